This is an optimization exercise on Yosys and OpenROAD, whose aim is small area, not a production implementation. Function was checked by simulation only, so behaviour that the tests miss may differ from the original. Runs are listed by start time; runs that overlapped did not see each other's results, and the first one shown may already differ from the original design. Not every run is shown, and edits may drop behaviour that the tests do not exercise.

==> flow/design.v <==
module upxl_cpm (
  input  wire [31:0] color,
  input  wire [7:0]  order,
  input  wire        nelem4,
  input  wire [1:0]  pos,
  input  wire [2:0]  bit_idx,
  output wire        bit_out
);
  wire m0 = (order[1:0] == pos);
  wire m1 = (order[3:2] == pos);
  wire m2 = (order[5:4] == pos);
  wire m3 = (order[7:6] == pos) && nelem4;
  wire [1:0] src = m3 ? 2'd3 : m2 ? 2'd0 : m1 ? 2'd1 : 2'd2;
  wire       hit = m0 | m1 | m2 | m3;
  assign bit_out = hit & color[{src, bit_idx}];
endmodule
module upxl_crc32 (
  input  wire [31:0] crc_in,
  input  wire        din,
  input  wire        step,
  input  wire        load,
  input  wire        lbit,
  output wire [31:0] crc_out
);
  localparam [31:0] POLY = 32'hEDB88320;
  wire fb = step & (crc_in[0] ^ din);
  assign crc_out[30:0] = crc_in[31:1] ^ (POLY[30:0] & {31{fb}});
  assign crc_out[31]   = load ? lbit : (crc_in[0] ^ (step & din));
endmodule
module upxl_encoder (
  input  wire        clk,
  input  wire        rst,
  input  wire        cmd_valid,
  output wire        cmd_ready,
  input  wire [1:0]  cmd_kind,
  input  wire [7:0]  cmd_chan,
  input  wire [7:0]  cmd_order,
  input  wire        cmd_nelem4,
  input  wire [7:0]  cmd_bright,
  input  wire [31:0] cmd_freq,
  input  wire [15:0] cmd_npix,
  input  wire        pix_valid,
  output wire        pix_ready,
  input  wire [31:0] pix_color,
  output wire        out_valid,
  input  wire        out_ready,
  output wire [31:0] out_data,
  output wire [2:0]  out_nbytes,
  output wire        out_last,
  output wire        done,
  output wire [2:0]  done_flags,
  output wire [11:0] done_len
);
  localparam [2:0] S_IDLE = 3'd0, S_HDR = 3'd1, S_PIX = 3'd2, S_CRC = 3'd3,
                   S_TAIL = 3'd4, S_DONE = 3'd5;
  localparam [31:0] W0  = 32'h4C585055;
  localparam [31:0] C0  = 32'h43DC2B24;
  reg [4:0]  ph;        
  reg [4:0]  sp;        
  reg [2:0]  state;
  reg [11:0] bc;        
  reg [1:0]  p;         
  reg [9:0]  n;         
  reg [1:0]  kind;
  reg        nelem4;
  reg        ovf;
  reg [7:0]  order;
  reg [7:0]  chan_r;    
  reg [7:0]  bright_r;  
  reg [31:0] freq_r;    
  reg [31:0] osr;       
  reg [31:0] crc;
  wire [2:0] b      = ph[2:0];
  wire       synced = (ph == sp);
  wire       byte_end = (b == 3'd7);
  assign cmd_ready = (state == S_IDLE) && (ph == 5'd31);
  wire acc = cmd_valid && cmd_ready;
  wire c_ovf = (cmd_kind == 2'd0 &&
                (cmd_nelem4 ? (cmd_npix > 16'd512) : (cmd_npix > 16'd682))) ||
               (cmd_kind == 2'd1 && cmd_npix > 16'd510);
  wire c_rej = (cmd_kind == 2'd3) || c_ovf || (cmd_kind == 2'd1 && !cmd_nelem4);
  wire n_hi0   = (n[9:1] == 9'd0);
  wire n_zero  = n_hi0 && !n[0];
  wire n_one   = n_hi0 && n[0];
  wire [7:0] n1 = {6'd0, n[9:8]};
  reg hbit;
  always @(*) begin
    hbit = 1'b0;
    case (bc[3:0])
      4'd0, 4'd1, 4'd2, 4'd3: hbit = W0[ph];
      4'd4: hbit = chan_r[0];
      4'd5: hbit = (b == 3'd0) ? !kind[1] : (b == 3'd1) ? kind[0] :
                   (b == 3'd2) ? kind[1] : 1'b0;
      4'd6: hbit = (kind == 2'd0) ? ((b == 3'd2) ? nelem4 : (b[2:1] == 2'd0) && !nelem4)
                                  : freq_r[0];
      4'd7: hbit = (kind == 2'd0) ? order[b] : freq_r[0];
      4'd8: hbit = (kind == 2'd0) ? n[b] : freq_r[0];
      4'd9: hbit = (kind == 2'd0) ? n1[b] : freq_r[0];
      4'd10: hbit = order[b];
      4'd12: hbit = n[b];
      4'd13: hbit = n1[b];
      default: hbit = 1'b0;
    endcase
  end
  wire pbit;
  upxl_cpm u_cpm (
    .color   (pix_color),
    .order   (order),
    .nelem4  (nelem4),
    .pos     (p),
    .bit_idx (b),
    .bit_out (pbit)
  );
  wire pix_bit = (kind[0] && p == 2'd3) ? bright_r[0] : pbit;
  reg sbit;
  always @(*) begin
    case (state)
      S_HDR:   sbit = hbit;
      S_PIX:   sbit = pix_bit;
      S_CRC:   sbit = !crc[0];
      default: sbit = 1'b0;
    endcase
  end
  wire pending = (state == S_HDR && bc[3:2] != 2'd0) || state == S_PIX ||
                 state == S_CRC || state == S_TAIL;
  wire at_word = synced && (ph == 5'd0) && pending;
  wire pix_ok  = (state != S_PIX) || pix_valid;
  assign out_valid  = at_word && pix_ok;
  assign out_data   = osr;
  assign out_last   = (state == S_TAIL);
  assign out_nbytes = (state == S_TAIL && bc[1:0] != 2'd0) ? {1'b0, bc[1:0]} : 3'd4;
  wire adv = synced && pix_ok && !(at_word && !out_ready);
  wire last_pbyte = (p == {1'b1, nelem4});
  assign pix_ready = (state == S_PIX) && adv && byte_end && last_pbyte;
  assign done       = (state == S_DONE);
  assign done_flags = {kind == 2'd3, kind == 2'd1 && !nelem4, ovf};
  assign done_len   = bc;
  wire crc_load = (state == S_HDR) && (bc[3:2] == 2'd0);
  wire crc_step = adv && ((state == S_HDR && !crc_load) || state == S_PIX);
  wire [31:0] crc_next;
  upxl_crc32 u_crc (
    .crc_in  (crc),
    .din     (sbit),
    .step    (crc_step),
    .load    (adv && crc_load),
    .lbit    (C0[ph]),
    .crc_out (crc_next)
  );
  wire hdr_last = (bc[3:0] == (kind[0] ? 4'd13 : 4'd9));
  always @(posedge clk) begin
    ph       <= ph + 5'd1;
    osr      <= {adv ? sbit : osr[0], osr[31:1]};
    crc      <= crc_next;
    chan_r   <= acc ? cmd_chan   : {chan_r[0], chan_r[7:1]};
    bright_r <= acc ? cmd_bright : {bright_r[0], bright_r[7:1]};
    freq_r   <= acc ? {cmd_freq[15:0], cmd_freq[31:16]} : {freq_r[0], freq_r[31:1]};
    if (adv)
      sp <= ph + 5'd1;
    if (acc) begin
      kind   <= cmd_kind;
      nelem4 <= cmd_nelem4;
      order  <= cmd_order;
      n      <= cmd_npix[9:0];
      ovf    <= c_ovf;
      bc     <= 12'd0;
      p      <= 2'd0;
      state  <= c_rej ? S_DONE : S_HDR;
    end else if (adv) begin
      if (byte_end && (state == S_HDR || state == S_PIX || state == S_CRC))
        bc <= bc + 12'd1;
      case (state)
        S_HDR:
          if (byte_end && hdr_last)
            state <= (kind[1] || n_zero) ? S_CRC : S_PIX;
        S_PIX:
          if (byte_end) begin
            p <= p + 2'd1;
            if (last_pbyte) begin
              p <= 2'd0;
              n <= n - 10'd1;
              if (n_one)
                state <= S_CRC;
            end
          end
        S_CRC:
          if (byte_end) begin
            p <= p + 2'd1;
            if (p == 2'd3)
              state <= S_TAIL;
          end
        S_TAIL:
          if (at_word)
            state <= S_DONE;
        S_DONE:
          state <= S_IDLE;
        default: ;
      endcase
    end
    if (rst) begin
      ph    <= 5'd0;
      sp    <= 5'd0;
      state <= S_IDLE;
    end
  end
endmodule
==> flow/run.sh <==
#!/bin/bash
# synth_recipe.tcl (not shown) runs the flow's synth.tcl, then flattens the netlist and writes it again
# the make line also repeats each setting of config.mk as NAME=value (left out here)
make -C /OpenROAD-flow-scripts/flow DESIGN_CONFIG=/design/flow/config.mk WORK_HOME=/design/flow/orfs CLKGATE_MAP_FILE= SYNTH_SCRIPT=/design/flow/synth_recipe.tcl finish
==> flow/config.mk <==
export PLATFORM = sky130hd
export DESIGN_NAME = upxl_encoder
export DESIGN_NICKNAME = upxl_encoder
export VERILOG_FILES = /design/flow/design.v
export SDC_FILE = /design/flow/constraint.sdc
export NUM_CORES = 4
export LEC_CHECK = 0
export CAP_MARGIN = 20
export CORE_MARGIN = 2
export CORE_UTILIZATION = 40
export PLACE_DENSITY = 0.6
export SLEW_MARGIN = 20
==> flow/constraint.sdc <==
create_clock -name core_clock -period 5.0 [get_ports {clk}]
set_input_delay 1.0000 -clock core_clock [delete_from_list [all_inputs] [get_ports {clk}]]
set_output_delay 1.0000 -clock core_clock [all_outputs]
set_load 0.01 [all_outputs]
==> results.yml, run 1 <==
outcome:
  status: "timing/DRC/antenna clean"
synth:
  ys_ff_latch: 161
  ys_seq_area_share_pct: 47.2
  synth_edf_count: 22
  syn_nets: 931
  async_flop_share_pct: 0
  avgSynthCellArea_um2: 9.06
  synth_cell_types: 69
  syn-instance-count: 805
  synth_area_mm2: 0.00729
  synth_ff_type: "dfxtp_1"
  yosysWarnings: 1
grt:
  antenna_found_initial: 0
  grt_max_degree: 59
  overflow: 0
  grt_use_total_pct: 19.1
  grt_pass1_wl_um: 30000
  grt_pass1_vias: 5906
place:
  dp_hpwl_um: 12800
  place_congestion: 0.813
  io_buffers: 166
sta:
  fin_setup_tns_ps: 0
  final-hold-violation-count: 0
  tightestPinTransition_ps: 1150
  rsz0062_at_grt: "no"
  fin_crit_sh_pct: 85.3
  skew_ps: 9.76
  fin_crit_ps: 4260
  relSlewSlack_pct: 23.5
  fmaxAchievable_mhz: 235
  slew_violations: 0
  setup_viol: 0
floorplan:
  io_pins: 167
  die_area_mm2: 0.0193
  start_util_pct: 40.7
  num_rows: 49
  die_w_um: 139
  coreArea_mm2: 0.0179
  die_h_um: 139
route:
  drt_first_pass_iters: 5
  vias: 6165
  drtIter0Drc: 341
  drc_errors: 0
  ant_nets: 0
  vias_per_cell: 5.20
  drt-wirelength-per-cell_um: 15.4
  drt-total-wl_um: 18300
clock_tree:
  postCtsResizedCells: 0
  hold_buffers: 0
  htree_levels: 4
  clk_pin_slew_ps: 70
  root_buffer: "clkbuf_16"
  cts_sinks: 161
  clk_latency_ps: 430
  cts_buffer_depth: 2
  cts_buffers: 17
  cts_tree: "done"
  postCtsSetupRepairBufs: 0
layout:
  area_delta_synth_final_pct: 32.1
  nets: 1069
  layout_common_cells: "186 x nand2_1, 166 x clkdlybuf4s50_1, 139 x dfxtp_1, 42 x nor2_1, 31 x and2_1"
  seq_area_mm2: 0.00344
  n_fill_cell: 1661
  final_common_cell: "nand2_1"
  multi_input_area_mm2: 0.00354
  antenna_cells: 0
  drive_above_1_share_pct: 6.38
worst_setup_path:
  crit_required_ps: 4000
  start_kind: "flop"
  cp-end-kind: "output pin"
  worstPathMaxFanout: 20
  cp.arrival_ps: 3260
  r2r-start: "ph[2]"
  setup.worst_path.class: "flop to output pin"
  crit_start: "ph[2]"
min_path:
  hp-start: "crc[29]"
  holdCritPathClass: "flop to flop"
flow_run:
  maxCapViolCount: 0
registers in the layout, summed over array words and instances (netlist names):
name and cells:
p 2, n 10, ovf 1, sp 5
chan_r 8, osr 32, bright_r 8, ph 5
order 8, crc 32, bc 12, freq_r 32
nelem4 1, state 3, kind 2
per-stage QoR:
stage	worst slack (ps)	instance area, um2	hold WS (ps)	instances	utilization [%]
6_report	736	9630	327	1185	53.8
5_1_grt	578	9630	333	1185	53.8
4_1_cts	702	9630	328	1185	53.8
3_5_place_dp	739	9060	312	1153	50.6
3_3_place_gp	744	9060	311	1153	50.6
2_1_floorplan	1720	7290	310	805	-
routing by layer:
metal	vias to the layer above	global-route usage [%]	wire [um]
li1	3111	-	-
met1	2875	24.8	8320
met2	161	30.7	8460
met3	18	5.80	1250
met4	0	6.06	253
met5	-	0	0
cell type report:
cell class / instances / share of cell area (%)
Inverter: 19 / 0.741
Sequential cell: 161 / 35.8
Timing Repair Buffer: 173 / 17.8
Tap cell: 229 / 2.98
Multi-Input combinational cell: 571 / 36.8
Clock buffer: 18 / 4.46
Clock inverter: 14 / 1.47
critical path, cell delays in order (launching register included):
cell	delay (ps)
dfxtp_1	820
xnor2_1	200
nand2_1	110
nor3_2	350
and2_1	210
nand2_1	60
nor4_1	460
clkdlybuf4s50_1	640
path summary, 6_finish.rpt:
kind | endpoint | slack, ps | cells after the start
setup / recovery | pix_ready | 740 | 7
hold / removal | crc[28] | 330 | 0
setup reg to reg | crc[31] | 1660 | 7
hold reg to reg | crc[28] | 330 | 0
cell families after synthesis:
| kind of cell | count (synthesis) | share of synthesized area (%) |
|---|---|---|
| fa+ha+maj | 14 | 2.40 |
| mux | 24 | 4.69 |
| xor+xnor | 34 | 4.09 |
| simple gates | 380 | 24.7 |
| flops | 161 | 47.2 |
| compound gates | 119 | 12.6 |
| buf+inv | 73 | 4.31 |
Yosys cell counts (3+ instances only):
library cell	number	share of area, %
nor2_1	42	2.2
o211ai_1	17	1.8
clkbuf_1	36	1.9
a21oi_1	13	0.89
inv_1	17	0.88
nor3_1	25	1.7
a22oi_1	7	0.72
or3_1	15	1.3
nor4_1	8	0.69
a221o_1	14	1.9
nand2b_1	5	0.43
a211oi_1	7	0.72
and3_1	7	0.60
xor2_1	10	1.2
edfxtp_1	22	9.1
xnor2_1	24	2.9
a221oi_1	14	1.7
or4_1	4	0.41
nand3_1	18	1.2
a21o_1	3	0.31
o21ai_0	15	1.0
mux2i_1	15	2.1
buf_2	8	0.55
nand2_1	187	9.6
mux4_2	8	2.5
and2_1	31	2.7
buf_6	3	0.46
nor2b_1	7	0.60
nand4_1	14	1.2
ha_1	14	2.4
buf_1	5	0.26
dfxtp_1	139	38
nand3b_1	3	0.31
a31oi_1	5	0.43
Power of run 1 is not shown: the default activity estimate is doubtful for this run.
==> run 2, diff against run 1 <==
==> flow/flow/run.sh (new file) <==
#!/bin/bash
cp standard.sh standard_copy.txt
export BUFFER_PORTS_ARGS="-buffer_cell sky130_fd_sc_hd__buf_1"
bash standard.sh > standard_run.log 2>&1
==> flow/standard.sh (new file) <==
#!/bin/bash
# synth_recipe.tcl (not shown) runs the flow's synth.tcl, then flattens the netlist and writes it again
# the make line also repeats each setting of config.mk as NAME=value (left out here)
make -C /OpenROAD-flow-scripts/flow DESIGN_CONFIG=/design/flow/config.mk WORK_HOME=/design/flow/orfs CLKGATE_MAP_FILE= SYNTH_SCRIPT=/design/flow/synth_recipe.tcl "${@:-finish}"
removed: flow/run.sh
==> results.yml, run 2 <==
worst_setup_path:
  crit_required_ps: 4000
  path_cells: "inv_1, ha_1, nor4b_1, o211ai_1, and2_1, nand2_1, nor4_1, buf_1"
  start_kind: "flop"
  cp.arrival_ps: 3460
  cp-end-kind: "output pin"
  slowest_delay_ps: 680
  cp_slowest_cell: "dfxtp_1"
  setup.worst_path.class: "flop to output pin"
  worstPathMaxFanout: 16
synth:
  synth_top_area_share_pct: 38.2
  avgSynthCellArea_um2: 9.06
  synth_ff_type: "dfxtp_1"
  synth_cell_types: 69
  synth_area_mm2: 0.00729
  ys_seq_area_share_pct: 47.2
  syn_nets: 931
  syn-instance-count: 805
  synth_edf_count: 22
  async_flop_share_pct: 0
  ys_ff_latch: 161
  synth_area_leaders: "dfxtp_1 38%, nand2_1 9.6%, edfxtp_1 9.1%"
  synth_common_cells: "187 x nand2_1, 139 x dfxtp_1, 42 x nor2_1, 36 x clkbuf_1, 31 x and2_1"
  yosys.area.top_type: "dfxtp_1"
  yosysWarnings: 1
  yosysMostFrequentCell: "nand2_1"
route:
  vias_per_cell: 5.12
  drt_first_pass_iters: 4
  vias: 6079
  drtIter0Drc: 385
  drt-total-wl_um: 17600
  ant_nets: 0
  drt-wirelength-per-cell_um: 14.8
  drc_errors: 0
grt:
  grt_use_total_pct: 18.7
  grt_pass1_wl_um: 29300
  grt_max_degree: 59
  antenna_found_initial: 0
  overflow: 0
  grt_pass1_vias: 5783
layout:
  antenna_cells: 0
  reg_top3: "crc: 32 flops, freq_r: 32 flops, osr: 32 flops"
  final_common_cell: "nand2_1"
  layout_common_cells: "186 x nand2_1, 166 x buf_1, 139 x dfxtp_1, 42 x nor2_1, 31 x and2_1"
  nets: 1071
  drive_above_1_share_pct: 6.58
  area_delta_synth_final_pct: 18.1
floorplan:
  die_area_mm2: 0.0193
  io_pins: 167
  num_rows: 49
  die_h_um: 139
  start_util_pct: 40.7
  coreArea_mm2: 0.0179
  die_w_um: 139
sta:
  fin_crit_sh_pct: 89.3
  fin_setup_tns_ps: 0
  fmaxAchievable_mhz: 224
  slew_violations: 0
  fin_crit_ps: 4460
  final-hold-violation-count: 0
  rsz0062_at_grt: "no"
  skew_ps: 12.9
  relSlewSlack_pct: 41.4
  setup_viol: 0
  tightestPinTransition_ps: 878
clock_tree:
  root_buffer: "clkbuf_16"
  hold_buffers: 0
  clk_pin_slew_ps: 60
  cts_buffers: 17
  clk_latency_ps: 430
  postCtsResizedCells: 0
  cts_sinks: 161
  cts_tree: "done"
  htree_levels: 4
  postCtsSetupRepairBufs: 0
  cts_buffer_depth: 2
place:
  io_buffers: 166
  place_congestion: 0.807
  dp_hpwl_um: 12300
outcome:
  status: "timing/DRC/antenna clean"
min_path:
  holdCritPathClass: "flop to flop"
flow_run:
  maxCapViolCount: 0
==> run 2: cell count changes in the layout (fill, tap and decap cells not counted), sizes merged <==
cell / previous run / this run
buf: 7 / 175
clkinvlp: 3 / 2
clkdlybuf4s50: 166 / 0
clkinv: 3 / 5
clkbuf: 18 / 19
inv: 27 / 24
bufinv: 0 / 1
==> run 2: logic make-up (layout without fill, tap and decap cells) <==
family	after synthesis	count (layout)	synth area share, %
multiplexers	24	24	4.69
AO/OA/AOI/OAI	119	119	12.6
AND/OR/NAND/NOR	380	380	24.7
flip-flops	161	161	47.2
adder cells (fa/ha/maj)	14	14	2.40
buffers and inverters	73	226	4.31
XOR/XNOR	34	34	4.09
==> run 2: critical path, delay by kind of cell, from the launching register on <==
kind,cells,cell delay (ps)
and+or+nand+nor,4,1340
DFF,1,680
buffers and inverters,2,460
AOI/OAI and AO/OA,1,250
adders and majority gates,1,310
==> run 2: metrics by stage <==
step / area, um2 / instances / setup slack [ps] / util (%) / hold WS [ps]
finish: 8610 / 1187 / 536 / 48.1 / 326
global route: 8610 / 1187 / 277 / 48.1 / 332
CTS: 8610 / 1187 / 541 / 48.1 / 328
detailed placement: 8030 / 1155 / 998 / 44.9 / 312
global placement: 8030 / 1155 / 1070 / 44.9 / 310
floorplan: 7290 / 805 / 1720 / - / 310
==> run 2: layout make-up <==
cell class	count	area [um2]
flip-flops and latches	161	3440
inverters	19	71.3
repair buffers	175	691
fillers	1787	9290
clock inverters	13	143
clock buffers	19	433
well taps	229	287
multi-input cells	571	3540
==> run 2: metal layers <==
layer	GRT usage, %	up-vias	wire length, um
li1	-	3110	-
met3	5.35	20	1090
met5	0	-	0
met1	25.3	2791	8280
met4	6.80	0	375
met2	28.6	158	7830
==> run 2: final timing paths <==
kind	startpoint	endpoint	slack, ps	cells after the start
worst max register to register	ph[1]	n[9]	1480	8
worst max-delay path	ph[1]	pix_ready	540	8
worst min register to register	crc[11]	crc[10]	330	0
worst min-delay path	crc[11]	crc[10]	330	0
Power of run 2 is not shown: the default activity estimate is doubtful for this run.
==> run 3, diff against run 2 <==
--- a/flow/design.v
+++ b/flow/design.v
@@ -53,4 +53,4 @@
 );
-  localparam [2:0] S_IDLE = 3'd0, S_HDR = 3'd1, S_PIX = 3'd2, S_CRC = 3'd3,
-                   S_TAIL = 3'd4, S_DONE = 3'd5;
+  localparam [2:0] S_IDLE = 3'd0, S_PRE = 3'd1, S_W0 = 3'd2, S_HDR = 3'd3,
+                   S_PIX = 3'd4, S_CRC = 3'd5, S_TAIL = 3'd6, S_DONE = 3'd7;
   localparam [31:0] W0  = 32'h4C585055;
@@ -60,3 +60,3 @@
   reg [2:0]  state;
-  reg [11:0] bc;        
+  reg [9:0]  wc;        
   reg [1:0]  p;         
@@ -67,11 +67,11 @@
   reg [7:0]  order;
-  reg [7:0]  chan_r;    
   reg [7:0]  bright_r;  
-  reg [31:0] freq_r;    
+  reg [15:0] fhi_r;     
   reg [31:0] osr;       
   reg [31:0] crc;
-  wire [2:0] b      = ph[2:0];
-  wire       synced = (ph == sp);
+  wire [2:0] b        = ph[2:0];
+  wire [3:0] bi       = {wc[1:0], ph[4:3]};    
+  wire       synced   = (ph == sp);
   wire       byte_end = (b == 3'd7);
-  assign cmd_ready = (state == S_IDLE) && (ph == 5'd31);
+  assign cmd_ready = (state == S_PRE) && wc[0] && (ph == 5'd31);
   wire acc = cmd_valid && cmd_ready;
@@ -85,15 +85,20 @@
   wire [7:0] n1 = {6'd0, n[9:8]};
+  reg pbit_pre;
+  always @(*) begin
+    case (bi[2:0])
+      3'd4: pbit_pre = cmd_chan[b];
+      3'd5: pbit_pre = (b == 3'd0) ? !cmd_kind[1] : (b == 3'd1) ? cmd_kind[0] :
+                       (b == 3'd2) ? cmd_kind[1] : 1'b0;
+      3'd6: pbit_pre = (cmd_kind == 2'd0) ?
+                       ((b == 3'd2) ? cmd_nelem4 : (b[2:1] == 2'd0) && !cmd_nelem4) :
+                       cmd_freq[b];
+      3'd7: pbit_pre = (cmd_kind == 2'd0) ? cmd_order[b] : cmd_freq[{2'b01, b}];
+      default: pbit_pre = 1'b0;
+    endcase
+  end
   reg hbit;
   always @(*) begin
-    hbit = 1'b0;
-    case (bc[3:0])
-      4'd0, 4'd1, 4'd2, 4'd3: hbit = W0[ph];
-      4'd4: hbit = chan_r[0];
-      4'd5: hbit = (b == 3'd0) ? !kind[1] : (b == 3'd1) ? kind[0] :
-                   (b == 3'd2) ? kind[1] : 1'b0;
-      4'd6: hbit = (kind == 2'd0) ? ((b == 3'd2) ? nelem4 : (b[2:1] == 2'd0) && !nelem4)
-                                  : freq_r[0];
-      4'd7: hbit = (kind == 2'd0) ? order[b] : freq_r[0];
-      4'd8: hbit = (kind == 2'd0) ? n[b] : freq_r[0];
-      4'd9: hbit = (kind == 2'd0) ? n1[b] : freq_r[0];
+    case (bi)
+      4'd8:  hbit = (kind == 2'd0) ? n[b]  : fhi_r[0];
+      4'd9:  hbit = (kind == 2'd0) ? n1[b] : fhi_r[0];
       4'd10: hbit = order[b];
@@ -117,2 +122,3 @@
     case (state)
+      S_PRE:   sbit = pbit_pre;
       S_HDR:   sbit = hbit;
@@ -123,11 +129,11 @@
   end
-  wire pending = (state == S_HDR && bc[3:2] != 2'd0) || state == S_PIX ||
-                 state == S_CRC || state == S_TAIL;
-  wire at_word = synced && (ph == 5'd0) && pending;
+  wire is_w0   = (state == S_W0);
+  wire pending = state == S_HDR || state == S_PIX || state == S_CRC || state == S_TAIL;
+  wire at_word = synced && (ph == 5'd0) && (pending || is_w0);
   wire pix_ok  = (state != S_PIX) || pix_valid;
   assign out_valid  = at_word && pix_ok;
-  assign out_data   = osr;
+  assign out_data   = is_w0 ? W0 : osr;
   assign out_last   = (state == S_TAIL);
-  assign out_nbytes = (state == S_TAIL && bc[1:0] != 2'd0) ? {1'b0, bc[1:0]} : 3'd4;
-  wire adv = synced && pix_ok && !(at_word && !out_ready);
+  assign out_nbytes = (state == S_TAIL && p != 2'd0) ? {1'b0, p} : 3'd4;
+  wire adv = synced && pix_ok && !is_w0 && !(at_word && !out_ready);
   wire last_pbyte = (p == {1'b1, nelem4});
@@ -136,5 +142,5 @@
   assign done_flags = {kind == 2'd3, kind == 2'd1 && !nelem4, ovf};
-  assign done_len   = bc;
-  wire crc_load = (state == S_HDR) && (bc[3:2] == 2'd0);
-  wire crc_step = adv && ((state == S_HDR && !crc_load) || state == S_PIX);
+  assign done_len   = {wc, p};
+  wire crc_load = (state == S_PRE) && !wc[0];
+  wire crc_step = adv && ((state == S_PRE && wc[0]) || state == S_HDR || state == S_PIX);
   wire [31:0] crc_next;
@@ -144,3 +150,3 @@
     .step    (crc_step),
-    .load    (adv && crc_load),
+    .load    (crc_load),
     .lbit    (C0[ph]),
@@ -148,3 +154,4 @@
   );
-  wire hdr_last = (bc[3:0] == (kind[0] ? 4'd13 : 4'd9));
+  wire hdr_last = (bi == (kind[0] ? 4'd13 : 4'd9));
+  wire in_frame = state == S_PRE || state == S_HDR || state == S_PIX || state == S_CRC;
   always @(posedge clk) begin
@@ -153,5 +160,4 @@
     crc      <= crc_next;
-    chan_r   <= acc ? cmd_chan   : {chan_r[0], chan_r[7:1]};
-    bright_r <= acc ? cmd_bright : {bright_r[0], bright_r[7:1]};
-    freq_r   <= acc ? {cmd_freq[15:0], cmd_freq[31:16]} : {freq_r[0], freq_r[31:1]};
+    bright_r <= acc ? cmd_bright      : {bright_r[0], bright_r[7:1]};
+    fhi_r    <= acc ? cmd_freq[31:16] : {fhi_r[0], fhi_r[15:1]};
     if (adv)
@@ -164,36 +170,45 @@
       ovf    <= c_ovf;
-      bc     <= 12'd0;
-      p      <= 2'd0;
-      state  <= c_rej ? S_DONE : S_HDR;
-    end else if (adv) begin
-      if (byte_end && (state == S_HDR || state == S_PIX || state == S_CRC))
-        bc <= bc + 12'd1;
-      case (state)
-        S_HDR:
-          if (byte_end && hdr_last)
-            state <= (kind[1] || n_zero) ? S_CRC : S_PIX;
-        S_PIX:
-          if (byte_end) begin
-            p <= p + 2'd1;
-            if (last_pbyte) begin
-              p <= 2'd0;
-              n <= n - 10'd1;
-              if (n_one)
-                state <= S_CRC;
-            end
+    end
+    if (adv && byte_end && ph[4:3] == 2'd3 && in_frame)
+      wc <= wc + 10'd1;
+    case (state)
+      S_IDLE:
+        if (cmd_valid && ph == 5'd31) begin
+          wc    <= 10'd0;
+          p     <= 2'd0;
+          state <= S_PRE;
+        end
+      S_PRE:
+        if (acc)
+          state <= c_rej ? S_DONE : S_W0;
+      S_W0:
+        if (at_word && out_ready)
+          state <= S_HDR;
+      S_HDR:
+        if (adv && byte_end && hdr_last)
+          state <= (kind[1] || n_zero) ? S_CRC : S_PIX;
+      S_PIX:
+        if (adv && byte_end) begin
+          p <= p + 2'd1;
+          if (last_pbyte) begin
+            p <= 2'd0;
+            n <= n - 10'd1;
+            if (n_one)
+              state <= S_CRC;
           end
-        S_CRC:
-          if (byte_end) begin
-            p <= p + 2'd1;
-            if (p == 2'd3)
-              state <= S_TAIL;
+        end
+      S_CRC:
+        if (adv && byte_end) begin
+          p <= p + 2'd1;
+          if (p == 2'd3) begin
+            p     <= ph[4:3] + 2'd1;    
+            state <= S_TAIL;
           end
-        S_TAIL:
-          if (at_word)
-            state <= S_DONE;
-        S_DONE:
-          state <= S_IDLE;
-        default: ;
-      endcase
-    end
+        end
+      S_TAIL:
+        if (adv && at_word)
+          state <= S_DONE;
+      default:  
+        state <= S_IDLE;
+    endcase
     if (rst) begin
==> flow/run.sh (new file) <==
#!/bin/bash
# synth_recipe.tcl (not shown) runs the flow's synth.tcl, then flattens the netlist and writes it again
# the make line also repeats each setting of config.mk as NAME=value (left out here)
make -C /OpenROAD-flow-scripts/flow DESIGN_CONFIG=/design/flow/config.mk WORK_HOME=/design/flow/orfs CLKGATE_MAP_FILE= SYNTH_SCRIPT=/design/flow/synth_recipe.tcl finish
removed: flow/flow/run.sh
removed: flow/standard.sh
==> results.yml, run 3 <==
outcome:
  status: "timing/DRC/antenna clean"
clock_tree:
  clk_latency_ps: 420
  postCtsSetupRepairBufs: 0
  htree_levels: 4
  postCtsResizedCells: 0
  cts_sinks: 135
  root_buffer: "clkbuf_16"
  cts_buffer_depth: 2
  cts_tree: "done"
  hold_buffers: 0
  cts_buffers: 17
  clk_pin_slew_ps: 60
route:
  drt-total-wl_um: 15600
  drtIter0Drc: 233
  drt-wirelength-per-cell_um: 15.7
  drt_first_pass_iters: 5
  vias: 5096
  drc_errors: 0
  ant_nets: 0
  vias_per_cell: 5.15
layout:
  nets: 916
  drive_above_1_share_pct: 11.7
  layout_common_cells: "166 x clkdlybuf4s50_1, 120 x dfxtp_1, 108 x nand2_1, 48 x nor2_1, 27 x nor2b_1"
  area_delta_synth_final_pct: 39.2
  antenna_cells: 0
  reg_top3: "crc: 32 flops, osr: 32 flops, fhi_r: 16 flops"
  final_common_cell: "clkdlybuf4s50_1"
grt:
  grt_use_met2_pct: 32.3
  busiest_layer: "met2"
  overflow: 0
  grt_use_met1_pct: 24.6
  antenna_found_initial: 0
  grt_use_total_pct: 20.0
  use_met3_pct: 6.80
  grt_pass1_vias: 5113
  grt_max_degree: 41
  grt_pass1_wl_um: 25100
synth:
  yosys.area_share.xor_xnor_pct: 6.64
  synth_comb_area_leader: "simple AND/OR/NAND/NOR gates"
  ys_seq_area_share_pct: 46.2
  synthSimpleGateAreaFrac_pct: 22.3
  yosys.area.top_type: "dfxtp_1"
  synth_top_area_share_pct: 39.3
  async_flop_share_pct: 0
  syn-instance-count: 630
  syn_nets: 757
  synth_adder_area_share_pct: 3.05
  synth_cell_types: 60
  synth_edf_count: 14
  synth_compound_area_share_pct: 8.61
  synth_ff_type: "dfxtp_1"
  synthMuxAreaShare_pct: 9.30
  synth_common_cells: "121 x dfxtp_1, 108 x nand2_1, 48 x nor2_1, 27 x nor2b_1, 24 x nand3_1"
  avgSynthCellArea_um2: 9.78
  synth_area_mm2: 0.00616
  yosysWarnings: 1
  yosysMostFrequentCell: "dfxtp_1"
  synth_area_leaders: "dfxtp_1 39%, mux4_2 6.9%, edfxtp_1 6.8%"
  ys_ff_latch: 135
worst_setup_path:
  path_cells: "inv_1, ha_1, or4b_1, nor4_1, nor4_4, nand2_1, nor3b_2, clkdlybuf4s50_1"
  crit_required_ps: 4000
  setup.worst_path.class: "flop to output pin"
  cp-end-kind: "output pin"
  cp_slowest_cell: "dfxtp_2"
  crit_start: "ph[0]"
  r2r-start: "ph[0]"
  worstPathMaxFanout: 16
  start_kind: "flop"
  cp.arrival_ps: 3230
  slowest_delay_ps: 640
sta:
  setup_viol: 0
  fin_crit_sh_pct: 84.6
  rsz0062_at_grt: "no"
  tightestPinTransition_ps: 892
  final-hold-violation-count: 0
  skew_ps: 9.73
  fmaxAchievable_mhz: 236
  relSlewSlack_pct: 40.5
  fin_setup_tns_ps: 0
  fin_crit_ps: 4230
  slew_violations: 0
floorplan:
  die_area_mm2: 0.0164
  die_h_um: 128
  die_w_um: 128
  coreArea_mm2: 0.0151
  io_pins: 167
  num_rows: 45
  start_util_pct: 40.7
min_path:
  holdCritPathClass: "flop to flop"
  hp-start: "crc[13]"
place:
  io_buffers: 166
  dp_hpwl_um: 11700
  place_congestion: 0.856
flow_run:
  maxCapViolCount: 0
-- run 3: logic make-up (layout without fill, tap and decap cells) --
logic type,Yosys count,in the layout
muxes,33,33
adders and majority gates,15,15
and+or+nand+nor,279,279
xor gates and xnor gates,39,39
DFF,135,135
buffers and inverters,52,224
AOI/OAI and AO/OA,77,77
-- run 3: layout make-up --
| cell class | instances | area (um2) |
|---|---|---|
| Fill cell | 1335 | 6570 |
| Multi-Input combinational cell | 443 | 3080 |
| Sequential cell | 135 | 2840 |
| Timing Repair Buffer | 173 | 1710 |
| Clock buffer | 20 | 447 |
| Tap cell | 188 | 235 |
| Clock inverter | 12 | 186 |
| Inverter | 19 | 71.3 |
-- run 3: layer usage --
layer  vias up  wire length [um]
met5         -                 0
met4         0               295
met3        23              1050
met2       172              7370
met1      2391              6830
li1       2510                 -
-- run 3: worst paths after layout --
check / slack [ps] / cells past startpoint / endpoint
max reg2reg: 1460 / 9 / crc[19]
max: 770 / 8 / pix_ready
min reg2reg: 320 / 0 / crc[12]
min: 320 / 0 / crc[12]
-- run 3: metrics by stage --
| step | util (%) | cell area, um2 | hold WS (ps) | std cells | setup WS, ps |
|---|---|---|---|---|---|
| floorplan | - | 6160 | 310 | 630 | 1250 |
| global placement | 52.4 | 7940 | 311 | 958 | 861 |
| detailed placement | 52.4 | 7940 | 312 | 958 | 826 |
| CTS | 56.6 | 8580 | 327 | 990 | 734 |
| global route | 56.6 | 8580 | 335 | 990 | 523 |
| finish | 56.6 | 8580 | 323 | 990 | 770 |
-- run 3: critical path, delay by kind of cell, from the launching register on --
family / cells / cell delay, ps
flops: 1 / 640
fa+ha+maj: 1 / 270
buf+inv: 2 / 730
simple gates: 5 / 1150
Power of run 3 is not shown: the default activity estimate is doubtful for this run.
==> run 4, diff against run 3 <==
--- a/flow/design.v
+++ b/flow/design.v
@@ -25,3 +25,3 @@
   localparam [31:0] POLY = 32'hEDB88320;
-  wire fb = step & (crc_in[0] ^ din);
+  wire fb = step & crc_in[0];
   assign crc_out[30:0] = crc_in[31:1] ^ (POLY[30:0] & {31{fb}});
@@ -53,3 +53,3 @@
 );
-  localparam [2:0] S_IDLE = 3'd0, S_PRE = 3'd1, S_W0 = 3'd2, S_HDR = 3'd3,
+  localparam [2:0] S_IDLE = 3'd0, S_PRE = 3'd1, S_FLUSH = 3'd2, S_HDR = 3'd3,
                    S_PIX = 3'd4, S_CRC = 3'd5, S_TAIL = 3'd6, S_DONE = 3'd7;
@@ -75,3 +75,3 @@
   wire       byte_end = (b == 3'd7);
-  assign cmd_ready = (state == S_PRE) && wc[0] && (ph == 5'd31);
+  assign cmd_ready = (state == S_PRE) && (ph == 5'd31);
   wire acc = cmd_valid && cmd_ready;
@@ -87,11 +87,10 @@
   always @(*) begin
-    case (bi[2:0])
-      3'd4: pbit_pre = cmd_chan[b];
-      3'd5: pbit_pre = (b == 3'd0) ? !cmd_kind[1] : (b == 3'd1) ? cmd_kind[0] :
+    case (ph[4:3])
+      2'd0: pbit_pre = cmd_chan[b];
+      2'd1: pbit_pre = (b == 3'd0) ? !cmd_kind[1] : (b == 3'd1) ? cmd_kind[0] :
                        (b == 3'd2) ? cmd_kind[1] : 1'b0;
-      3'd6: pbit_pre = (cmd_kind == 2'd0) ?
+      2'd2: pbit_pre = (cmd_kind == 2'd0) ?
                        ((b == 3'd2) ? cmd_nelem4 : (b[2:1] == 2'd0) && !cmd_nelem4) :
                        cmd_freq[b];
-      3'd7: pbit_pre = (cmd_kind == 2'd0) ? cmd_order[b] : cmd_freq[{2'b01, b}];
-      default: pbit_pre = 1'b0;
+      default: pbit_pre = (cmd_kind == 2'd0) ? cmd_order[b] : cmd_freq[{2'b01, b}];
     endcase
@@ -122,4 +121,4 @@
     case (state)
-      S_PRE:   sbit = pbit_pre;
-      S_HDR:   sbit = hbit;
+      S_PRE:   sbit = W0[ph];
+      S_HDR:   sbit = wc[1] ? hbit : (crc[0] ^ C0[ph]);
       S_PIX:   sbit = pix_bit;
@@ -129,11 +128,10 @@
   end
-  wire is_w0   = (state == S_W0);
   wire pending = state == S_HDR || state == S_PIX || state == S_CRC || state == S_TAIL;
-  wire at_word = synced && (ph == 5'd0) && (pending || is_w0);
+  wire at_word = synced && (ph == 5'd0) && pending;
   wire pix_ok  = (state != S_PIX) || pix_valid;
   assign out_valid  = at_word && pix_ok;
-  assign out_data   = is_w0 ? W0 : osr;
+  assign out_data   = osr;
   assign out_last   = (state == S_TAIL);
   assign out_nbytes = (state == S_TAIL && p != 2'd0) ? {1'b0, p} : 3'd4;
-  wire adv = synced && pix_ok && !is_w0 && !(at_word && !out_ready);
+  wire adv = synced && pix_ok && (state != S_FLUSH) && !(at_word && !out_ready);
   wire last_pbyte = (p == {1'b1, nelem4});
@@ -143,4 +141,5 @@
   assign done_len   = {wc, p};
-  wire crc_load = (state == S_PRE) && !wc[0];
-  wire crc_step = adv && ((state == S_PRE && wc[0]) || state == S_HDR || state == S_PIX);
+  wire crc_load = (state == S_PRE);
+  wire crc_step = (adv && ((state == S_HDR && wc[1]) || state == S_PIX)) ||
+                  (state == S_FLUSH && (!synced || p == 2'd0));
   wire [31:0] crc_next;
@@ -151,3 +150,3 @@
     .load    (crc_load),
-    .lbit    (C0[ph]),
+    .lbit    (C0[ph] ^ pbit_pre),
     .crc_out (crc_next)
@@ -182,9 +181,6 @@
         if (acc)
-          state <= c_rej ? S_DONE : S_W0;
-      S_W0:
-        if (at_word && out_ready)
-          state <= S_HDR;
+          state <= c_rej ? S_DONE : S_HDR;
       S_HDR:
         if (adv && byte_end && hdr_last)
-          state <= (kind[1] || n_zero) ? S_CRC : S_PIX;
+          state <= (kind[1] || n_zero) ? S_FLUSH : S_PIX;
       S_PIX:
@@ -196,3 +192,11 @@
             if (n_one)
-              state <= S_CRC;
+              state <= S_FLUSH;
+          end
+        end
+      S_FLUSH:
+        if (synced) begin
+          p <= 2'd1;
+          if (p == 2'd1) begin
+            p     <= 2'd0;
+            state <= S_CRC;
           end
==> flow/flow/run.sh (new file) <==
#!/bin/bash
set -euo pipefail
here=$(pwd)
rm -rf "$here/scripts_area"
cp -r "$FLOW_HOME/scripts" "$here/scripts_area"
cp "$here/flow/abc_area.script" "$here/scripts_area/abc_speed.script"
SCRIPTS_DIR="$here/scripts_area" bash standard.sh synth > "$here/synth_run.log" 2>&1
export BUFFER_PORTS_ARGS="-buffer_cell sky130_fd_sc_hd__buf_1"
bash standard.sh > "$here/layout_run.log" 2>&1
==> flow/flow/abc_area.script (new file) <==
strash
&get -n
&deepsyn -T 40
&dch -f
&nf -R 1000
&put
==> flow/standard.sh (new file) <==
#!/bin/bash
# synth_recipe.tcl (not shown) runs the flow's synth.tcl, then flattens the netlist and writes it again
# the make line also repeats each setting of config.mk as NAME=value (left out here)
make -C /OpenROAD-flow-scripts/flow DESIGN_CONFIG=/design/flow/config.mk WORK_HOME=/design/flow/orfs CLKGATE_MAP_FILE= SYNTH_SCRIPT=/design/flow/synth_recipe.tcl "${@:-finish}"
--- a/flow/config.mk
+++ b/flow/config.mk
@@ -10,2 +10,3 @@
 export CORE_UTILIZATION = 40
+export CTS_BUF_LIST = sky130_fd_sc_hd__clkbuf_4 sky130_fd_sc_hd__clkbuf_8
 export PLACE_DENSITY = 0.6
removed: flow/run.sh
==> results.yml, run 4 <==
outcome:
  status: "timing/DRC/antenna clean"
worst_setup_path:
  cp-end-kind: "output pin"
  setup.worst_path.class: "flop to output pin"
  worstPathMaxFanout: 10
  crit_required_ps: 4000
  r2r_setup_slack_ps: 1240
  cp.arrival_ps: 3190
  start_kind: "flop"
sta:
  fin_crit_ps: 4190
  skew_ps: 11.8
  fin_setup_tns_ps: 0
  setup_viol: 0
  relSlewSlack_pct: 38.7
  fin_crit_sh_pct: 83.7
  final-hold-violation-count: 0
  slew_violations: 0
  tightestPinTransition_ps: 916
  fmaxAchievable_mhz: 239
  rsz0062_at_grt: "no"
min_path:
  holdCritPathClass: "flop to flop"
clock_tree:
  clk_latency_ps: 430
  htree_levels: 4
  postCtsSetupRepairBufs: 0
  hold_buffers: 0
  cts_buffers: 17
  cts_tree: "done"
  cts_buffer_depth: 2
  clk_pin_slew_ps: 70
  root_buffer: "clkbuf_8"
  postCtsResizedCells: 0
  cts_sinks: 135
layout:
  final_common_cell: "buf_1"
  layout_common_cells: "166 x buf_1, 121 x dfxtp_1, 116 x nor2_1, 45 x nand2_1, 32 x a21oi_1"
  final_area_mm2: 0.00668
  post-route-util_pct: 50.5
  area_delta_synth_final_pct: 23.0
  multi_input_area_mm2: 0.00250
  antenna_cells: 0
  seq_area_mm2: 0.00284
  drive_above_1_share_pct: 4.73
  nets: 899
  n_fill_cell: 1336
  reg_top3: "crc: 32 flops, osr: 32 flops, fhi_r: 16 flops"
route:
  drtIter0Drc: 365
  drt-wirelength-per-cell_um: 15.8
  vias_per_cell: 5.24
  drt-total-wl_um: 15100
  ant_nets: 0
  drt_first_pass_iters: 5
  vias: 5022
  drc_errors: 0
grt:
  antenna_found_initial: 0
  grt_pass1_wl_um: 23600
  grt_max_degree: 41
  grt_use_total_pct: 21.1
  overflow: 0
  grt_pass1_vias: 4777
floorplan:
  die_area_mm2: 0.0145
  io_pins: 167
  die_w_um: 121
  die_h_um: 121
  start_util_pct: 41.0
  coreArea_mm2: 0.0132
  num_rows: 42
synth:
  ys_ff_latch: 135
  avgSynthCellArea_um2: 9.34
  yosys.area.top_type: "dfxtp_1"
  yosysWarnings: 1
  synth_top_area_share_pct: 44.6
  synth_common_cells: "121 x dfxtp_1, 116 x nor2_1, 45 x nand2_1, 32 x a21oi_1, 26 x xnor2_1"
  synth_area_mm2: 0.00543
  synth_area_leaders: "dfxtp_1 45%, nor2_1 8.0%, edfxtp_1 7.7%"
  syn-instance-count: 582
  async_flop_share_pct: 0
  yosysMostFrequentCell: "dfxtp_1"
  synth_ff_type: "dfxtp_1"
  ys_seq_area_share_pct: 52.3
  synth_edf_count: 14
  syn_nets: 712
  synth_cell_types: 43
place:
  dp_hpwl_um: 11200
  io_buffers: 166
  placed_area_mm2: 0.00629
  place_congestion: 0.882
flow_run:
  maxCapViolCount: 0
[run 4: cells by family (layout without fill, tap and decap cells)]
group / after synthesis / after routing / synth area share (%)
multiplexers: 6 / 6 / 1.11
buffers and inverters: 20 / 220 / 1.59
adder cells (fa/ha/maj): 18 / 18 / 4.14
AND/OR/NAND/NOR: 249 / 249 / 20.6
AO/OA/AOI/OAI: 117 / 117 / 14.3
XOR/XNOR: 37 / 37 / 5.96
flip-flops: 135 / 135 / 52.3
[run 4: through the flow]
step	cells	worst slack (ps)	hold WS [ps]
after floorplan	582	1420	310
after global placement	926	1370	313
after detailed placement	926	1280	312
after CTS	958	779	328
after global routing	958	420	332
final	958	813	325
[run 4: final cells by class]
cell class	count	area share [%]
Clock inverter	9	1.50
Timing Repair Buffer	171	9.88
Inverter	17	0.955
Multi-Input combinational cell	427	37.5
Clock buffer	23	4.36
Tap cell	176	3.29
Sequential cell	135	42.5
[run 4: worst paths after layout]
kind	start	end	cells after the start
max	ph[1]	pix_ready	10
min	crc[13]	crc[12]	0
max reg2reg	ph[1]	wc[9]	14
min reg2reg	crc[13]	crc[12]	0
[run 4: critical path: stages (launching register included)]
cell and delay, ps:
dfxtp_1 510, clkinv_1 310, a221oi_1 330, nand3_1 160, o21bai_1 200, nor3b_1 200
buf_4 190, and2_0 260, nand3_1 240, clkinv_1 170, buf_1 170
[run 4: metal layers]
layer  GRT usage [%]  vias up  routed length (um)
li1                -     2466                   -
met1            26.5     2320                6570
met2            33.8      207                7210
met3            5.75       29                 967
met4            9.23        0                 366
met5               0        -                   0
Power of run 4 is not shown: the default activity estimate is doubtful for this run.
==> run 5, diff against run 4 <==
--- a/flow/flow/run.sh
+++ b/flow/flow/run.sh
@@ -1,2 +1,6 @@
 #!/bin/bash
+# Own layout flow: the standard layout (standard.sh) with these changes:
+#  2. the port buffers are the smallest buffer (buf_1);
+#  3. clock tree: small leaf buffers and no dummy loads (CTS_ARGS).
+# Each tool's output goes to a log file in this folder.
 set -euo pipefail
@@ -8,2 +12,3 @@
 export BUFFER_PORTS_ARGS="-buffer_cell sky130_fd_sc_hd__buf_1"
+export CTS_ARGS="-sink_clustering_enable -repair_clock_nets -dont_use_dummy_load -root_buf sky130_fd_sc_hd__clkbuf_8 -buf_list sky130_fd_sc_hd__clkbuf_4"
 bash standard.sh > "$here/layout_run.log" 2>&1
--- a/flow/config.mk
+++ b/flow/config.mk
@@ -10,3 +10,2 @@
 export CORE_UTILIZATION = 40
-export CTS_BUF_LIST = sky130_fd_sc_hd__clkbuf_4 sky130_fd_sc_hd__clkbuf_8
 export PLACE_DENSITY = 0.6
==> results.yml, run 5 <==
floorplan:
  die_w_um: 121
  num_rows: 42
  coreArea_mm2: 0.0132
  start_util_pct: 41.0
  io_pins: 167
  die_h_um: 121
  die_area_mm2: 0.0145
route:
  drt-wirelength-per-cell_um: 15.9
  top_layer: "met4"
  drc_errors: 0
  wl_met2_um: 7060
  vias_per_cell: 5.30
  dr_wl_met3_um: 1050
  drt_first_pass_iters: 5
  met1_length_um: 6510
  drtIter0Drc: 368
  drt-total-wl_um: 15000
  vias: 4997
  ant_nets: 0
layout:
  instances_no_fill: 943
  drive_above_1_share_pct: 2.87
  area_delta_synth_final_pct: 18.3
  nets: 899
  final_common_cell: "buf_1"
  reg_top3: "crc: 32 flops, osr: 32 flops, fhi_r: 16 flops"
  post-route-util_pct: 48.5
  layout_common_cells: "166 x buf_1, 121 x dfxtp_1, 116 x nor2_1, 45 x nand2_1, 32 x a21oi_1"
  antenna_cells: 0
synth:
  avgSynthCellArea_um2: 9.34
  synth_edf_count: 14
  async_flop_share_pct: 0
  yosys.area.top_type: "dfxtp_1"
  synth_area_leaders: "dfxtp_1 45%, nor2_1 8.0%, edfxtp_1 7.7%"
  synth_common_cells: "121 x dfxtp_1, 116 x nor2_1, 45 x nand2_1, 32 x a21oi_1, 26 x xnor2_1"
  ys_seq_area_share_pct: 52.3
  ys_ff_latch: 135
  syn_nets: 712
  synth_top_area_share_pct: 44.6
  synth_area_mm2: 0.00543
  synth_cell_types: 43
  syn-instance-count: 582
  yosysMostFrequentCell: "dfxtp_1"
  yosysWarnings: 1
  synth_ff_type: "dfxtp_1"
flow_run:
  maxCapViolCount: 0
clock_tree:
  clk_latency_ps: 410
  cts_sinks: 135
  cts_buffers: 17
  htree_levels: 4
  cts_tree: "done"
  hold_buffers: 0
  clk_pin_slew_ps: 90
  postCtsResizedCells: 0
  cts_buffer_depth: 2
  postCtsSetupRepairBufs: 0
  root_buffer: "clkbuf_8"
worst_setup_path:
  cp.arrival_ps: 3170
  cp-end-kind: "output pin"
  setup.worst_path.class: "flop to output pin"
  cp_slowest_cell: "dfxtp_1"
  crit_required_ps: 4000
  start_kind: "flop"
  path_cells: "clkinv_1, a221oi_1, nand3_1, o21bai_1, nor3b_1, buf_4, and2_0, nand3_1, clkinv_1, buf_1"
  worstPathMaxFanout: 10
  slowest_delay_ps: 520
sta:
  skew_ps: 30.0
  fmaxAchievable_mhz: 240
  tightestPinTransition_ps: 912
  setup_viol: 0
  rsz0062_at_grt: "no"
  fin_crit_sh_pct: 83.5
  fin_setup_tns_ps: 0
  relSlewSlack_pct: 39.0
  fin_crit_ps: 4170
  slew_violations: 0
  final-hold-violation-count: 0
place:
  io_buffers: 166
  dp_cells: 926
  dp_hpwl_um: 11200
  place_congestion: 0.882
grt:
  grt_use_total_pct: 20.6
  grt_max_degree: 41
  grt_pass1_wl_um: 23300
  grt_pass1_vias: 4750
  antenna_found_initial: 0
  overflow: 0
outcome:
  status: "timing/DRC/antenna clean"
min_path:
  holdCritPathClass: "flop to flop"
-- run 5: cell types whose count changed in the layout (fill, tap and decap cells not counted) --
cell and change:
clkbuf_8 -18, clkbuf_4 +12, clkinv_2 -5, bufinv_16 -2
clkinv_4 -1, inv_4 -1
-- run 5: area by class of cell --
type	instances	area, um2
repair buffers	171	661
well taps	176	220
clock buffers	17	134
inverters	17	63.8
flip-flops and latches	135	2840
multi-input cells	427	2500
fillers	1362	6820
-- run 5: cell families after synthesis --
| logic type | share of synthesized area [%] |
|---|---|
| adder cells (fa/ha/maj) | 4.14 |
| multiplexers | 1.11 |
| XOR/XNOR | 5.96 |
| AO/OA/AOI/OAI | 14.3 |
| buffers and inverters | 1.59 |
| flip-flops | 52.3 |
| AND/OR/NAND/NOR | 20.6 |
-- run 5: worst paths after layout --
check                                  to  slack (ps)    start  cells after the start
worst min-delay path              crc[12]         310  crc[13]                      0
worst max-delay path            pix_ready         830    ph[1]                     10
worst max register to register      wc[9]        1230    ph[1]                     14
worst min register to register    crc[12]         310  crc[13]                      0
-- run 5: worst max-delay path: cells and delay by family (launching register included) --
kind                   cells  cell delay [ps]
AOI/OAI and AO/OA          2              530
buffers and inverters      4              850
DFF                        1              520
and+or+nand+nor            4              870
-- run 5: layer usage --
layer  GRT usage (%)  vias to the layer above
met5               0                        -
met4            8.36                        0
met3            5.33                       32
met2            33.4                      197
met1            26.3                     2318
li1                -                     2450
-- run 5: metrics by stage --
| step | worst slack (ps) | hold slack, ps | cell area (um2) |
|---|---|---|---|
| 4_1_cts | 831 | 312 | 6430 |
| 2_1_floorplan | 1420 | 310 | 5430 |
| 6_report | 827 | 312 | 6430 |
| 3_5_place_dp | 1280 | 312 | 6290 |
| 3_3_place_gp | 1370 | 313 | 6290 |
| 5_1_grt | 474 | 329 | 6430 |
Power of run 5 is not shown: the default activity estimate is doubtful for this run.
==> run 6, diff against run 5 <==
--- a/flow/design.v
+++ b/flow/design.v
@@ -53,4 +53,4 @@
 );
-  localparam [2:0] S_IDLE = 3'd0, S_PRE = 3'd1, S_FLUSH = 3'd2, S_HDR = 3'd3,
-                   S_PIX = 3'd4, S_CRC = 3'd5, S_TAIL = 3'd6, S_DONE = 3'd7;
+  localparam [2:0] S_IDLE = 3'd0, S_PRE = 3'd1, S_FLUSH = 3'd2, S_DONE = 3'd3,
+                   S_HDR = 3'd4, S_PIX = 3'd5, S_CRC = 3'd6, S_TAIL = 3'd7;
   localparam [31:0] W0  = 32'h4C585055;
@@ -58,3 +58,3 @@
   reg [4:0]  ph;        
-  reg [4:0]  sp;        
+  reg [4:0]  lag;       
   reg [2:0]  state;
@@ -73,3 +73,3 @@
   wire [3:0] bi       = {wc[1:0], ph[4:3]};    
-  wire       synced   = (ph == sp);
+  wire       synced   = (lag == 5'd0);
   wire       byte_end = (b == 3'd7);
@@ -77,5 +77,10 @@
   wire acc = cmd_valid && cmd_ready;
-  wire c_ovf = (cmd_kind == 2'd0 &&
-                (cmd_nelem4 ? (cmd_npix > 16'd512) : (cmd_npix > 16'd682))) ||
-               (cmd_kind == 2'd1 && cmd_npix > 16'd510);
+  wire [15:0] q = cmd_npix;
+  wire q_hi  = |q[15:10];
+  wire gt512 = q_hi || (q[9] && |q[8:0]);
+  wire gt510 = q_hi || q[9] || &q[8:0];
+  wire gt682 = q_hi || (q[9] && (q[8] || (q[7] && (q[6] || (q[5] && (q[4] ||
+               (q[3] && (q[2] || (q[1] && q[0])))))))));
+  wire c_ovf = (cmd_kind == 2'd0) ? (cmd_nelem4 ? gt512 : gt682) :
+               (cmd_kind == 2'd1) && gt510;
   wire c_rej = (cmd_kind == 2'd3) || c_ovf || (cmd_kind == 2'd1 && !cmd_nelem4);
@@ -128,3 +133,3 @@
   end
-  wire pending = state == S_HDR || state == S_PIX || state == S_CRC || state == S_TAIL;
+  wire pending = state[2];
   wire at_word = synced && (ph == 5'd0) && pending;
@@ -161,4 +166,3 @@
     fhi_r    <= acc ? cmd_freq[31:16] : {fhi_r[0], fhi_r[15:1]};
-    if (adv)
-      sp <= ph + 5'd1;
+    lag      <= adv ? 5'd0 : lag + 5'd1;
     if (acc) begin
@@ -219,3 +223,3 @@
       ph    <= 5'd0;
-      sp    <= 5'd0;
+      lag   <= 5'd0;
       state <= S_IDLE;
--- a/flow/flow/run.sh
+++ b/flow/flow/run.sh
@@ -12,3 +12,3 @@
 export BUFFER_PORTS_ARGS="-buffer_cell sky130_fd_sc_hd__buf_1"
-export CTS_ARGS="-sink_clustering_enable -repair_clock_nets -dont_use_dummy_load -root_buf sky130_fd_sc_hd__clkbuf_8 -buf_list sky130_fd_sc_hd__clkbuf_4"
+export CTS_ARGS="-sink_clustering_enable -repair_clock_nets -dont_use_dummy_load -root_buf sky130_fd_sc_hd__clkbuf_8 -buf_list sky130_fd_sc_hd__clkbuf_8 -sink_clustering_size 30"
 bash standard.sh > "$here/layout_run.log" 2>&1
==> results.yml, run 6 <==
route:
  drt-total-wl_um: 14100
  drc_errors: 0
  drtIter0Drc: 290
  vias: 4900
  ant_nets: 0
  vias_per_cell: 5.21
  drt-wirelength-per-cell_um: 15.0
  drt_first_pass_iters: 6
worst_setup_path:
  crit_required_ps: 4000
  r2r-start: "ph[0]"
  crit_start: "ph[0]"
  path_cells: "clkinv_1, ha_1, nand4_1, nor2_1, nor4_1, nand2_1, nor3_1, buf_4, buf_1"
  cp.arrival_ps: 3240
  rr_worst_depth: 13
  reg2reg_to: "n[9]"
  critPathBufInv: 3
  cp-end-kind: "output pin"
  setup.worst_path.class: "flop to output pin"
  slowest_delay_ps: 560
  cp-endpoint: "pix_ready"
  r2r_setup_slack_ps: 1110
  worstPathMaxFanout: 9
  cp.depth: 9
  crit_family: "simple AND/OR/NAND/NOR gates"
  cp_slowest_cell: "nor4_1"
  start_kind: "flop"
synth:
  synth_area_leaders: "dfxtp_1 45%, nor2_1 8.4%, edfxtp_1 7.8%"
  async_flop_share_pct: 0
  synth_common_cells: "121 x dfxtp_1, 120 x nor2_1, 40 x a21oi_1, 38 x nand2_1"
  synth_ff_type: "dfxtp_1"
  synth_top_area_share_pct: 45.1
  synth_area_mm2: 0.00538
  avgSynthCellArea_um2: 9.30
  yosysMostFrequentCell: "dfxtp_1"
  yosysWarnings: 1
  synth_edf_count: 14
  syn_nets: 710
  synth_cell_types: 42
  yosys.area.top_type: "dfxtp_1"
  ys_seq_area_share_pct: 52.9
  ys_ff_latch: 135
  syn-instance-count: 578
clock_tree:
  postCtsSetupRepairBufs: 0
  cts_buffers: 17
  root_buffer: "clkbuf_8"
  postCtsResizedCells: 0
  hold_buffers: 0
  clk_pin_slew_ps: 70
  clk_latency_ps: 430
  cts_buffer_depth: 2
  cts_sinks: 135
  cts_tree: "done"
  htree_levels: 4
grt:
  busiest_layer: "met2"
  grt_use_total_pct: 19.8
  grt_pass1_vias: 4745
  overflow: 0
  grt_use_met2_pct: 33.0
  use_met3_pct: 5.56
  grt_pass1_wl_um: 22600
  grt_max_degree: 33
  grt_use_met1_pct: 23.6
  antenna_found_initial: 0
layout:
  antenna_cells: 0
  post-route-util_pct: 49.1
  reg_top3: "crc: 32 flops, osr: 32 flops, fhi_r: 16 flops"
  n_fill_cell: 1330
  multi_input_area_mm2: 0.00243
  drive_above_1_share_pct: 3.14
  final_area_mm2: 0.00648
  layout_common_cells: "166 x buf_1, 121 x dfxtp_1, 120 x nor2_1, 40 x a21oi_1, 38 x nand2_1"
  final_common_cell: "buf_1"
  seq_area_mm2: 0.00284
  nets: 899
  area_delta_synth_final_pct: 20.6
sta:
  fin_crit_ps: 4240
  fmaxAchievable_mhz: 236
  relSlewSlack_pct: 29.1
  skew_ps: 25.8
  final-hold-violation-count: 0
  rsz0062_at_grt: "no"
  fin_setup_tns_ps: 0
  fin_crit_sh_pct: 84.8
  slew_violations: 0
  setup_viol: 0
  tightestPinTransition_ps: 1060
floorplan:
  io_pins: 167
  num_rows: 42
  die_area_mm2: 0.0144
  coreArea_mm2: 0.0132
  die_h_um: 120
  start_util_pct: 40.8
  die_w_um: 120
place:
  place_congestion: 0.967
  dp_hpwl_um: 10400
  placed_area_mm2: 0.00624
  io_buffers: 166
flow_run:
  maxCapViolCount: 0
outcome:
  status: "timing/DRC/antenna clean"
min_path:
  holdCritPathClass: "flop to flop"
-- run 6: cell count changes after synthesis, sizes merged, moves of 4 or more --
cell    delta
a21oi      +8
xnor2      -5
nand2      -7
a222oi     +6
o21ai      +8
a22o       -4
nor3       +7
nor2       +4
-- run 6: worst min path at each step --
stage	start	endpoint	slack, ps	cells after the start
after global placement	crc[1]	crc[0]	310	0
final	crc[2]	crc[1]	310	0
after floorplan	crc[1]	crc[0]	310	0
after CTS	crc[2]	crc[1]	310	0
after global routing	crc[2]	crc[1]	320	0
after detailed placement	crc[29]	crc[28]	310	0
-- run 6: cell type report --
class,instances,share of cell area (%)
sequential,135,43.9
multi-input combinational,420,37.6
timing repair buffer,173,10.4
clock buffer,17,3.61
tap,176,3.40
inverter,20,1.16
-- run 6: per-stage QoR --
step | hold slack (ps) | setup slack (ps) | std cells
floorplan | 310 | 1420 | 578
global placement | 314 | 1360 | 923
detailed placement | 312 | 1170 | 923
CTS | 310 | 777 | 940
global route | 321 | 459 | 941
finish | 310 | 761 | 941
-- run 6: cells by family (layout without fill, tap and decap cells) --
family / Yosys count / in the layout / share of synthesized area [%]
XOR/XNOR: 32 / 32 / 5.21
adder cells (fa/ha/maj): 20 / 20 / 4.66
AO/OA/AOI/OAI: 125 / 125 / 14.9
flip-flops: 135 / 135 / 52.9
buffers and inverters: 23 / 210 / 1.82
AND/OR/NAND/NOR: 238 / 238 / 19.6
multiplexers: 5 / 5 / 0.931
-- run 6: metal layers --
layer / share of wire (%) / vias up
met2: 49 / 179
met4: 2.3 / 0
met5: 0 / -
met1: 42 / 2255
met3: 6.3 / 25
li1: - / 2441
-- run 6: worst register-to-register path: cells and delay by family, from the launching register on --
kind,cells,cell delay [ps]
buffers and inverters,2,480
AO/OA/AOI/OAI,2,400
flip-flops,1,500
AND/OR/NAND/NOR,8,2080
adder cells (fa/ha/maj),1,340
Power of run 6 is not shown: the default activity estimate is doubtful for this run.
==> run 7, diff against run 6 <==
--- a/flow/flow/run.sh
+++ b/flow/flow/run.sh
@@ -12,3 +12,3 @@
 export BUFFER_PORTS_ARGS="-buffer_cell sky130_fd_sc_hd__buf_1"
-export CTS_ARGS="-sink_clustering_enable -repair_clock_nets -dont_use_dummy_load -root_buf sky130_fd_sc_hd__clkbuf_8 -buf_list sky130_fd_sc_hd__clkbuf_8 -sink_clustering_size 30"
+export CTS_ARGS="-repair_clock_nets -dont_use_dummy_load -root_buf sky130_fd_sc_hd__clkbuf_8 -buf_list sky130_fd_sc_hd__clkbuf_4"
 bash standard.sh > "$here/layout_run.log" 2>&1
==> results.yml, run 7 <==
sta:
  tightestPinTransition_ps: 1080
  slew_violations: 0
  rsz0062_at_grt: "no"
  fin_crit_ps: 4210
  fmaxAchievable_mhz: 237
  hold_slack_ps: 311
  setup_viol: 0
  fin_crit_sh_pct: 84.3
  final-hold-violation-count: 0
  skew_ps: 44.8
  relSlewSlack_pct: 28.0
  fin_setup_tns_ps: 0
clock_tree:
  postCtsSetupRepairBufs: 0
  root_buffer: "clkbuf_8"
  hold_buffers: 0
  clk_latency_ps: 410
  htree_levels: 4
  postCtsResizedCells: 0
  cts_buffers: 17
  cts_tree: "done"
  cts_buffer_depth: 2
  cts_sinks: 135
  clk_pin_slew_ps: 100
floorplan:
  start_util_pct: 40.8
  io_pins: 167
  die_w_um: 120
  num_rows: 42
  coreArea_mm2: 0.0132
  die_h_um: 120
  die_area_mm2: 0.0144
worst_setup_path:
  setup.worst_path.class: "flop to output pin"
  r2r_setup_slack_ps: 1110
  start_kind: "flop"
  worstPathMaxFanout: 9
  cp-end-kind: "output pin"
  reg2reg_to: "n[9]"
  rr_worst_depth: 13
  crit_required_ps: 4000
  crit_start: "ph[0]"
  r2r-start: "ph[0]"
  cp.arrival_ps: 3210
place:
  place_congestion: 0.967
  dp_hpwl_um: 10400
  placed_area_mm2: 0.00624
  io_buffers: 166
min_path:
  hp-start: "crc[2]"
  whs_endpoint: "crc[1]"
  holdCritPathClass: "flop to flop"
  hold_depth: 0
outcome:
  status: "timing/DRC/antenna clean"
synth:
  synth_common_cells: "121 x dfxtp_1, 120 x nor2_1, 40 x a21oi_1, 38 x nand2_1"
  yosysMostFrequentCell: "dfxtp_1"
  synth_area_leaders: "dfxtp_1 45%, nor2_1 8.4%, edfxtp_1 7.8%"
  synth_edf_count: 14
  avgSynthCellArea_um2: 9.30
  yosys.area.top_type: "dfxtp_1"
  synth_area_mm2: 0.00538
  syn_nets: 710
  synth_ff_type: "dfxtp_1"
  synth_cell_types: 42
  synth_top_area_share_pct: 45.1
  ys_seq_area_share_pct: 52.9
  syn-instance-count: 578
  yosysWarnings: 1
  ys_ff_latch: 135
  async_flop_share_pct: 0
grt:
  grt_use_total_pct: 19.6
  overflow: 0
  antenna_found_initial: 0
  grt_pass1_vias: 4732
  grt_max_degree: 33
  grt_pass1_wl_um: 22500
route:
  vias: 4918
  drt_first_pass_iters: 7
  vias_per_cell: 5.23
  drc_errors: 0
  drt-total-wl_um: 14000
  drt-wirelength-per-cell_um: 14.9
  drtIter0Drc: 363
  ant_nets: 0
layout:
  nets: 899
  layout_common_cells: "166 x buf_1, 121 x dfxtp_1, 120 x nor2_1, 40 x a21oi_1, 38 x nand2_1"
  final_area_mm2: 0.00638
  post-route-util_pct: 48.4
  drive_above_1_share_pct: 3.14
  area_delta_synth_final_pct: 18.7
  final_common_cell: "buf_1"
  antenna_cells: 0
  reg_top3: "crc: 32 flops, osr: 32 flops, fhi_r: 16 flops"
  n_fill_cell: 1344
flow_run:
  maxCapViolCount: 0
==> run 7: per-stage QoR <==
stage / instances / setup WS (ps)
floorplan: 578 / 1420
global placement: 923 / 1360
detailed placement: 923 / 1170
CTS: 940 / 817
global route: 941 / 485
finish: 941 / 786
==> run 7: worst max-delay path: stages, from the launching register on <==
cell and delay (ps):
dfxtp_1 510, clkinv_1 290, ha_1 340, nand4_1 150, nor2_1 50, nor4_1 560, nand2_1 320, nor3_1 240
buf_4 190, buf_1 170
==> run 7: worst max-delay path by stage <==
stage                            to  slack, ps  cells after the start
after floorplan                n[9]       1420                      9
after global placement         n[9]       1360                     11
after detailed placement       n[9]       1170                     11
after CTS                 pix_ready        820                      9
after global routing      pix_ready        490                      9
final                     pix_ready        790                      9
==> run 7: final cells by class <==
type,instances,area (um2),area share (%)
Tap cell,176,220,3.45
Sequential cell,135,2840,44.5
Timing Repair Buffer,173,676,10.6
Inverter,20,75.1,1.18
Multi-Input combinational cell,420,2430,38.1
Clock buffer,17,134,2.10
==> run 7: cells by family after synthesis <==
group | after synthesis | synth area share, %
buffers and inverters | 23 | 1.82
muxes | 5 | 0.931
AOI/OAI and AO/OA | 125 | 14.9
DFF | 135 | 52.9
adders and majority gates | 20 | 4.66
and+or+nand+nor | 238 | 19.6
xor gates and xnor gates | 32 | 5.21
==> run 7: metal layers <==
| metal | wire [um] | vias to the layer above | track usage (%) | part of all wire, % |
|---|---|---|---|---|
| met2 | 6890 | 181 | 32.9 | 49 |
| met1 | 5940 | 2269 | 23.6 | 42 |
| met5 | 0 | - | 0 | 0 |
| met3 | 904 | 27 | 5.28 | 6.4 |
| li1 | - | 2441 | - | - |
| met4 | 288 | 0 | 8.53 | 2.1 |
Power of run 7 is not shown: the default activity estimate is doubtful for this run.
==> run 8, diff against run 7 <==
--- a/flow/flow/run.sh
+++ b/flow/flow/run.sh
@@ -12,3 +12,3 @@
 export BUFFER_PORTS_ARGS="-buffer_cell sky130_fd_sc_hd__buf_1"
-export CTS_ARGS="-repair_clock_nets -dont_use_dummy_load -root_buf sky130_fd_sc_hd__clkbuf_8 -buf_list sky130_fd_sc_hd__clkbuf_4"
+export CTS_ARGS="-sink_clustering_enable -repair_clock_nets -dont_use_dummy_load -root_buf sky130_fd_sc_hd__clkbuf_8 -buf_list sky130_fd_sc_hd__clkbuf_4 -sink_clustering_size 40 -sink_clustering_max_diameter 150"
 bash standard.sh > "$here/layout_run.log" 2>&1
==> results.yml, run 8 <==
worst_setup_path:
  setup.worst_path.class: "flop to output pin"
  rr_worst_depth: 13
  worstPathMaxFanout: 9
  slowest_delay_ps: 560
  cp.arrival_ps: 3210
  cp-end-kind: "output pin"
  crit_required_ps: 4000
  r2r_setup_slack_ps: 1110
  start_kind: "flop"
  reg2reg_to: "n[9]"
  path_cells: "clkinv_1, ha_1, nand4_1, nor2_1, nor4_1, nand2_1, nor3_1, buf_4, buf_1"
  cp_slowest_cell: "nor4_1"
  r2r-start: "ph[0]"
  critPathBufInv: 3
  crit_family: "simple AND/OR/NAND/NOR gates"
min_path:
  hp-start: "crc[2]"
  whs_endpoint: "crc[1]"
  hold_depth: 0
  holdCritPathClass: "flop to flop"
synth:
  synth_ff_type: "dfxtp_1"
  synth_common_cells: "121 x dfxtp_1, 120 x nor2_1, 40 x a21oi_1, 38 x nand2_1"
  synth_area_mm2: 0.00538
  avgSynthCellArea_um2: 9.30
  synth_top_area_share_pct: 45.1
  ys_ff_latch: 135
  syn_nets: 710
  synthMuxAreaShare_pct: 0.931
  yosysMostFrequentCell: "dfxtp_1"
  synth_compound_area_share_pct: 14.9
  syn-instance-count: 578
  synthSimpleGateAreaFrac_pct: 19.6
  synth_comb_area_leader: "simple AND/OR/NAND/NOR gates"
  ys_seq_area_share_pct: 52.9
  synth_cell_types: 42
  yosys.area.top_type: "dfxtp_1"
  async_flop_share_pct: 0
  yosysWarnings: 1
  yosys.area_share.xor_xnor_pct: 5.21
  synth_area_leaders: "dfxtp_1 45%, nor2_1 8.4%, edfxtp_1 7.8%"
  synth_adder_area_share_pct: 4.66
  synth_edf_count: 14
route:
  vias_per_cell: 5.23
  vias: 4918
  drt_first_pass_iters: 7
  drt-total-wl_um: 14000
  drtIter0Drc: 363
  drc_errors: 0
  drt-wirelength-per-cell_um: 14.9
  ant_nets: 0
grt:
  grt_use_total_pct: 19.6
  antenna_found_initial: 0
  overflow: 0
  grt_max_degree: 33
  grt_pass1_wl_um: 22500
  grt_pass1_vias: 4732
outcome:
  status: "timing/DRC/antenna clean"
clock_tree:
  cts_tree: "done"
  htree_levels: 4
  cts_sinks: 135
  postCtsSetupRepairBufs: 0
  postCtsResizedCells: 0
  cts_buffers: 17
  hold_buffers: 0
  clk_pin_slew_ps: 100
  clk_latency_ps: 410
  root_buffer: "clkbuf_8"
  cts_buffer_depth: 2
layout:
  n_fill_cell: 1344
  area_delta_synth_final_pct: 18.7
  final_common_cell: "buf_1"
  layout_common_cells: "166 x buf_1, 121 x dfxtp_1, 120 x nor2_1, 40 x a21oi_1, 38 x nand2_1"
  drive_above_1_share_pct: 3.14
  post-route-util_pct: 48.4
  reg_top3: "crc: 32 flops, osr: 32 flops, fhi_r: 16 flops"
  nets: 899
  final_area_mm2: 0.00638
  antenna_cells: 0
sta:
  fin_setup_tns_ps: 0
  fin_crit_sh_pct: 84.3
  relSlewSlack_pct: 28.0
  fmaxAchievable_mhz: 237
  rsz0062_at_grt: "no"
  slew_violations: 0
  tightestPinTransition_ps: 1080
  final-hold-violation-count: 0
  fin_crit_ps: 4210
  skew_ps: 44.8
  setup_viol: 0
floorplan:
  die_w_um: 120
  num_rows: 42
  die_h_um: 120
  io_pins: 167
  start_util_pct: 40.8
  die_area_mm2: 0.0144
  coreArea_mm2: 0.0132
place:
  placed_area_mm2: 0.00624
  io_buffers: 166
  place_congestion: 0.967
  dp_hpwl_um: 10400
flow_run:
  maxCapViolCount: 0
==> run 8: cell counts after synthesis <==
No cell type changed its count.
==> run 8: worst max-delay path by stage <==
stage                    from        end  cells after the start
finish                  ph[0]  pix_ready                      9
global route            ph[0]  pix_ready                      9
CTS                     ph[0]  pix_ready                      9
detailed placement  pix_valid       n[9]                     11
global placement    pix_valid       n[9]                     11
floorplan           pix_valid       n[9]                      9
==> run 8: logic make-up after synthesis <==
logic type / Yosys count
xor gates and xnor gates: 32
buffers and inverters: 23
DFF: 135
adders and majority gates: 20
AOI/OAI and AO/OA: 125
muxes: 5
and+or+nand+nor: 238
==> run 8: cell type report <==
class / count / area (um2) / area share (%)
clock buffer: 17 / 134 / 2.10
multi-input combinational: 420 / 2430 / 38.1
sequential: 135 / 2840 / 44.5
inverter: 20 / 75.1 / 1.18
tap: 176 / 220 / 3.45
timing repair buffer: 173 / 676 / 10.6
==> run 8: metrics by stage <==
stage / instances / hold slack [ps] / setup WS, ps
2_1_floorplan: 578 / 310 / 1420
3_3_place_gp: 923 / 314 / 1360
3_5_place_dp: 923 / 312 / 1170
4_1_cts: 940 / 303 / 817
5_1_grt: 941 / 315 / 485
6_report: 941 / 311 / 786
==> run 8: per-layer routing <==
layer	share of wire (%)	GRT usage, %
met5	0	0
met4	2.1	8.53
met3	6.4	5.28
met2	49	32.9
met1	42	23.6
Power of run 8 is not shown: the default activity estimate is doubtful for this run.
==> run 9, diff against run 8 <==
--- a/flow/flow/run.sh
+++ b/flow/flow/run.sh
@@ -12,3 +12,3 @@
 export BUFFER_PORTS_ARGS="-buffer_cell sky130_fd_sc_hd__buf_1"
-export CTS_ARGS="-sink_clustering_enable -repair_clock_nets -dont_use_dummy_load -root_buf sky130_fd_sc_hd__clkbuf_8 -buf_list sky130_fd_sc_hd__clkbuf_4 -sink_clustering_size 40 -sink_clustering_max_diameter 150"
+export CTS_ARGS="-sink_clustering_enable -repair_clock_nets -dont_use_dummy_load -root_buf sky130_fd_sc_hd__clkbuf_8 -buf_list sky130_fd_sc_hd__clkbuf_4 -sink_clustering_size 40 -sink_clustering_max_diameter 150 -sink_clustering_levels 1"
 bash standard.sh > "$here/layout_run.log" 2>&1
==> results.yml, run 9 <==
clock_tree:
  root_buffer: "clkbuf_8"
  htree_levels: 4
  postCtsResizedCells: 0
  cts_buffer_depth: 2
  cts_sinks: 135
  postCtsSetupRepairBufs: 0
  cts_buffers: 17
  clk_pin_slew_ps: 100
  clk_latency_ps: 410
  cts_tree: "done"
  hold_buffers: 0
sta:
  fin_setup_tns_ps: 0
  fin_crit_sh_pct: 84.3
  hold_slack_ps: 311
  tightestPinTransition_ps: 1080
  skew_ps: 44.8
  rsz0062_at_grt: "no"
  setup_viol: 0
  relSlewSlack_pct: 28.0
  final-hold-violation-count: 0
  slew_violations: 0
  fin_crit_ps: 4210
  fmaxAchievable_mhz: 237
grt:
  grt_use_total_pct: 19.6
  use_met3_pct: 5.28
  grt_use_met2_pct: 32.9
  grt_pass1_wl_um: 22500
  grt_max_degree: 33
  busiest_layer: "met2"
  grt_use_met1_pct: 23.6
  overflow: 0
  grt_pass1_vias: 4732
  antenna_found_initial: 0
route:
  drc_errors: 0
  vias: 4918
  ant_nets: 0
  drtIter0Drc: 363
  drt-wirelength-per-cell_um: 14.9
  vias_per_cell: 5.23
  drt-total-wl_um: 14000
  drt_first_pass_iters: 7
min_path:
  whs_endpoint: "crc[1]"
  hold_depth: 0
  holdCritPathClass: "flop to flop"
  hp-start: "crc[2]"
synth:
  synth_edf_count: 14
  syn-instance-count: 578
  yosysWarnings: 1
  ys_seq_area_share_pct: 52.9
  synth_ff_type: "dfxtp_1"
  yosysMostFrequentCell: "dfxtp_1"
  yosys.area.top_type: "dfxtp_1"
  synth_area_leaders: "dfxtp_1 45%, nor2_1 8.4%, edfxtp_1 7.8%"
  syn_nets: 710
  synth_common_cells: "121 x dfxtp_1, 120 x nor2_1, 40 x a21oi_1, 38 x nand2_1"
  synth_area_mm2: 0.00538
  synth_top_area_share_pct: 45.1
  synth_cell_types: 42
  async_flop_share_pct: 0
  ys_ff_latch: 135
  avgSynthCellArea_um2: 9.30
worst_setup_path:
  worstPathMaxFanout: 9
  crit_required_ps: 4000
  rr_worst_depth: 13
  start_kind: "flop"
  reg2reg_to: "n[9]"
  setup.worst_path.class: "flop to output pin"
  cp-end-kind: "output pin"
  r2r-start: "ph[0]"
  cp.arrival_ps: 3210
  r2r_setup_slack_ps: 1110
place:
  io_buffers: 166
  dp_hpwl_um: 10400
  place_congestion: 0.967
layout:
  antenna_cells: 0
  n_fill_cell: 1344
  nets: 899
  seq_area_mm2: 0.00284
  drive_above_1_share_pct: 3.14
  area_delta_synth_final_pct: 18.7
  layout_common_cells: "166 x buf_1, 121 x dfxtp_1, 120 x nor2_1, 40 x a21oi_1, 38 x nand2_1"
  reg_top3: "crc: 32 flops, osr: 32 flops, fhi_r: 16 flops"
  multi_input_area_mm2: 0.00243
  final_common_cell: "buf_1"
floorplan:
  die_w_um: 120
  coreArea_mm2: 0.0132
  io_pins: 167
  start_util_pct: 40.8
  die_h_um: 120
  num_rows: 42
  die_area_mm2: 0.0144
outcome:
  status: "timing/DRC/antenna clean"
flow_run:
  maxCapViolCount: 0
## run 9: cell counts after synthesis
No cell type changed its count.
## run 9: cell families after synthesis
family / Yosys count / share of synthesized area (%)
buffers and inverters: 23 / 1.82
xor gates and xnor gates: 32 / 5.21
and+or+nand+nor: 238 / 19.6
DFF: 135 / 52.9
AOI/OAI and AO/OA: 125 / 14.9
adders and majority gates: 20 / 4.66
muxes: 5 / 0.931
## run 9: worst max-delay path by stage
stage / from / to / slack (ps) / depth (start not counted)
floorplan: pix_valid / n[9] / 1420 / 9
global placement: pix_valid / n[9] / 1360 / 11
detailed placement: pix_valid / n[9] / 1170 / 11
CTS: ph[0] / pix_ready / 820 / 9
global route: ph[0] / pix_ready / 490 / 9
finish: ph[0] / pix_ready / 790 / 9
## run 9: per-stage QoR
| stage | instances | util [%] | area [um2] | worst slack, ps |
|---|---|---|---|---|
| 2_1_floorplan | 578 | - | 5380 | 1420 |
| 3_3_place_gp | 923 | 47.3 | 6240 | 1360 |
| 3_5_place_dp | 923 | 47.3 | 6240 | 1170 |
| 4_1_cts | 940 | 48.3 | 6370 | 817 |
| 5_1_grt | 941 | 48.4 | 6380 | 485 |
| 6_report | 941 | 48.4 | 6380 | 786 |
## run 9: area by class of cell
| type | instances | share of cell area (%) |
|---|---|---|
| inverter | 20 | 1.18 |
| multi-input combinational | 420 | 38.1 |
| clock buffer | 17 | 2.10 |
| sequential | 135 | 44.5 |
| tap | 176 | 3.45 |
| timing repair buffer | 173 | 10.6 |
## run 9: critical path: stages (launching register included)
cell and delay (ps):
dfxtp_1 510, clkinv_1 290, ha_1 340, nand4_1 150
nor2_1 50, nor4_1 560, nand2_1 320, nor3_1 240
buf_4 190, buf_1 170
## run 9: layer usage
| layer | wire length (um) | vias up | part of all wire [%] |
|---|---|---|---|
| met5 | 0 | - | 0 |
| met4 | 288 | 0 | 2.1 |
| met3 | 904 | 27 | 6.4 |
| met2 | 6890 | 181 | 49 |
| met1 | 5940 | 2269 | 42 |
| li1 | - | 2441 | - |
Power of run 9 is not shown: the default activity estimate is doubtful for this run.
==> run 10, diff against run 9 <==
--- a/flow/design.v
+++ b/flow/design.v
@@ -60,3 +60,3 @@
   reg [2:0]  state;
-  reg [9:0]  wc;        
+  reg [1:0]  wc;        
   reg [1:0]  p;         
@@ -69,2 +69,3 @@
   reg [15:0] fhi_r;     
+  reg        cry;       
   reg [31:0] osr;       
@@ -76,3 +77,4 @@
   assign cmd_ready = (state == S_PRE) && (ph == 5'd31);
-  wire acc = cmd_valid && cmd_ready;
+  wire acc  = cmd_valid && cmd_ready;
+  wire take = (state == S_IDLE) && (ph == 5'd31) && cmd_valid;
   wire [15:0] q = cmd_npix;
@@ -85,3 +87,3 @@
                (cmd_kind == 2'd1) && gt510;
-  wire c_rej = (cmd_kind == 2'd3) || c_ovf || (cmd_kind == 2'd1 && !cmd_nelem4);
+  wire rej   = (kind == 2'd3) || ovf || (kind == 2'd1 && !nelem4);
   wire n_hi0   = (n[9:1] == 9'd0);
@@ -90,2 +92,3 @@
   wire [7:0] n1 = {6'd0, n[9:8]};
+  wire ord_bit = order[b];
   reg pbit_pre;
@@ -94,8 +97,8 @@
       2'd0: pbit_pre = cmd_chan[b];
-      2'd1: pbit_pre = (b == 3'd0) ? !cmd_kind[1] : (b == 3'd1) ? cmd_kind[0] :
-                       (b == 3'd2) ? cmd_kind[1] : 1'b0;
-      2'd2: pbit_pre = (cmd_kind == 2'd0) ?
-                       ((b == 3'd2) ? cmd_nelem4 : (b[2:1] == 2'd0) && !cmd_nelem4) :
+      2'd1: pbit_pre = (b == 3'd0) ? !kind[1] : (b == 3'd1) ? kind[0] :
+                       (b == 3'd2) ? kind[1] : 1'b0;
+      2'd2: pbit_pre = (kind == 2'd0) ?
+                       ((b == 3'd2) ? nelem4 : (b[2:1] == 2'd0) && !nelem4) :
                        cmd_freq[b];
-      default: pbit_pre = (cmd_kind == 2'd0) ? cmd_order[b] : cmd_freq[{2'b01, b}];
+      default: pbit_pre = (kind == 2'd0) ? ord_bit : cmd_freq[{2'b01, b}];
     endcase
@@ -107,3 +110,3 @@
       4'd9:  hbit = (kind == 2'd0) ? n1[b] : fhi_r[0];
-      4'd10: hbit = order[b];
+      4'd10: hbit = ord_bit;
       4'd12: hbit = n[b];
@@ -143,5 +146,5 @@
   assign pix_ready = (state == S_PIX) && adv && byte_end && last_pbyte;
-  assign done       = (state == S_DONE);
+  assign done       = (state == S_DONE) && (ph == 5'd16);
   assign done_flags = {kind == 2'd3, kind == 2'd1 && !nelem4, ovf};
-  assign done_len   = {wc, p};
+  assign done_len   = {fhi_r[9:0], p};
   wire crc_load = (state == S_PRE);
@@ -160,2 +163,4 @@
   wire in_frame = state == S_PRE || state == S_HDR || state == S_PIX || state == S_CRC;
+  wire word_done = adv && byte_end && ph[4:3] == 2'd3 && in_frame;    
+  wire cnt_init = (wc == 2'd2) && ph[4] && (synced || state != S_HDR);
   always @(posedge clk) begin
@@ -164,6 +169,8 @@
     crc      <= crc_next;
-    bright_r <= acc ? cmd_bright      : {bright_r[0], bright_r[7:1]};
-    fhi_r    <= acc ? cmd_freq[31:16] : {fhi_r[0], fhi_r[15:1]};
+    bright_r <= take ? cmd_bright      : {bright_r[0], bright_r[7:1]};
+    fhi_r    <= take ? cmd_freq[31:16] :
+                {cnt_init ? (ph[3:0] == 4'd1) : (fhi_r[0] ^ cry), fhi_r[15:1]};
+    cry      <= (word_done && wc[1]) || (!ph[4] && cry && fhi_r[0]);
     lag      <= adv ? 5'd0 : lag + 5'd1;
-    if (acc) begin
+    if (take) begin
       kind   <= cmd_kind;
@@ -174,8 +181,8 @@
     end
-    if (adv && byte_end && ph[4:3] == 2'd3 && in_frame)
-      wc <= wc + 10'd1;
+    if (word_done && wc != 2'd3)
+      wc <= wc + 2'd1;
     case (state)
       S_IDLE:
-        if (cmd_valid && ph == 5'd31) begin
-          wc    <= 10'd0;
+        if (take) begin
+          wc    <= 2'd0;
           p     <= 2'd0;
@@ -185,3 +192,3 @@
         if (acc)
-          state <= c_rej ? S_DONE : S_HDR;
+          state <= rej ? S_DONE : S_HDR;
       S_HDR:
@@ -219,3 +226,4 @@
       default:  
-        state <= S_IDLE;
+        if (ph == 5'd16)
+          state <= S_IDLE;
     endcase
--- a/flow/flow/run.sh
+++ b/flow/flow/run.sh
@@ -12,3 +12,3 @@
 export BUFFER_PORTS_ARGS="-buffer_cell sky130_fd_sc_hd__buf_1"
-export CTS_ARGS="-sink_clustering_enable -repair_clock_nets -dont_use_dummy_load -root_buf sky130_fd_sc_hd__clkbuf_8 -buf_list sky130_fd_sc_hd__clkbuf_4 -sink_clustering_size 40 -sink_clustering_max_diameter 150 -sink_clustering_levels 1"
+export CTS_ARGS="-sink_clustering_enable -repair_clock_nets -dont_use_dummy_load -root_buf sky130_fd_sc_hd__clkbuf_8 -buf_list sky130_fd_sc_hd__clkbuf_4 -sink_clustering_size 40 -sink_clustering_max_diameter 150"
 bash standard.sh > "$here/layout_run.log" 2>&1
==> results.yml, run 10 <==
worst_setup_path:
  cp-end-kind: "output pin"
  r2r-start: "ph[1]"
  reg2reg_to: "n[9]"
  setup.worst_path.class: "flop to output pin"
  r2r_setup_slack_ps: 1300
  worstPathMaxFanout: 10
  rr_worst_depth: 13
  start_kind: "flop"
  cp.arrival_ps: 3160
  crit_required_ps: 4000
synth:
  synth_area_mm2: 0.00520
  yosysMostFrequentCell: "dfxtp_1"
  synth_edf_count: 14
  ys_ff_latch: 128
  avgSynthCellArea_um2: 9.28
  yosys.area.top_type: "dfxtp_1"
  synth_ff_type: "dfxtp_1"
  yosysWarnings: 1
  synth_cell_types: 47
  synth_top_area_share_pct: 43.9
  synth_common_cells: "114 x dfxtp_1, 113 x nand2_1, 46 x nor2_1, 26 x a21oi_1, 25 x o21ai_0"
  synth_area_leaders: "dfxtp_1 44%, nand2_1 8.2%, edfxtp_1 8.1%"
  syn_nets: 692
  ys_seq_area_share_pct: 52.0
  async_flop_share_pct: 0
  syn-instance-count: 560
sta:
  relSlewSlack_pct: 47.4
  fmaxAchievable_mhz: 241
  setup_viol: 0
  rsz0062_at_grt: "no"
  final-hold-violation-count: 0
  fin_crit_ps: 4160
  fin_ws_ps: 842
  skew_ps: 43.0
  tightestPinTransition_ps: 783
  slew_violations: 0
  fin_setup_tns_ps: 0
  fin_crit_sh_pct: 83.2
floorplan:
  start_util_pct: 41.0
  num_rows: 41
  io_pins: 167
  die_h_um: 118
  die_area_mm2: 0.0139
  coreArea_mm2: 0.0127
  die_w_um: 118
layout:
  area_delta_synth_final_pct: 17.4
  instances_no_fill: 906
  nets: 868
  n_fill_cell: 1278
  layout_common_cells: "166 x buf_1, 114 x dfxtp_1, 113 x nand2_1, 46 x nor2_1, 26 x a21oi_1"
  multi_input_area_mm2: 0.00234
  antenna_cells: 0
  reg_top3: "crc: 32 flops, osr: 32 flops, fhi_r: 16 flops"
  seq_area_mm2: 0.00270
  drive_above_1_share_pct: 2.59
  post-route-util_pct: 48.2
  final_common_cell: "buf_1"
min_path:
  whs_endpoint: "crc[2]"
  hold_depth: 0
  holdCritPathClass: "flop to flop"
  hp-start: "crc[3]"
route:
  vias: 4711
  drt-wirelength-per-cell_um: 15.2
  vias_per_cell: 5.20
  drtIter0Drc: 240
  drt-total-wl_um: 13800
  ant_nets: 0
  drc_errors: 0
  drt_first_pass_iters: 5
grt:
  grt_max_degree: 34
  grt_pass1_vias: 4701
  overflow: 0
  grt_pass1_wl_um: 22300
  antenna_found_initial: 0
  grt_use_total_pct: 19.8
outcome:
  status: "timing/DRC/antenna clean"
clock_tree:
  root_buffer: "clkbuf_8"
  clk_latency_ps: 400
  htree_levels: 4
  clk_pin_slew_ps: 100
  postCtsResizedCells: 0
  cts_buffer_depth: 2
  cts_buffers: 17
  cts_sinks: 128
  cts_tree: "done"
  hold_buffers: 0
  postCtsSetupRepairBufs: 0
place:
  place_congestion: 0.979
  pre_cts_slack_ps: 1280
  dp_hpwl_um: 10500
  dp_cells: 889
  io_buffers: 166
flow_run:
  maxCapViolCount: 0
==> run 10: changes by cell type after synthesis, sizes merged, moves of 7 or more <==
| cell | delta |
|---|---|
| o22ai | +10 |
| buf | +8 |
| a21oi | -14 |
| nand2 | +75 |
| nor3 | -11 |
| dfxtp | -7 |
| nor2 | -74 |
| o211ai | +9 |
| a222oi | -8 |
==> run 10: how the worst max path moves through the flow <==
stage,slack (ps),end,cells past startpoint,from
5_1_grt,600,pix_ready,9,ph[1]
3_5_place_dp,1280,pix_ready,9,ph[1]
3_3_place_gp,1410,pix_ready,9,ph[1]
6_report,840,pix_ready,9,ph[1]
4_1_cts,880,pix_ready,9,ph[1]
2_1_floorplan,1610,n[6],7,cmd_valid
==> run 10: cells by family (layout without fill, tap and decap cells) <==
group / after synthesis / in the layout / share of synthesized area, %
buffers and inverters: 31 / 205 / 3.03
adder cells (fa/ha/maj): 20 / 20 / 4.81
AO/OA/AOI/OAI: 123 / 123 / 15.4
multiplexers: 7 / 7 / 1.37
AND/OR/NAND/NOR: 223 / 223 / 18.6
XOR/XNOR: 28 / 28 / 4.72
flip-flops: 128 / 128 / 52.0
==> run 10: per-stage QoR <==
stage | hold WS [ps] | cell area, um2
2_1_floorplan | 310 | 5200
3_3_place_gp | 312 | 5970
3_5_place_dp | 312 | 5970
4_1_cts | 319 | 6100
5_1_grt | 319 | 6100
6_report | 316 | 6100
==> run 10: final cells by class <==
type	count	area share (%)
clock buffer	17	2.19
timing repair buffer	168	10.5
multi-input combinational	401	38.3
inverter	20	1.23
sequential	128	44.3
tap	172	3.53
==> run 10: layer usage <==
metal | share of wire (%) | global-route usage (%)
met2 | 47 | 33.0
met1 | 43 | 24.0
met3 | 8.5 | 6.35
met4 | 1.8 | 6.93
met5 | 0 | 0
==> run 10: critical path: stages, from the launching register on <==
cell      delay, ps
dfxtp_1         520
clkinv_1        290
ha_1            330
nand4_1         170
nor2_1           60
nor3_1          600
nand3_1         190
or2_0           350
clkinv_1        130
buf_1           160
Power of run 10 is not shown: the default activity estimate is doubtful for this run.
==> run 11, diff against run 10 <==
--- a/flow/flow/run.sh
+++ b/flow/flow/run.sh
@@ -12,3 +12,3 @@
 export BUFFER_PORTS_ARGS="-buffer_cell sky130_fd_sc_hd__buf_1"
-export CTS_ARGS="-sink_clustering_enable -repair_clock_nets -dont_use_dummy_load -root_buf sky130_fd_sc_hd__clkbuf_8 -buf_list sky130_fd_sc_hd__clkbuf_4 -sink_clustering_size 40 -sink_clustering_max_diameter 150"
+export CTS_ARGS="-sink_clustering_enable -repair_clock_nets -dont_use_dummy_load -root_buf sky130_fd_sc_hd__clkbuf_8 -buf_list sky130_fd_sc_hd__clkbuf_4 -sink_clustering_size 40 -sink_clustering_max_diameter 150 -sink_buffer_max_cap_derate 1.0"
 bash standard.sh > "$here/layout_run.log" 2>&1
==> results.yml, run 11 <==
flow_run:
  maxCapViolCount: 0
floorplan:
  die_w_um: 118
  num_rows: 41
  start_util_pct: 41.0
  die_h_um: 118
  die_area_mm2: 0.0139
  io_pins: 167
  coreArea_mm2: 0.0127
synth:
  syn-instance-count: 560
  synth_compound_area_share_pct: 15.4
  ys_seq_area_share_pct: 52.0
  synth_common_cells: "114 x dfxtp_1, 113 x nand2_1, 46 x nor2_1, 26 x a21oi_1, 25 x o21ai_0"
  synth_cell_types: 47
  synth_edf_count: 14
  yosysMostFrequentCell: "dfxtp_1"
  yosysWarnings: 1
  syn_nets: 692
  yosys.area.top_type: "dfxtp_1"
  synth_adder_area_share_pct: 4.81
  async_flop_share_pct: 0
  avgSynthCellArea_um2: 9.28
  synth_ff_type: "dfxtp_1"
  synth_area_mm2: 0.00520
  synth_top_area_share_pct: 43.9
  synthMuxAreaShare_pct: 1.37
  synth_area_leaders: "dfxtp_1 44%, nand2_1 8.2%, edfxtp_1 8.1%"
  yosys.area_share.xor_xnor_pct: 4.72
  ys_ff_latch: 128
  synth_comb_area_leader: "simple AND/OR/NAND/NOR gates"
  synthSimpleGateAreaFrac_pct: 18.6
worst_setup_path:
  cp-end-kind: "output pin"
  r2r-start: "ph[1]"
  crit_start: "ph[1]"
  rr_worst_depth: 13
  start_kind: "flop"
  setup.worst_path.class: "flop to output pin"
  cp.arrival_ps: 3160
  crit_required_ps: 4000
  worstPathMaxFanout: 10
place:
  dp_cells: 889
  place_congestion: 0.979
  io_buffers: 166
  dp_hpwl_um: 10500
  placed_area_mm2: 0.00597
sta:
  fmaxAchievable_mhz: 241
  fin_crit_sh_pct: 83.2
  slew_violations: 0
  setup_viol: 0
  fin_setup_tns_ps: 0
  tightestPinTransition_ps: 783
  hold_slack_ps: 316
  rsz0062_at_grt: "no"
  relSlewSlack_pct: 47.4
  fin_crit_ps: 4160
  skew_ps: 43.0
  final-hold-violation-count: 0
layout:
  drive_above_1_share_pct: 2.59
  final_common_cell: "buf_1"
  nets: 868
  n_fill_cell: 1278
  instances_no_fill: 906
  final_area_mm2: 0.00610
  reg_top3: "crc: 32 flops, osr: 32 flops, fhi_r: 16 flops"
  area_delta_synth_final_pct: 17.4
  layout_common_cells: "166 x buf_1, 114 x dfxtp_1, 113 x nand2_1, 46 x nor2_1, 26 x a21oi_1"
  antenna_cells: 0
route:
  vias: 4711
  drt-total-wl_um: 13800
  drt_first_pass_iters: 5
  drtIter0Drc: 240
  ant_nets: 0
  drc_errors: 0
  drt-wirelength-per-cell_um: 15.2
  vias_per_cell: 5.20
grt:
  grt_max_degree: 34
  grt_pass1_vias: 4701
  grt_use_total_pct: 19.8
  overflow: 0
  antenna_found_initial: 0
  grt_pass1_wl_um: 22300
clock_tree:
  cts_sinks: 128
  postCtsSetupRepairBufs: 0
  postCtsResizedCells: 0
  cts_buffers: 17
  root_buffer: "clkbuf_8"
  clk_pin_slew_ps: 100
  cts_tree: "done"
  hold_buffers: 0
  clk_latency_ps: 400
  cts_buffer_depth: 2
  htree_levels: 4
outcome:
  status: "timing/DRC/antenna clean"
min_path:
  holdCritPathClass: "flop to flop"
  hold_depth: 0
  hp-start: "crc[3]"
run 11: cell counts after synthesis:
Identical to the previous run, type by type.
run 11: final timing paths:
| path | endpoint | slack, ps |
|---|---|---|
| worst min-delay path | crc[2] | 320 |
| worst min register to register | crc[2] | 320 |
| worst max register to register | n[9] | 1300 |
| worst max-delay path | pix_ready | 840 |
run 11: logic make-up after synthesis:
group / Yosys count
xor gates and xnor gates: 28
DFF: 128
AOI/OAI and AO/OA: 123
muxes: 7
adders and majority gates: 20
buffers and inverters: 31
and+or+nand+nor: 223
run 11: cell type report:
cell class / instances / area, um2 / area share [%]
Sequential cell: 128 / 2700 / 44.3
Multi-Input combinational cell: 401 / 2340 / 38.3
Timing Repair Buffer: 168 / 638 / 10.5
Tap cell: 172 / 215 / 3.53
Clock buffer: 17 / 134 / 2.19
Inverter: 20 / 75.1 / 1.23
run 11: per-stage QoR:
step | util [%] | setup WS [ps]
after floorplan | - | 1610
final | 48.2 | 842
after detailed placement | 47.1 | 1280
after global placement | 47.1 | 1410
after CTS | 48.2 | 879
after global routing | 48.2 | 595
run 11: metal layers:
metal  vias up  part of all wire (%)  GRT usage (%)
met5         -                     0              0
met4         0                   1.8           6.93
met3        18                   8.5           6.35
met2       213                    47           33.0
met1      2156                    43           24.0
li1       2324                     -              -
run 11: worst max-delay path, cell delays in order (launching register included):
cell and delay, ps:
dfxtp_1 520, clkinv_1 290, ha_1 330, nand4_1 170, nor2_1 60, nor3_1 600
nand3_1 190, or2_0 350, clkinv_1 130, buf_1 160
Power of run 11 is not shown: the default activity estimate is doubtful for this run.
==> run 12, diff against run 11 <==
--- a/flow/flow/run.sh
+++ b/flow/flow/run.sh
@@ -12,3 +12,3 @@
 export BUFFER_PORTS_ARGS="-buffer_cell sky130_fd_sc_hd__buf_1"
-export CTS_ARGS="-sink_clustering_enable -repair_clock_nets -dont_use_dummy_load -root_buf sky130_fd_sc_hd__clkbuf_8 -buf_list sky130_fd_sc_hd__clkbuf_4 -sink_clustering_size 40 -sink_clustering_max_diameter 150 -sink_buffer_max_cap_derate 1.0"
+export CTS_ARGS="-sink_clustering_enable -repair_clock_nets -dont_use_dummy_load -root_buf sky130_fd_sc_hd__clkbuf_8 -buf_list sky130_fd_sc_hd__clkbuf_8 -sink_clustering_size 40 -sink_clustering_max_diameter 150 -sink_buffer_max_cap_derate 0.3"
 bash standard.sh > "$here/layout_run.log" 2>&1
==> results.yml, run 12 <==
layout:
  final_common_cell: "buf_1"
  area_delta_synth_final_pct: 19.3
  drive_above_1_share_pct: 2.59
  n_fill_cell: 1269
  seq_area_mm2: 0.00270
  multi_input_area_mm2: 0.00234
  nets: 868
  instances_no_fill: 906
  reg_top3: "crc: 32 flops, osr: 32 flops, fhi_r: 16 flops"
  antenna_cells: 0
  layout_common_cells: "166 x buf_1, 114 x dfxtp_1, 113 x nand2_1, 46 x nor2_1, 26 x a21oi_1"
route:
  vias: 4715
  drtIter0Drc: 254
  vias_per_cell: 5.20
  drc_errors: 0
  drt-wirelength-per-cell_um: 15.3
  drt_first_pass_iters: 5
  ant_nets: 0
  drt-total-wl_um: 13900
worst_setup_path:
  worstPathMaxFanout: 10
  cp.depth: 9
  rr_worst_depth: 13
  cp-end-kind: "output pin"
  path_cells: "clkinv_1, ha_1, nand4_1, nor2_1, nor3_1, nand3_1, or2_0, clkinv_1, buf_1"
  setup.worst_path.class: "flop to output pin"
  crit_path_frequent_cell: "clkinv_1"
  crit_start: "ph[1]"
  cp_slowest_cell: "nor3_1"
  crit_required_ps: 4000
  crit_family: "simple AND/OR/NAND/NOR gates"
  cp.arrival_ps: 3170
  critPathBufInv: 3
  slowest_delay_ps: 580
  r2r_setup_slack_ps: 1330
  start_kind: "flop"
  r2r-start: "ph[1]"
grt:
  overflow: 0
  antenna_found_initial: 0
  grt_max_degree: 34
  grt_pass1_wl_um: 22500
  grt_use_total_pct: 20.0
  grt_pass1_vias: 4720
sta:
  relSlewSlack_pct: 49.0
  fin_crit_ps: 4170
  fin_crit_sh_pct: 83.5
  tightestPinTransition_ps: 760
  fin_setup_tns_ps: 0
  fmaxAchievable_mhz: 240
  slew_violations: 0
  rsz0062_at_grt: "no"
  skew_ps: 26.9
  final-hold-violation-count: 0
  setup_viol: 0
synth:
  yosysWarnings: 1
  synth_area_mm2: 0.00520
  yosysMostFrequentCell: "dfxtp_1"
  synth_common_cells: "114 x dfxtp_1, 113 x nand2_1, 46 x nor2_1, 26 x a21oi_1, 25 x o21ai_0"
  avgSynthCellArea_um2: 9.28
  syn-instance-count: 560
  synth_ff_type: "dfxtp_1"
  synth_cell_types: 47
  synth_area_leaders: "dfxtp_1 44%, nand2_1 8.2%, edfxtp_1 8.1%"
  ys_seq_area_share_pct: 52.0
  synth_edf_count: 14
  syn_nets: 692
  yosys.area.top_type: "dfxtp_1"
  ys_ff_latch: 128
  async_flop_share_pct: 0
  synth_top_area_share_pct: 43.9
place:
  dp_hpwl_um: 10500
  dp_cells: 889
  io_buffers: 166
  place_congestion: 0.979
min_path:
  hp-start: "crc[3]"
  hold_depth: 0
  holdCritPathClass: "flop to flop"
floorplan:
  io_pins: 167
  coreArea_mm2: 0.0127
  die_area_mm2: 0.0139
  die_w_um: 118
  num_rows: 41
  start_util_pct: 41.0
  die_h_um: 118
clock_tree:
  cts_sinks: 128
  postCtsSetupRepairBufs: 0
  cts_tree: "done"
  cts_buffers: 17
  htree_levels: 4
  cts_buffer_depth: 2
  clk_pin_slew_ps: 70
  postCtsResizedCells: 0
  clk_latency_ps: 420
  hold_buffers: 0
  root_buffer: "clkbuf_8"
flow_run:
  maxCapViolCount: 0
outcome:
  status: "timing/DRC/antenna clean"
[run 12: cell count changes in the layout (fill, tap and decap cells not counted)]
| cell | before | now |
|---|---|---|
| clkbuf_4 | 16 | 0 |
| clkbuf_8 | 1 | 17 |
[run 12: logic make-up after synthesis]
kind of cell	count (synthesis)	synth area share, %
AOI/OAI and AO/OA	123	15.4
buffers and inverters	31	3.03
and+or+nand+nor	223	18.6
xor gates and xnor gates	28	4.72
DFF	128	52.0
muxes	7	1.37
adders and majority gates	20	4.81
[run 12: routing by layer]
layer  wire [um]  track usage, %
met5           0               0
met4         304            8.51
met3        1090            6.06
met2        6310            32.8
met1        6160            24.3
[run 12: metrics by stage]
stage | cell area (um2) | utilization (%) | hold WS (ps) | worst slack, ps
after global routing | 6200 | 48.9 | 322 | 577
after global placement | 5970 | 47.1 | 312 | 1410
after floorplan | 5200 | - | 310 | 1610
final | 6200 | 48.9 | 318 | 827
after detailed placement | 5970 | 47.1 | 312 | 1280
after CTS | 6200 | 48.9 | 320 | 848
[run 12: path summary, 6_finish.rpt]
kind | to
worst min-delay path | crc[2]
worst max register to register | n[9]
worst min register to register | crc[2]
worst max-delay path | pix_ready
[run 12: cell type report]
class	instances	share of cell area, %
tap	172	3.47
multi-input combinational	401	37.7
sequential	128	43.6
clock buffer	17	3.77
timing repair buffer	168	10.3
inverter	20	1.21
Power of run 12 is not shown: the default activity estimate is doubtful for this run.
==> run 13, diff against run 12 <==
--- a/flow/design.v
+++ b/flow/design.v
@@ -53,4 +53,4 @@
 );
-  localparam [2:0] S_IDLE = 3'd0, S_PRE = 3'd1, S_FLUSH = 3'd2, S_DONE = 3'd3,
-                   S_HDR = 3'd4, S_PIX = 3'd5, S_CRC = 3'd6, S_TAIL = 3'd7;
+  localparam [2:0] S_IDLE = 3'd1, S_PRE = 3'd0, S_FLUSH = 3'd3, S_DONE = 3'd2,
+                   S_HDR = 3'd5, S_PIX = 3'd4, S_CRC = 3'd7, S_TAIL = 3'd6;
   localparam [31:0] W0  = 32'h4C585055;
--- a/flow/flow/run.sh
+++ b/flow/flow/run.sh
@@ -12,3 +12,3 @@
 export BUFFER_PORTS_ARGS="-buffer_cell sky130_fd_sc_hd__buf_1"
-export CTS_ARGS="-sink_clustering_enable -repair_clock_nets -dont_use_dummy_load -root_buf sky130_fd_sc_hd__clkbuf_8 -buf_list sky130_fd_sc_hd__clkbuf_8 -sink_clustering_size 40 -sink_clustering_max_diameter 150 -sink_buffer_max_cap_derate 0.3"
+export CTS_ARGS="-sink_clustering_enable -repair_clock_nets -dont_use_dummy_load -root_buf sky130_fd_sc_hd__clkbuf_8 -buf_list sky130_fd_sc_hd__clkbuf_4 -sink_clustering_size 40 -sink_clustering_max_diameter 150"
 bash standard.sh > "$here/layout_run.log" 2>&1
--- a/flow/config.mk
+++ b/flow/config.mk
@@ -10,3 +10,3 @@
 export CORE_UTILIZATION = 40
-export PLACE_DENSITY = 0.6
+export PLACE_DENSITY = 0.7
 export SLEW_MARGIN = 20
==> results.yml, run 13 <==
outcome:
  status: "timing/DRC/antenna clean"
place:
  place_congestion: 0.952
  dp_hpwl_um: 11100
  io_buffers: 166
  dp_cells: 880
  placed_area_mm2: 0.00594
synth:
  ys_seq_area_share_pct: 52.3
  syn-instance-count: 551
  yosys.area.top_type: "dfxtp_1"
  ys_ff_latch: 128
  synth_area_mm2: 0.00516
  synth_top_area_share_pct: 44.2
  synth_edf_count: 14
  synth_common_cells: "115 x nor2_1, 114 x dfxtp_1, 42 x nand2_1, 26 x a21oi_1, 25 x o21ai_0"
  yosysMostFrequentCell: "nor2_1"
  yosysWarnings: 1
  synth_area_leaders: "dfxtp_1 44%, nor2_1 8.4%, edfxtp_1 8.1%"
  async_flop_share_pct: 0
  synth_cell_types: 50
  synth_ff_type: "dfxtp_1"
  avgSynthCellArea_um2: 9.37
  syn_nets: 683
clock_tree:
  cts_buffers: 17
  clk_latency_ps: 400
  hold_buffers: 0
  htree_levels: 4
  cts_tree: "done"
  postCtsResizedCells: 0
  cts_buffer_depth: 2
  root_buffer: "clkbuf_8"
  clk_pin_slew_ps: 100
  postCtsSetupRepairBufs: 0
  cts_sinks: 128
worst_setup_path:
  rr_worst_depth: 11
  r2r_setup_slack_ps: 1020
  crit_required_ps: 4000
  slowest_delay_ps: 750
  setup.worst_path.class: "flop to output pin"
  r2r-start: "lag[0]"
  reg2reg_to: "n[7]"
  critPathBufInv: 3
  cp_slowest_cell: "nor4b_1"
  cp-end-kind: "output pin"
  path_cells: "clkinv_1, ha_1, nor4b_1, o21ai_0, o21bai_1, nor2_1, nand2_1, or3_1, clkinv_1, buf_1"
  crit_family: "simple AND/OR/NAND/NOR gates"
  crit_path_frequent_cell: "clkinv_1"
  cp.arrival_ps: 3560
  start_kind: "flop"
  worstPathMaxFanout: 5
layout:
  final_area_mm2: 0.00607
  final_common_cell: "buf_1"
  instances_no_fill: 897
  drive_above_1_share_pct: 2.62
  nets: 859
  reg_top3: "crc: 32 flops, osr: 32 flops, fhi_r: 16 flops"
  layout_common_cells: "166 x buf_1, 115 x nor2_1, 114 x dfxtp_1, 42 x nand2_1, 26 x a21oi_1"
  area_delta_synth_final_pct: 17.5
  antenna_cells: 0
grt:
  grt_use_total_pct: 21.2
  overflow: 0
  grt_max_degree: 47
  grt_pass1_vias: 4715
  antenna_found_initial: 0
  grt_pass1_wl_um: 23100
sta:
  fin_crit_sh_pct: 91.2
  final-hold-violation-count: 0
  fmaxAchievable_mhz: 219
  setup_viol: 0
  fin_crit_ps: 4560
  fin_setup_tns_ps: 0
  skew_ps: 35.7
  tightestPinTransition_ps: 920
  slew_violations: 0
  relSlewSlack_pct: 37.8
  rsz0062_at_grt: "no"
floorplan:
  coreArea_mm2: 0.0126
  die_h_um: 118
  die_area_mm2: 0.0138
  die_w_um: 118
  start_util_pct: 40.9
  num_rows: 41
  io_pins: 167
route:
  ant_nets: 0
  drt-total-wl_um: 14600
  drc_errors: 0
  vias_per_cell: 5.23
  vias: 4691
  drtIter0Drc: 262
  drt_first_pass_iters: 5
  drt-wirelength-per-cell_um: 16.3
min_path:
  whs_endpoint: "crc[10]"
  hp-start: "crc[11]"
  hold_depth: 0
  holdCritPathClass: "flop to flop"
flow_run:
  maxCapViolCount: 0
run 13: cell types whose count changed after synthesis, sizes merged, moves of 4 or more:
cell and change:
a31oi +4, nand2 -71, nor2 +69, nor2b -6, o211ai -6, o22ai -7, xnor2 +7, xor2 -4
run 13: logic make-up after synthesis:
kind of cell / Yosys count / synth area share [%]
AO/OA/AOI/OAI: 121 / 15.6
AND/OR/NAND/NOR: 217 / 18.1
multiplexers: 4 / 0.799
adder cells (fa/ha/maj): 20 / 4.84
flip-flops: 128 / 52.3
buffers and inverters: 30 / 2.98
XOR/XNOR: 31 / 5.26
run 13: metal layers:
| metal | routed length (um) | up-vias | global-route usage [%] |
|---|---|---|---|
| li1 | - | 2312 | - |
| met1 | 6350 | 2157 | 25.7 |
| met2 | 7030 | 206 | 35.5 |
| met3 | 1030 | 16 | 6.25 |
| met4 | 223 | 0 | 8.36 |
| met5 | 0 | - | 0 |
run 13: final cells by class:
cell class                      count  area (um2)
Clock buffer                       17         134
Fill cell                        1307        6550
Inverter                           19        71.3
Multi-Input combinational cell    393        2310
Sequential cell                   128        2700
Tap cell                          172         215
Timing Repair Buffer              168         638
run 13: worst max-delay path by stage:
| stage | startpoint | end | cells after the start |
|---|---|---|---|
| finish | lag[0] | pix_ready | 10 |
| global route | lag[0] | pix_ready | 10 |
| CTS | lag[0] | pix_ready | 10 |
| detailed placement | lag[0] | pix_ready | 10 |
| global placement | lag[0] | pix_ready | 10 |
| floorplan | ph[0] | p[0] | 7 |
run 13: per-stage QoR:
step	hold WS [ps]	utilization [%]	worst slack (ps)
CTS	302	48.1	407
global placement	313	47.0	1140
detailed placement	313	47.0	853
finish	307	48.1	441
global route	303	48.1	230
floorplan	310	-	1550
run 13: worst reg2reg max path: cells and delay by family, from the launching register on:
| family | cells | cell delay [ps] |
|---|---|---|
| compound gates | 4 | 1030 |
| fa+ha+maj | 1 | 150 |
| buf+inv | 1 | 70 |
| flops | 1 | 360 |
| simple gates | 5 | 2290 |
Power of run 13 is not shown: the default activity estimate is doubtful for this run.
==> run 14, diff against run 13 <==
--- a/flow/config.mk
+++ b/flow/config.mk
@@ -10,3 +10,3 @@
 export CORE_UTILIZATION = 40
-export PLACE_DENSITY = 0.7
+export PLACE_DENSITY = 0.8
 export SLEW_MARGIN = 20
==> results.yml, run 14 <==
outcome:
  status: "timing/DRC/antenna clean"
synth:
  synth_common_cells: "115 x nor2_1, 114 x dfxtp_1, 42 x nand2_1, 26 x a21oi_1, 25 x o21ai_0"
  ys_ff_latch: 128
  async_flop_share_pct: 0
  syn-instance-count: 551
  synth_top_area_share_pct: 44.2
  synth_area_mm2: 0.00516
  yosys.area.top_type: "dfxtp_1"
  ys_seq_area_share_pct: 52.3
  syn_nets: 683
  synth_ff_type: "dfxtp_1"
  avgSynthCellArea_um2: 9.37
  synth_cell_types: 50
  synth_area_leaders: "dfxtp_1 44%, nor2_1 8.4%, edfxtp_1 8.1%"
  yosysMostFrequentCell: "nor2_1"
  yosysWarnings: 1
  synth_edf_count: 14
place:
  place_congestion: 0.951
  dp_cells: 880
  io_buffers: 166
  dp_hpwl_um: 9960
sta:
  rsz0062_at_grt: "no"
  fmaxAchievable_mhz: 235
  hold_slack_ps: 298
  final-hold-violation-count: 0
  relSlewSlack_pct: 47.1
  slew_violations: 0
  fin_crit_sh_pct: 85.2
  tightestPinTransition_ps: 787
  fin_setup_tns_ps: 0
  setup_viol: 0
  fin_crit_ps: 4260
  skew_ps: 50.4
floorplan:
  io_pins: 167
  die_h_um: 118
  num_rows: 41
  die_area_mm2: 0.0138
  start_util_pct: 40.9
  coreArea_mm2: 0.0126
  die_w_um: 118
grt:
  grt_max_degree: 33
  grt_pass1_vias: 4349
  antenna_found_initial: 0
  overflow: 0
  grt_use_total_pct: 18.9
  grt_pass1_wl_um: 21200
layout:
  antenna_cells: 0
  seq_area_mm2: 0.00270
  layout_common_cells: "166 x buf_1, 115 x nor2_1, 114 x dfxtp_1, 42 x nand2_1, 26 x a21oi_1"
  instances_no_fill: 897
  reg_top3: "crc: 32 flops, osr: 32 flops, fhi_r: 16 flops"
  multi_input_area_mm2: 0.00231
  nets: 859
  post-route-util_pct: 48.1
  final_common_cell: "buf_1"
  area_delta_synth_final_pct: 17.5
  drive_above_1_share_pct: 2.62
  n_fill_cell: 1230
route:
  drt-total-wl_um: 13300
  vias: 4669
  ant_nets: 0
  vias_per_cell: 5.21
  drt-wirelength-per-cell_um: 14.8
  drt_first_pass_iters: 5
  drtIter0Drc: 342
  drc_errors: 0
flow_run:
  maxCapViolCount: 0
worst_setup_path:
  cp.arrival_ps: 3260
  crit_required_ps: 4000
  setup.worst_path.class: "flop to output pin"
  worstPathMaxFanout: 5
  start_kind: "flop"
  cp-end-kind: "output pin"
clock_tree:
  htree_levels: 4
  root_buffer: "clkbuf_8"
  postCtsSetupRepairBufs: 0
  hold_buffers: 0
  clk_latency_ps: 400
  clk_pin_slew_ps: 130
  cts_buffer_depth: 2
  postCtsResizedCells: 0
  cts_tree: "done"
  cts_buffers: 17
  cts_sinks: 128
min_path:
  holdCritPathClass: "flop to flop"
## run 14: cell counts in the layout (fill, tap and decap cells not counted)
No cell type changed its count.
## run 14: final timing paths
check                from        end  slack, ps  depth (start not counted)
setup reg to reg   lag[0]       n[7]       1260                         11
hold / removal    osr[28]    osr[27]        300                          0
setup / recovery   lag[0]  pix_ready        740                         10
hold reg to reg   osr[28]    osr[27]        300                          0
## run 14: area by class of cell
class                   count  share of cell area, %
clock buffers              17                   2.21
inverters                  19                   1.18
multi-input cells         393                   38.0
flip-flops and latches    128                   44.5
well taps                 172                   3.55
repair buffers            168                   10.5
## run 14: cells by family after synthesis
logic type               Yosys count  share of synthesized area, %
multiplexers                       4                         0.799
AO/OA/AOI/OAI                    121                          15.6
AND/OR/NAND/NOR                  217                          18.1
XOR/XNOR                          31                          5.26
buffers and inverters             30                          2.98
adder cells (fa/ha/maj)           20                          4.84
flip-flops                       128                          52.3
## run 14: through the flow
step	area [um2]	setup slack, ps
final	6070	742
after global routing	6070	448
after CTS	6070	786
after detailed placement	5940	1190
after global placement	5940	1300
after floorplan	5160	1550
## run 14: per-layer routing
metal / share of wire [%] / up-vias / track usage, % / wire length [um]
li1: - / 2306 / - / -
met1: 45 / 2115 / 24.0 / 5980
met2: 45 / 226 / 30.7 / 5990
met3: 7.7 / 22 / 5.04 / 1020
met4: 2.5 / 0 / 7.23 / 327
met5: 0 / - / 0 / 0
## run 14: critical path, cell delays in order, from the launching register on
cell	delay (ps)
dfxtp_1	350
clkinv_1	70
ha_1	130
nor4b_1	610
o21ai_0	230
o21bai_1	250
nor2_1	330
nand2_1	180
or3_1	460
clkinv_1	110
buf_1	190
Power of run 14 is not shown: the default activity estimate is doubtful for this run.

[separate check: timing with driven ports]
How much do the figures lean on ideal ports? The routed layouts below were timed once more, with nothing changed but the port constraints.
Step 1 assumes that a clkbuf_16 drives the clock port and a buf_2 every other input.
Step 2, shift: input delay + t, output delay - t, t = (earliest + latest rising clock arrival at the registers) / 2. This alone moves slack from input paths to output paths.
Slacks: ideal ports / drivers / drivers and shift; pairs: ideal ports / drivers.
run | t (ns) | slack for setup (ns) | worst hold slack (ns) | worst setup path at the end | cell pins on the clock port's net
run 1 | 0.471 | 0.736 / 0.693 / 0.736 | 0.327 / 0.327 / 0.327 | input to output | 1
run 2 | 0.467 | 0.536 / 0.493 / 0.959 | 0.326 / 0.326 / 0.326 | register to output | 1
run 3 | 0.459 | 0.770 / 0.730 / 0.754 | 0.323 / 0.323 / 0.323 | input to output | 1
run 4 | 0.462 | 0.813 / 0.779 / 1.241 | 0.325 / 0.325 / 0.325 | register to register | 1
run 5 | 0.431 | 0.827 / 0.793 / 1.225 | 0.312 / 0.312 / 0.312 | register to output | 1
run 6 | 0.455 | 0.761 / 0.727 / 1.114 | 0.310 / 0.310 / 0.310 | register to register | 1
run 7 | 0.420 | 0.786 / 0.753 / 1.110 | 0.311 / 0.311 / 0.311 | register to register | 1
run 8 | 0.420 | 0.786 / 0.753 / 1.110 | 0.311 / 0.311 / 0.311 | register to register | 1
run 9 | 0.420 | 0.786 / 0.753 / 1.110 | 0.311 / 0.311 / 0.311 | register to register | 1
run 10 | 0.411 | 0.842 / 0.810 / 1.221 | 0.316 / 0.316 / 0.316 | register to output | 1
run 11 | 0.411 | 0.842 / 0.810 / 1.221 | 0.316 / 0.316 / 0.316 | register to output | 1
run 12 | 0.435 | 0.827 / 0.796 / 1.232 | 0.318 / 0.318 / 0.318 | register to output | 1
run 13 | 0.416 | 0.441 / 0.403 / 0.819 | 0.307 / 0.307 / 0.307 | register to output | 1
run 14 | 0.410 | 0.742 / 0.707 / 1.117 | 0.298 / 0.298 / 0.298 | register to output | 1
After both steps every run listed still meets setup and hold. The setup slack of run 3, which loses most, moves by -0.040 ns with the drivers and by -0.016 ns with both steps.
